From an optimization exercise on the open Yosys and OpenROAD flow, aimed at small area, a short achievable clock period and few clock cycles; shortcuts taken in it are not production practice.
At most, simulation tests tie the RTL to the original design; equivalence was not proved.
Order is by start time. A run may have started before the one above it ended, and the first run may already hold edits.
The series may have gaps, and a smaller design here may also do less where the tests do not look.
No functional check of the RTL was part of run 1.
Power figures rest on the tool's default switching activity, not on a simulated workload.

===== flow/design.v =====
module fec_engine (
    input  wire        clk,
    input  wire        rst,
    input  wire        cfg_valid,
    output wire        cfg_ready,
    input  wire [9:0]  cfg_k,
    input  wire [11:0] cfg_len,
    output reg  [5:0]  stat_p,
    output reg         stat_m16,
    output reg         stat_unavail,
    input  wire        in_valid,
    output wire        in_ready,
    input  wire [15:0] in_sym,
    output wire        out_valid,
    input  wire        out_ready,
    output wire [15:0] out_sym
);
    localparam integer P_MAX = 52;           
    localparam [2:0] S_IDLE = 3'd0,
                     S_LOAD = 3'd1,
                     S_INV  = 3'd2,
                     S_MAC  = 3'd3,
                     S_OUT  = 3'd4;
    function [15:0] gmul;
        input [15:0] a;
        input [15:0] b;
        input        m16;
        reg   [30:0] prod;
        integer      n;
        begin
            prod = 31'd0;
            for (n = 0; n < 16; n = n + 1)
                if (b[n])
                    prod = prod ^ ({15'd0, a} << n);
            if (m16) begin
                for (n = 30; n >= 16; n = n - 1)
                    if (prod[n])
                        prod = prod ^ (31'h1100B << (n - 16));
            end else begin
                for (n = 14; n >= 8; n = n - 1)
                    if (prod[n])
                        prod = prod ^ (31'h11D << (n - 8));
            end
            gmul = prod[15:0];
        end
    endfunction
    reg  [2:0]  state;
    reg  [9:0]  k_r;
    reg  [5:0]  p_r;
    reg         m16_r;
    reg  [11:0] cols_left;
    reg  [9:0]  i_r;
    reg  [5:0]  j_r;
    reg  [15:0] sym_r;
    reg  [15:0] base_r;
    reg  [15:0] res_r;
    reg  [3:0]  bit_r;
    reg  [15:0] acc [0:P_MAX-1];
    wire [10:0] k_ext    = {1'b0, cfg_k};
    wire [10:0] p_div    = (k_ext + 11'd19) / 11'd20;
    wire [5:0]  p_calc   = (cfg_k <= 10'd20) ? 6'd1 : p_div[5:0];
    wire [10:0] rows     = k_ext + {5'd0, p_calc};
    wire        fits8    = (rows <= 11'd256);
    wire        m16_calc = !fits8 && !cfg_len[0];
    wire        unav     = !fits8 && cfg_len[0];
    wire [11:0] ncols    = unav ? 12'd0 : (m16_calc ? {1'b0, cfg_len[11:1]} : cfg_len);
    wire [15:0] kj       = {6'd0, k_r} + {10'd0, j_r};
    wire [15:0] sq       = gmul(base_r, base_r, m16_r);
    wire [15:0] mul      = gmul(res_r, base_r, m16_r);
    wire [15:0] prod     = gmul(res_r, sym_r, m16_r);
    wire [3:0]  last_bit = m16_r ? 4'd15 : 4'd7;
    assign cfg_ready = (state == S_IDLE);
    assign in_ready  = (state == S_LOAD);
    assign out_valid = (state == S_OUT);
    assign out_sym   = acc[j_r];
    integer q;
    always @(posedge clk) begin
        if (rst) begin
            state        <= S_IDLE;
            stat_p       <= 6'd0;
            stat_m16     <= 1'b0;
            stat_unavail <= 1'b0;
        end else begin
            case (state)
                S_IDLE: begin
                    if (cfg_valid) begin
                        k_r          <= cfg_k;
                        p_r          <= p_calc;
                        m16_r        <= m16_calc;
                        cols_left    <= ncols;
                        stat_p       <= p_calc;
                        stat_m16     <= m16_calc;
                        stat_unavail <= unav;
                        i_r          <= 10'd0;
                        for (q = 0; q < P_MAX; q = q + 1)
                            acc[q] <= 16'd0;
                        if (ncols != 12'd0)
                            state <= S_LOAD;
                    end
                end
                S_LOAD: begin
                    if (in_valid) begin
                        sym_r <= m16_r ? in_sym : {8'd0, in_sym[7:0]};
                        j_r   <= 6'd0;
                        state <= S_INV;
                        base_r <= {6'd0, i_r} ^ {6'd0, k_r};
                        res_r  <= 16'd1;
                        bit_r  <= 4'd0;
                    end
                end
                S_INV: begin
                    if (bit_r != 4'd0)
                        res_r <= mul;
                    base_r <= sq;
                    bit_r  <= bit_r + 4'd1;
                    if (bit_r == last_bit)
                        state <= S_MAC;
                end
                S_MAC: begin
                    acc[j_r] <= acc[j_r] ^ prod;
                    if (j_r + 6'd1 < p_r) begin
                        j_r    <= j_r + 6'd1;
                        base_r <= {6'd0, i_r} ^ (kj + 16'd1);
                        res_r  <= 16'd1;
                        bit_r  <= 4'd0;
                        state  <= S_INV;
                    end else begin
                        j_r <= 6'd0;
                        if (i_r + 10'd1 < k_r) begin
                            i_r   <= i_r + 10'd1;
                            state <= S_LOAD;
                        end else begin
                            state <= S_OUT;
                        end
                    end
                end
                S_OUT: begin
                    if (out_ready) begin
                        if (j_r + 6'd1 < p_r) begin
                            j_r <= j_r + 6'd1;
                        end else begin
                            j_r <= 6'd0;
                            i_r <= 10'd0;
                            for (q = 0; q < P_MAX; q = q + 1)
                                acc[q] <= 16'd0;
                            cols_left <= cols_left - 12'd1;
                            if (cols_left == 12'd1)
                                state <= S_IDLE;
                            else
                                state <= S_LOAD;
                        end
                    end
                end
                default: state <= S_IDLE;
            endcase
        end
    end
endmodule

===== flow/run.sh =====
#!/bin/bash
# synth_recipe.tcl (not shown) runs the flow's synth.tcl, then flattens the netlist and writes it again
# the make line also repeats each setting of config.mk as NAME=value (left out here)
make -C /OpenROAD-flow-scripts/flow DESIGN_CONFIG=/design/flow/config.mk WORK_HOME=/design/flow/orfs CLKGATE_MAP_FILE= SYNTH_SCRIPT=/design/flow/synth_recipe.tcl finish

===== flow/config.mk =====
export PLATFORM = sky130hd
export DESIGN_NAME = fec_engine
export DESIGN_NICKNAME = fec_engine
export VERILOG_FILES = /design/flow/design.v
export SDC_FILE = /design/flow/constraint.sdc
export NUM_CORES = 4
export LEC_CHECK = 0
export CAP_MARGIN = 20
export CORE_MARGIN = 2
export CORE_UTILIZATION = 40
export PLACE_DENSITY = 0.6
export SLEW_MARGIN = 20

===== flow/constraint.sdc =====
create_clock -name core_clock -period 10.0 [get_ports {clk}]
set_input_delay 2.0000 -clock core_clock [delete_from_list [all_inputs] [get_ports {clk}]]
set_output_delay 2.0000 -clock core_clock [all_outputs]
set_load 0.01 [all_outputs]

==> impl_metrics.json, run 1 <==
{
  "cts_hold_buffers": 0,
  "numCtsBuffers": 118,
  "place_ws_ns": 0.836,
  "tightestPinTransition_ns": 1.10,
  "max_clock_freq_ghz": 0.117,
  "clock_sink_count": 1138,
  "ios": 70,
  "cap_viol_max_count": 0,
  "vias": 35800,
  "mostFrequentLayoutCells": "edfxtp_1, nor2_1, nand2_1",
  "cp_max_fo": 25,
  "syn-cell-area_sq_um": 58500,
  "synth-seq-cells": 1138,
  "max_slew_margin_pct": 26.6,
  "dp_hpwl_um": 97200,
  "clockRootBuffer": "clkbuf_16",
  "die_area_sq_um": 149000,
  "antenna_found_initial": 2,
  "tns_ns": 0,
  "critPathRequiredTime_ns": 10.46,
  "critPathArrivalTime_ns": 9.03,
  "grt_start_max_net_pins": 144,
  "layoutNonFillerInstCount": 6465,
  "cts_resized": 0,
  "ir_worst_vdd_mv": 0.346,
  "grt_pass1_vias": 35700,
  "antenna_cells": 0,
  "final_nets": 4529,
  "setup_viol": 0,
  "synth_cell_types": 74,
  "yosys.area.top_type": "edfxtp_1",
  "synth-seq-area-share_pct": 58.1,
  "ant_nets": 0,
  "h-tree-depth": 3,
  "syn2layout_area_growth_pct": 10.9,
  "startpoint_type": "input pin",
  "finalWorstSetupSlack_ns": 1.44,
  "drt_iter0_drc": 3388,
  "synthArstFlopShare_pct": 0,
  "slew_viol_final": 0,
  "drtPass1Iterations": 5,
  "drc": 0,
  "synthCells": 4552,
  "clockBufferDepth": 3,
  "design_area_sq_um": 64900,
  "die_h_um": 386,
  "final_common_cell": "edfxtp_1",
  "cts_setup_buffers": 0,
  "place_area_sq_um": 61000,
  "criticalPathCategory": "in -> reg",
  "synth-edff-count": 1121,
  "rows": 140,
  "vias_per_cell": 5.54,
  "globalplace.congestion": 0.853,
  "synthTopCellsByArea": "edfxtp_1, mux4_2, xnor2_1, nor2_1, nand2_1",
  "ys.flop_type": "edfxtp_1",
  "p_leak_uw": 0.0225,
  "finalClockSkew_ns": 0.0926,
  "placedCellCount": 6247,
  "grt_pass1_wl_um": 240000,
  "initial_core_util_pct": 40.2,
  "dieWidth_um": 386,
  "clkLatencyLatePin_ns": 0.78,
  "portBuffers": 69,
  "hold_class": "reg -> reg",
  "wire_per_inst_um": 25.0,
  "track_usage_pct": 21.8,
  "cp-end-kind": "register",
  "cts_tree": "built",
  "synth_top_area_share_pct": 57.6,
  "fin_util_pct": 44.6,
  "drt-total-wl_um": 161000,
  "core_sq_um": 145000,
  "clkTransAtPathRegs_ns": 0.06,
  "avgSynthCellArea_sq_um": 12.8,
  "rsz0062_at_grt": "no",
  "status": "finished clean",
  "grt.overflow.total": 0,
  "finalCritPeriodShare_pct": 85.6,
  "fillers": 13000,
  "syn-num-nets": 4630,
  "hold_violations": 0,
  "fin_crit_ns": 8.56,
  "drive_gt1_share_pct": 14.4,
  "yosysWarnings": 1,
  "power.density_nw_per_um2": 245
}
## critical path, cell delays in order
cell and delay, ns:
clkdlybuf4s50_1 0.64, inv_1 0.08, ha_1 0.23, and3b_1 0.46
o21ai_0 0.20, xor2_1 0.45, o21ai_0 0.20, a31o_2 0.30
nor2_1 0.46, inv_1 0.35, nor4_1 0.37, o41ai_1 0.13
a41o_1 0.28, or2_2 0.30, ha_1 0.21, fa_1 0.41
a21oi_1 0.17, o21bai_1 0.12, a21o_1 0.22, o22ai_1 0.16
nand3_1 0.09, a221o_1 0.33, a22oi_1 0.20, buf_4 0.31
nor3b_1 0.09, a21oi_1 0.16, a21oi_1 0.08
## registers in the layout, summed over array words and instances (netlist names), 3 cells and up, named ones only
name       count
state          3
stat_p         6
base_r        16
p_r            6
sym_r         16
bit_r          4
cols_left     12
res_r         16
i_r           10
k_r           10
acc         1024
j_r            6
## cell families after synthesis
group	count (synthesis)	synth area share (%)
mux	357	13.3
simple gates	1737	11.8
xor+xnor	671	11.0
compound gates	183	1.95
buf+inv	431	3.04
fa+ha+maj	35	0.775
flops	1138	58.1
## per-layer routing
metal  vias to the layer above  global-route usage [%]  part of all wire, %
li1                      15800                       -                    -
met1                     18400                    30.0                   41
met2                      1419                    35.1                   48
met3                       244                    3.93                  8.2
met4                         0                    6.49                  3.0
met5                         -                       0                    0
## cells in the mapped netlist (all sizes together) (5+ instances only)
library cell and n:
edfxtp 1121, nor2 924, nand2 667, xnor2 462
mux4 336, clkbuf 253, xor2 178, buf 124
a21oi 63, inv 52, o21ai 41, ha 33
xnor3 30, nand3 21, and2 20, nor3 19
dfxtp 17, nor3b 17, nor4 14, mux2 12
nor2b 12, o211ai 10, and3 9, mux2i 9
a211oi 8, a21o 8, o21a 8, a22oi 7
nand2b 6, nand3b 5, or2 5
## power breakdown
| part | internal, uW | switching (uW) |
|---|---|---|
| registers | 5840 | 102 |
| clock network | 2470 | 1930 |
| logic | 1430 | 4120 |
## layout make-up
class | count | area, sq um | share of cell area [%]
clock inverters | 71 | 763 | 1.18
repair buffers | 156 | 1400 | 2.16
multi-input cells | 2983 | 23000 | 35.5
clock buffers | 146 | 3080 | 4.75
flip-flops and latches | 1138 | 34000 | 52.4
inverters | 54 | 203 | 0.312
well taps | 1917 | 2400 | 3.70
## path summary, 6_finish.rpt
path / cells after the start / startpoint / slack [ns] / end
hold reg to reg: 2 / stat_m16 / 0.50 / stat_m16
setup reg to reg: 12 / res_r[13] / 4.55 / acc[55][7]
setup / recovery: 27 / cfg_k[1] / 1.44 / cols_left[9]
hold / removal: 2 / stat_m16 / 0.50 / stat_m16
## through the flow
| stage | hold slack, ns | total power [uW] |
|---|---|---|
| floorplan | 0.481 | 9620 |
| global placement | 0.481 | 11500 |
| detailed placement | 0.496 | 11600 |
| CTS | 0.504 | 15900 |
| global route | 0.520 | 16500 |
| finish | 0.497 | 15900 |
==> run 2, diff against run 1 <==
==> flow/design.v (replaced) <==
module fec_engine (
    input  wire        clk,
    input  wire        rst,
    input  wire        cfg_valid,
    output wire        cfg_ready,
    input  wire [9:0]  cfg_k,
    input  wire [11:0] cfg_len,
    output reg  [5:0]  stat_p,
    output reg         stat_m16,
    output reg         stat_unavail,
    input  wire        in_valid,
    output wire        in_ready,
    input  wire [15:0] in_sym,
    output wire        out_valid,
    input  wire        out_ready,
    output wire [15:0] out_sym
);
    localparam integer NL = 15;              
    localparam integer NR = 53;              
    localparam integer NE = NR - NL;         
    function [7:0] t8;
        input [7:0] x;
        begin
            t8[0] = x[0] ^ x[2] ^ x[4] ^ x[6];
            t8[1] = x[2] ^ x[3] ^ x[4] ^ x[7];
            t8[2] = x[2] ^ x[4] ^ x[5];
            t8[3] = x[3] ^ x[5] ^ x[6] ^ x[7];
            t8[4] = x[4] ^ x[7];
            t8[5] = x[2] ^ x[6];
            t8[6] = x[1] ^ x[2] ^ x[3] ^ x[4] ^ x[6];
            t8[7] = x[5];
        end
    endfunction
    function [15:0] t16;
        input [15:0] x;
        begin
            t16[0] = x[0] ^ x[6] ^ x[7] ^ x[8] ^ x[13] ^ x[14];
            t16[1] = x[1] ^ x[4] ^ x[6] ^ x[13];
            t16[2] = x[1] ^ x[5] ^ x[6] ^ x[7] ^ x[10] ^ x[11] ^ x[13] ^ x[14];
            t16[3] = x[2] ^ x[6] ^ x[7] ^ x[9] ^ x[11] ^ x[13] ^ x[15];
            t16[4] = x[2] ^ x[3] ^ x[4] ^ x[7] ^ x[8] ^ x[13] ^ x[15];
            t16[5] = x[2] ^ x[5] ^ x[7] ^ x[8] ^ x[9] ^ x[14];
            t16[6] = x[3] ^ x[4] ^ x[5] ^ x[6] ^ x[8] ^ x[9] ^ x[12] ^ x[15];
            t16[7] = x[2] ^ x[5] ^ x[6] ^ x[7] ^ x[9] ^ x[10] ^ x[11] ^ x[12];
            t16[8] = x[2] ^ x[3] ^ x[4] ^ x[5] ^ x[7] ^ x[8] ^ x[9] ^ x[11] ^ x[14] ^ x[15];
            t16[9] = x[3] ^ x[4] ^ x[10] ^ x[11] ^ x[12] ^ x[15];
            t16[10] = x[2] ^ x[3] ^ x[4] ^ x[6] ^ x[10] ^ x[12] ^ x[13];
            t16[11] = x[1] ^ x[4] ^ x[14];
            t16[12] = x[1] ^ x[2] ^ x[4] ^ x[7] ^ x[8] ^ x[9] ^ x[11] ^ x[14] ^ x[15];
            t16[13] = x[9] ^ x[10] ^ x[11];
            t16[14] = x[5] ^ x[9] ^ x[10] ^ x[13] ^ x[15];
            t16[15] = x[13] ^ x[15];
        end
    endfunction
    function [7:0] i8;
        input [7:0] x;
        begin
            i8[0] = x[0] ^ x[1] ^ x[3] ^ x[7];
            i8[1] = x[1] ^ x[2] ^ x[4] ^ x[5] ^ x[6] ^ x[7];
            i8[2] = x[1] ^ x[2] ^ x[3] ^ x[5];
            i8[3] = x[2] ^ x[3] ^ x[4] ^ x[5];
            i8[4] = x[1] ^ x[3] ^ x[5] ^ x[7];
            i8[5] = x[7];
            i8[6] = x[1] ^ x[2] ^ x[3];
            i8[7] = x[1] ^ x[3] ^ x[4] ^ x[5] ^ x[7];
        end
    endfunction
    function [15:0] i16;
        input [15:0] x;
        begin
            i16[0] = x[0] ^ x[4] ^ x[5] ^ x[6] ^ x[7] ^ x[9] ^ x[10] ^ x[14];
            i16[1] = x[1] ^ x[2] ^ x[5] ^ x[7] ^ x[8] ^ x[10] ^ x[11] ^ x[13] ^ x[15];
            i16[2] = x[1] ^ x[3] ^ x[7] ^ x[8] ^ x[10] ^ x[12] ^ x[15];
            i16[3] = x[1] ^ x[2] ^ x[3] ^ x[8] ^ x[9] ^ x[10] ^ x[11] ^ x[12] ^ x[13];
            i16[4] = x[1] ^ x[2] ^ x[5] ^ x[6] ^ x[10] ^ x[13] ^ x[14];
            i16[5] = x[3] ^ x[5] ^ x[7] ^ x[8] ^ x[9] ^ x[15];
            i16[6] = x[1] ^ x[5] ^ x[12] ^ x[13] ^ x[14];
            i16[7] = x[3] ^ x[4] ^ x[5] ^ x[8] ^ x[9] ^ x[10] ^ x[11] ^ x[12] ^ x[15];
            i16[8] = x[1] ^ x[3] ^ x[6] ^ x[7] ^ x[8] ^ x[12] ^ x[14] ^ x[15];
            i16[9] = x[4] ^ x[5] ^ x[8] ^ x[11] ^ x[12] ^ x[15];
            i16[10] = x[3] ^ x[4] ^ x[7] ^ x[9] ^ x[11] ^ x[12] ^ x[14] ^ x[15];
            i16[11] = x[3] ^ x[5] ^ x[7] ^ x[8] ^ x[9] ^ x[13] ^ x[14];
            i16[12] = x[3] ^ x[4] ^ x[5] ^ x[7] ^ x[8] ^ x[11] ^ x[12] ^ x[14] ^ x[15];
            i16[13] = x[5] ^ x[6] ^ x[7] ^ x[8] ^ x[11] ^ x[12] ^ x[13] ^ x[15];
            i16[14] = x[6] ^ x[7] ^ x[8] ^ x[14] ^ x[15];
            i16[15] = x[5] ^ x[6] ^ x[7] ^ x[8] ^ x[11] ^ x[12] ^ x[13];
        end
    endfunction
    function [7:0] sq3;
        input [7:0] x;
        begin
            sq3[0] = x[0] ^ x[1] ^ x[3] ^ x[6];
            sq3[1] = x[1] ^ x[2] ^ x[6] ^ x[7];
            sq3[2] = x[2] ^ x[3] ^ x[5] ^ x[6] ^ x[7];
            sq3[3] = x[3] ^ x[4] ^ x[7];
            sq3[4] = x[4] ^ x[5] ^ x[7];
            sq3[5] = x[5] ^ x[6];
            sq3[6] = x[6] ^ x[7];
            sq3[7] = x[7];
        end
    endfunction
    function [7:0] musq3;
        input [7:0] x;
        begin
            musq3[0] = x[4] ^ x[5] ^ x[6];
            musq3[1] = x[5] ^ x[6] ^ x[7];
            musq3[2] = x[4] ^ x[6];
            musq3[3] = x[4] ^ x[5] ^ x[6] ^ x[7];
            musq3[4] = x[2] ^ x[4] ^ x[5];
            musq3[5] = x[2] ^ x[3] ^ x[5];
            musq3[6] = x[1] ^ x[2] ^ x[3] ^ x[4] ^ x[5] ^ x[7];
            musq3[7] = x[0] ^ x[3] ^ x[5] ^ x[6];
        end
    endfunction
    function [7:0] mu3;
        input [7:0] x;
        begin
            mu3[0] = x[4] ^ x[6];
            mu3[1] = x[5] ^ x[7];
            mu3[2] = x[4] ^ x[5] ^ x[7];
            mu3[3] = x[4] ^ x[6] ^ x[7];
            mu3[4] = x[2] ^ x[3] ^ x[6] ^ x[7];
            mu3[5] = x[2] ^ x[6];
            mu3[6] = x[1] ^ x[3] ^ x[5] ^ x[7];
            mu3[7] = x[0] ^ x[1] ^ x[2] ^ x[3] ^ x[4] ^ x[5] ^ x[6] ^ x[7];
        end
    endfunction
    function [15:0] tm;
        input [15:0] x;
        input        w16;
        begin
            tm = w16 ? t16(x) : {8'd0, t8(x[7:0])};
        end
    endfunction
    localparam [1:0] S_IDLE = 2'd0, S_CFG = 2'd1, S_RUN = 2'd2, S_DONE = 2'd3;
    localparam [2:0] F_IN = 3'd0, F_WAIT = 3'd1, F_OUT = 3'd2,
                     L_IN = 3'd4, L_WAIT = 3'd5, L_WIN = 3'd6, L_OUT = 3'd7;
    reg  [1:0]  st;
    reg  [2:0]  sub;
    reg  [9:0]  k_r;
    reg  [11:0] len_r;
    reg  [5:0]  p_r;
    reg         m16;
    reg         slow;
    reg  [11:0] cols_in;      
    reg  [9:0]  i_acc;        
    reg  [9:0]  i_cur;        
    reg  [5:0]  cnt;          
    reg  [5:0]  wcnt;         
    reg         ph;           
    reg  [5:0]  jw0;          
    reg  [5:0]  js_r;
    reg  [10:0] kj_r;
    reg  [4:1]  fst;          
    reg  [4:1]  lst;          
    reg  [2:1]  acd;          
    wire [10:0] k_ext    = {1'b0, k_r};
    wire [10:0] p_div    = (k_ext + 11'd19) / 11'd20;
    wire [5:0]  p_calc   = (k_r <= 10'd20) ? 6'd1 : p_div[5:0];
    wire [10:0] rows     = k_ext + {5'd0, p_calc};
    wire        fits8    = (rows <= 11'd256);
    wire        m16_calc = !fits8 && !len_r[0];
    wire        unav     = !fits8 && len_r[0];
    wire [11:0] ncols    = unav ? 12'd0 : (m16_calc ? {1'b0, len_r[11:1]} : len_r);
    reg  [15:0] out_r, sk_r;
    reg         out_v, sk_v;
    wire        pop  = out_v && out_ready;
    wire        run     = (st == S_RUN);
    wire        last_i  = (i_acc == k_r - 10'd1);
    wire        more    = (cols_in != 12'd0);
    wire        f_out   = run && (sub == F_OUT);
    wire        push_f  = f_out && (cnt != 6'd0) && !sk_v;
    wire        push_s  = run && (sub == L_OUT) && (jw0 == cnt) && !sk_v;
    wire        push    = push_f || push_s;
    wire        ph_ok   = !m16 || !ph;
    wire        rdy_f   = ((sub == F_IN) ||
                           (sub == F_OUT && more && (cnt == 6'd0 || (cnt == 6'd1 && !sk_v)))) && ph_ok;
    assign in_ready  = run && (slow ? (sub == L_IN) : rdy_f);
    assign cfg_ready = (st == S_CFG);
    assign out_valid = out_v;
    assign out_sym   = out_r;
    wire        accept  = in_valid && in_ready;
    wire        shift   = slow || push_f;
    wire        win     = run && (sub == L_WIN);
    wire        land    = m16 ? lst[4] : lst[3];
    wire        clr_f   = m16 ? fst[4] : fst[3];
    wire        en_hi   = m16 && !ph;
    wire        en_lo   = !m16 || !ph;
    wire        clr0    = slow ? (win && !ph && i_cur == 10'd0) : clr_f;
    wire        en0     = !slow || win;
    always @(posedge clk) begin
        if (rst) begin
            st    <= S_IDLE;
            sub   <= F_IN;
            ph    <= 1'b0;
            jw0   <= 6'd0;
            fst   <= 4'd0;
            lst   <= 4'd0;
            acd   <= 2'd0;
            out_v <= 1'b0;
            sk_v  <= 1'b0;
            stat_p       <= 6'd0;
            stat_m16     <= 1'b0;
            stat_unavail <= 1'b0;
        end else begin
            ph  <= !ph;
            jw0 <= (jw0 == 6'd52) ? 6'd0 : jw0 + 6'd1;
            fst <= {fst[3:1], accept && (i_acc == 10'd0)};
            lst <= {lst[3:1], accept && last_i};
            acd <= {acd[1], accept};
            if (push) begin
                if (!out_v || (pop && !sk_v)) begin
                    out_r <= pdata;
                    out_v <= 1'b1;
                end else if (pop) begin
                    out_r <= sk_r;
                    sk_r  <= pdata;
                end else begin
                    sk_r  <= pdata;
                    sk_v  <= 1'b1;
                end
            end else if (pop) begin
                out_r <= sk_r;
                out_v <= sk_v;
                sk_v  <= 1'b0;
            end
            case (st)
                S_IDLE: begin
                    k_r   <= cfg_k;
                    len_r <= cfg_len;
                    if (cfg_valid)
                        st <= S_CFG;
                end
                S_CFG: begin
                    if (cfg_valid) begin
                        stat_p       <= p_calc;
                        stat_m16     <= m16_calc;
                        stat_unavail <= unav;
                        p_r          <= p_calc;
                        m16          <= m16_calc;
                        slow         <= m16_calc && (p_calc > 6'd15);
                        cols_in      <= ncols;
                        i_acc        <= 10'd0;
                        sub          <= (m16_calc && (p_calc > 6'd15)) ? L_IN : F_IN;
                        st           <= (ncols == 12'd0) ? S_IDLE : S_RUN;
                    end else begin
                        st <= S_IDLE;
                    end
                end
                S_RUN: begin
                    if (accept) begin
                        i_cur <= i_acc;
                        if (last_i) begin
                            i_acc   <= 10'd0;
                            cols_in <= cols_in - 12'd1;
                        end else begin
                            i_acc <= i_acc + 10'd1;
                        end
                    end
                    case (sub)
                        F_IN: begin
                            if (accept && last_i)
                                sub <= F_WAIT;
                        end
                        F_WAIT: begin
                            if (land) begin
                                sub <= F_OUT;
                                cnt <= p_r;
                            end
                        end
                        F_OUT: begin
                            if (push_f)
                                cnt <= cnt - 6'd1;
                            if (accept)
                                sub <= last_i ? F_WAIT : F_IN;
                            else if (!more && (cnt == 6'd0 || (cnt == 6'd1 && push_f)))
                                st <= S_DONE;
                        end
                        L_IN: begin
                            wcnt <= 6'd0;
                            if (accept)
                                sub <= L_WAIT;
                        end
                        L_WAIT: begin
                            wcnt <= wcnt + 6'd1;
                            if (wcnt >= 6'd2 && ph) begin
                                sub  <= L_WIN;
                                wcnt <= 6'd0;
                            end
                        end
                        L_WIN: begin
                            if (!ph) begin
                                wcnt <= wcnt + 6'd1;
                                if (wcnt == 6'd52) begin
                                    if (i_acc == 10'd0) begin
                                        sub <= L_OUT;
                                        cnt <= 6'd0;
                                    end else begin
                                        sub <= L_IN;
                                    end
                                end
                            end
                        end
                        default: begin  
                            if (push_s) begin
                                cnt <= cnt + 6'd1;
                                if (cnt == p_r - 6'd1) begin
                                    if (more)
                                        sub <= L_IN;
                                    else
                                        st <= S_DONE;
                                end
                            end
                        end
                    endcase
                end
                default: begin  
                    if (!sk_v && (!out_v || pop))
                        st <= S_IDLE;
                end
            endcase
        end
    end
    reg  [15:0] s_raw, s_t, s_t2;
    reg  [15:0] u0, u1;
    wire [10:0] k_hi  = {1'b0, k_r[9:4], 4'd0};
    wire [10:0] k_hi1 = k_hi + 11'd16;
    wire [3:0]  kb    = k_r[3:0];
    always @(posedge clk) begin
        s_raw <= accept ? (m16 ? in_sym : {8'd0, in_sym[7:0]}) : 16'd0;
        s_t   <= tm(s_raw, m16);
        if (!slow || acd[2])
            s_t2 <= s_t;
        if (!(m16 && ph)) begin
            u0 <= tm({6'd0, i_acc ^ k_hi[9:0]}, m16);
            u1 <= tm({5'd0, {1'b0, i_acc} ^ k_hi1}, m16);
        end
        js_r <= (jw0 + 6'd5 + {5'd0, ph} >= 6'd53) ? jw0 + 6'd5 + {5'd0, ph} - 6'd53
                                                    : jw0 + 6'd5 + {5'd0, ph};
        kj_r <= {1'b0, k_r} + {5'd0, js_r};
    end
    wire [15:0] d_slow = t16({5'd0, {1'b0, i_cur} ^ kj_r});
    wire [15:0] pdata  = m16 ? i16(wv[0]) : {8'd0, i8(wv[0][7:0])};
    wire [15:0] wv [0:NL];
    reg  [15:0] ev [0:NE-1];
    assign wv[NL] = ev[0];
    integer e;
    always @(posedge clk) begin
        for (e = 0; e < NE - 1; e = e + 1)
            ev[e] <= ev[e + 1];
        ev[NE-1] <= wv[0];
    end
    genvar l;
    generate
        for (l = 0; l < NL; l = l + 1) begin : g_lane
            reg  [15:0] d_r, x_r, w_r;
            reg  [7:0]  n_r, q_r;
            wire [4:0]  bl  = {1'b0, kb} + l;
            wire [15:0] tv  = tm({12'd0, bl[3:0]}, m16);
            wire [15:0] dn  = (bl[4] ? u1 : u0) ^ tv;
            wire [7:0]  a1  = d_r[15:8];
            wire [7:0]  a0  = d_r[7:0];
            wire        phs = m16 && !ph;
            wire        phx = m16 && ph;
            wire [7:0]  ma, mb, mc, qi;
            gf_m3 u_ma (.a(phs ? a0 : s_t2[7:0]), .b(phs ? a1 : (a0 ^ a1)), .y(ma));
            gf_m3 u_mb (.a(phs ? x_r[15:8] : s_t2[15:8]), .b(phs ? q_r : a1), .y(mb));
            gf_m3 u_mc (.a(phs ? x_r[7:0] : (s_t2[7:0] ^ s_t2[15:8])), .b(phx ? a0 : q_r), .y(mc));
            gf_i3 u_inv (.a(m16 ? n_r : a0), .y(qi));
            wire [15:0] y;
            wire [15:0] wsrc;
            assign wv[l] = w_r;
            if (l == 0) begin : g_l0
                assign y    = {mb & {8{en_hi && en0}}, mc & {8{en_lo && en0}}};
                assign wsrc = ((shift ? wv[1] : w_r) & {16{!clr0}}) ^ y;
            end else begin : g_ln
                assign y    = {mb & {8{en_hi}}, mc & {8{en_lo}}};
                assign wsrc = shift ? wv[l + 1] : ((w_r & {16{!clr_f}}) ^ y);
            end
            always @(posedge clk) begin
                if (l == 0 && slow)
                    d_r <= d_slow;
                else
                    d_r <= dn;
                n_r <= sq3(a0) ^ ma ^ musq3(a1);
                q_r <= qi;
                x_r <= {mc ^ ma, ma ^ mu3(mb)};
                w_r <= wsrc;
            end
        end
    endgenerate
endmodule
module gf_m3 (
    input  wire [7:0] a,
    input  wire [7:0] b,
    output wire [7:0] y
);
    wire g1 = a[0] & b[0];
    wire g2 = a[1] & b[1];
    wire g3 = a[0] ^ a[1];
    wire g4 = b[0] ^ b[1];
    wire g5 = g3 & g4;
    wire g6 = g1 ^ g2;
    wire g7 = g5 ^ g1;
    wire g8 = a[2] & b[2];
    wire g9 = a[3] & b[3];
    wire g10 = a[2] ^ a[3];
    wire g11 = b[2] ^ b[3];
    wire g12 = g10 & g11;
    wire g13 = g8 ^ g9;
    wire g14 = g12 ^ g8;
    wire g15 = a[0] ^ a[2];
    wire g16 = a[1] ^ a[3];
    wire g17 = b[0] ^ b[2];
    wire g18 = b[1] ^ b[3];
    wire g19 = g15 & g17;
    wire g20 = g16 & g18;
    wire g21 = g15 ^ g16;
    wire g22 = g17 ^ g18;
    wire g23 = g21 & g22;
    wire g24 = g19 ^ g20;
    wire g25 = g23 ^ g19;
    wire g26 = g13 ^ g14;
    wire g27 = g6 ^ g14;
    wire g28 = g7 ^ g26;
    wire g29 = g24 ^ g6;
    wire g30 = g25 ^ g7;
    wire g31 = a[4] & b[4];
    wire g32 = a[5] & b[5];
    wire g33 = a[4] ^ a[5];
    wire g34 = b[4] ^ b[5];
    wire g35 = g33 & g34;
    wire g36 = g31 ^ g32;
    wire g37 = g35 ^ g31;
    wire g38 = a[6] & b[6];
    wire g39 = a[7] & b[7];
    wire g40 = a[6] ^ a[7];
    wire g41 = b[6] ^ b[7];
    wire g42 = g40 & g41;
    wire g43 = g38 ^ g39;
    wire g44 = g42 ^ g38;
    wire g45 = a[4] ^ a[6];
    wire g46 = a[5] ^ a[7];
    wire g47 = b[4] ^ b[6];
    wire g48 = b[5] ^ b[7];
    wire g49 = g45 & g47;
    wire g50 = g46 & g48;
    wire g51 = g45 ^ g46;
    wire g52 = g47 ^ g48;
    wire g53 = g51 & g52;
    wire g54 = g49 ^ g50;
    wire g55 = g53 ^ g49;
    wire g56 = g43 ^ g44;
    wire g57 = g36 ^ g44;
    wire g58 = g37 ^ g56;
    wire g59 = g54 ^ g36;
    wire g60 = g55 ^ g37;
    wire g61 = a[0] ^ a[4];
    wire g62 = a[1] ^ a[5];
    wire g63 = a[2] ^ a[6];
    wire g64 = a[3] ^ a[7];
    wire g65 = b[0] ^ b[4];
    wire g66 = b[1] ^ b[5];
    wire g67 = b[2] ^ b[6];
    wire g68 = b[3] ^ b[7];
    wire g69 = g61 & g65;
    wire g70 = g62 & g66;
    wire g71 = g61 ^ g62;
    wire g72 = g65 ^ g66;
    wire g73 = g71 & g72;
    wire g74 = g69 ^ g70;
    wire g75 = g73 ^ g69;
    wire g76 = g63 & g67;
    wire g77 = g64 & g68;
    wire g78 = g63 ^ g64;
    wire g79 = g67 ^ g68;
    wire g80 = g78 & g79;
    wire g81 = g76 ^ g77;
    wire g82 = g80 ^ g76;
    wire g83 = g61 ^ g63;
    wire g84 = g62 ^ g64;
    wire g85 = g65 ^ g67;
    wire g86 = g66 ^ g68;
    wire g87 = g83 & g85;
    wire g88 = g84 & g86;
    wire g89 = g83 ^ g84;
    wire g90 = g85 ^ g86;
    wire g91 = g89 & g90;
    wire g92 = g87 ^ g88;
    wire g93 = g91 ^ g87;
    wire g94 = g81 ^ g82;
    wire g95 = g74 ^ g82;
    wire g96 = g75 ^ g94;
    wire g97 = g92 ^ g74;
    wire g98 = g93 ^ g75;
    wire g99 = g59 ^ g60;
    wire g100 = g58 ^ g60;
    wire g101 = g57 ^ g58;
    wire g102 = g101 ^ g59;
    wire g103 = g102 ^ g60;
    wire g104 = g27 ^ g99;
    wire g105 = g28 ^ g59;
    wire g106 = g29 ^ g100;
    wire g107 = g30 ^ g103;
    wire g108 = g95 ^ g27;
    wire g109 = g96 ^ g28;
    wire g110 = g97 ^ g29;
    wire g111 = g98 ^ g30;
    assign y = {g111, g110, g109, g108, g107, g106, g105, g104};
endmodule
module gf_i3 (
    input  wire [7:0] a,
    output wire [7:0] y
);
    wire g1 = a[0] ^ a[1];
    wire g2 = g1 ^ a[3];
    wire g3 = a[1] ^ a[2];
    wire g4 = a[2] ^ a[3];
    wire g5 = a[0] & a[4];
    wire g6 = a[1] & a[5];
    wire g7 = a[4] ^ a[5];
    wire g8 = g1 & g7;
    wire g9 = g5 ^ g6;
    wire g10 = g8 ^ g5;
    wire g11 = a[2] & a[6];
    wire g12 = a[3] & a[7];
    wire g13 = a[6] ^ a[7];
    wire g14 = g4 & g13;
    wire g15 = g11 ^ g12;
    wire g16 = g14 ^ g11;
    wire g17 = a[0] ^ a[2];
    wire g18 = a[1] ^ a[3];
    wire g19 = a[4] ^ a[6];
    wire g20 = a[5] ^ a[7];
    wire g21 = g17 & g19;
    wire g22 = g18 & g20;
    wire g23 = g17 ^ g18;
    wire g24 = g19 ^ g20;
    wire g25 = g23 & g24;
    wire g26 = g21 ^ g22;
    wire g27 = g25 ^ g21;
    wire g28 = g15 ^ g16;
    wire g29 = g9 ^ g16;
    wire g30 = g10 ^ g28;
    wire g31 = g26 ^ g9;
    wire g32 = g27 ^ g10;
    wire g33 = g2 ^ g29;
    wire g34 = g3 ^ g30;
    wire g35 = g4 ^ g31;
    wire g36 = a[3] ^ g32;
    wire g37 = g7 ^ a[7];
    wire g38 = a[5] ^ a[6];
    wire g39 = g13 ^ a[7];
    wire g40 = g38 ^ a[7];
    wire g41 = g37 ^ g38;
    wire g42 = g41 ^ g13;
    wire g43 = g42 ^ a[7];
    wire g44 = g33 ^ g39;
    wire g45 = g34 ^ g13;
    wire g46 = g35 ^ g40;
    wire g47 = g36 ^ g43;
    wire g48 = g44 ^ g45;
    wire g49 = g44 & g46;
    wire g50 = g45 & g47;
    wire g51 = g46 ^ g47;
    wire g52 = g48 & g51;
    wire g53 = g49 ^ g50;
    wire g54 = g52 ^ g49;
    wire g55 = g48 ^ g53;
    wire g56 = g45 ^ g54;
    wire g57 = g51 ^ g47;
    wire g58 = g55 ^ g47;
    wire g59 = g56 ^ g57;
    wire g60 = g58 ^ g59;
    wire g61 = g44 ^ g46;
    wire g62 = g45 ^ g47;
    wire g63 = g61 & g60;
    wire g64 = g62 & g59;
    wire g65 = g61 ^ g62;
    wire g66 = g60 ^ g59;
    wire g67 = g65 & g66;
    wire g68 = g63 ^ g64;
    wire g69 = g67 ^ g63;
    wire g70 = g46 & g60;
    wire g71 = g47 & g59;
    wire g72 = g51 & g66;
    wire g73 = g70 ^ g71;
    wire g74 = g72 ^ g70;
    wire g75 = a[0] ^ a[4];
    wire g76 = a[1] ^ a[5];
    wire g77 = a[2] ^ a[6];
    wire g78 = a[3] ^ a[7];
    wire g79 = g75 & g68;
    wire g80 = g76 & g69;
    wire g81 = g75 ^ g76;
    wire g82 = g68 ^ g69;
    wire g83 = g81 & g82;
    wire g84 = g79 ^ g80;
    wire g85 = g83 ^ g79;
    wire g86 = g77 & g73;
    wire g87 = g78 & g74;
    wire g88 = g77 ^ g78;
    wire g89 = g73 ^ g74;
    wire g90 = g88 & g89;
    wire g91 = g86 ^ g87;
    wire g92 = g90 ^ g86;
    wire g93 = g75 ^ g77;
    wire g94 = g76 ^ g78;
    wire g95 = g68 ^ g73;
    wire g96 = g69 ^ g74;
    wire g97 = g93 & g95;
    wire g98 = g94 & g96;
    wire g99 = g93 ^ g94;
    wire g100 = g95 ^ g96;
    wire g101 = g99 & g100;
    wire g102 = g97 ^ g98;
    wire g103 = g101 ^ g97;
    wire g104 = g91 ^ g92;
    wire g105 = g84 ^ g92;
    wire g106 = g85 ^ g104;
    wire g107 = g102 ^ g84;
    wire g108 = g103 ^ g85;
    wire g109 = a[4] & g68;
    wire g110 = a[5] & g69;
    wire g111 = g7 & g82;
    wire g112 = g109 ^ g110;
    wire g113 = g111 ^ g109;
    wire g114 = a[6] & g73;
    wire g115 = a[7] & g74;
    wire g116 = g13 & g89;
    wire g117 = g114 ^ g115;
    wire g118 = g116 ^ g114;
    wire g119 = g19 & g95;
    wire g120 = g20 & g96;
    wire g121 = g24 & g100;
    wire g122 = g119 ^ g120;
    wire g123 = g121 ^ g119;
    wire g124 = g117 ^ g118;
    wire g125 = g112 ^ g118;
    wire g126 = g113 ^ g124;
    wire g127 = g122 ^ g112;
    wire g128 = g123 ^ g113;
    assign y = {g128, g127, g126, g125, g108, g107, g106, g105};
endmodule
==> impl_metrics.json, run 2 <==
{
  "status": "finished clean",
  "avgSynthCellArea_sq_um": 8.47,
  "rsz0062_at_grt": "no",
  "mostFrequentLayoutCells": "xnor2_1, dfxtp_1, nand2_1",
  "numCtsBuffers": 202,
  "portBuffers": 69,
  "cp-end-kind": "register",
  "rows": 211,
  "cts_setup_buffers": 0,
  "track_usage_pct": 24.6,
  "synthCells": 15700,
  "synth.top_cells.by_count": "xnor2_1, dfxtp_1, nand2_1",
  "h-tree-depth": 4,
  "grt_pass1_vias": 99200,
  "cp_slowest_cell": "or4_1",
  "grt_start_max_net_pins": 245,
  "cts_tree": "built",
  "fin_crit_ns": 8.50,
  "synth-seq-cells": 1786,
  "critPathRequiredTime_ns": 10.58,
  "synth_top_area_share_pct": 24.6,
  "synthArstFlopShare_pct": 0,
  "drt_iter0_drc": 10900,
  "r2r_start": "k_r[1]",
  "cts_hold_buffers": 0,
  "drt-total-wl_um": 432000,
  "vias_per_cell": 5.40,
  "syn2layout_area_growth_pct": 8.54,
  "reg.largest.list": "ev x608, g_lane.w_r x240, g_lane.x_r x240",
  "antenna_found_initial": 32,
  "reg2reg_slack_ns": 1.50,
  "tightestPinTransition_ns": 1.32,
  "final_common_cell": "xnor2_1",
  "synth-edff-count": 152,
  "largest_register": "ev",
  "cp_max_fo": 20,
  "hold_violations": 0,
  "ant_nets": 0,
  "wire_per_inst_um": 21.6,
  "criticalPathCategory": "reg -> reg",
  "hp-start": "ev[33][7]",
  "fillers": 32500,
  "startpoint_type": "register",
  "max_stage_delay_ns": 0.60,
  "drc": 0,
  "clkLatencyLatePin_ns": 0.96,
  "max_slew_margin_pct": 12.3,
  "ys.flop_type": "dfxtp_1",
  "tns_ns": 0,
  "dp_hpwl_um": 316000,
  "clockBufferDepth": 4,
  "cts_resized": 0,
  "final_nets": 15600,
  "grt_pass1_wl_um": 639000,
  "syn-cell-area_sq_um": 133000,
  "clockRootBuffer": "clkbuf_16",
  "ios": 70,
  "drive_gt1_share_pct": 6.39,
  "cap_viol_max_count": 0,
  "synth-seq-area-share_pct": 28.0,
  "finalCritPeriodShare_pct": 85.0,
  "clock_sink_count": 1786,
  "worstSetupStartpoint": "k_r[1]",
  "yosys.area.top_type": "dfxtp_1",
  "finalClockSkew_ns": 0.155,
  "syn-num-nets": 15900,
  "die_area_sq_um": 338000,
  "max_clock_freq_ghz": 0.118,
  "setup_viol": 0,
  "critPathArrivalTime_ns": 9.08,
  "globalplace.congestion": 1.01,
  "hold_class": "reg -> reg",
  "dieWidth_um": 581,
  "synthTopCellsByArea": "dfxtp_1, xnor2_1, xor2_1, mux2i_1, nand2_1",
  "drtPass1Iterations": 6,
  "initial_core_util_pct": 40.3,
  "grt.overflow.total": 0,
  "core_sq_um": 331000,
  "slew_viol_final": 0,
  "synth.most_common_cell": "xnor2_1",
  "vias": 108000,
  "synth_cell_types": 119,
  "die_h_um": 581,
  "yosysWarnings": 2,
  "largest_reg_flops": 608,
  "clkTransAtPathRegs_ns": 0.06
}
[run 2: changes by cell type in the layout (fill, tap and decap cells not counted), sizes merged, moves of 277 or more]
cell and delta:
inv +277, dfxtp +1617, xnor2 +2902, edfxtp -969, nand2 +906, mux2i +708
o21ai +900, a21oi +906, xor2 +1379, mux4 -336
[run 2: final timing paths]
kind | endpoint | cells past startpoint
worst max register to register | cols_in[4] | 29
worst max-delay path | cols_in[4] | 29
worst min-delay path | ev[32][7] | 0
worst min register to register | ev[32][7] | 0
[run 2: critical path, delay by kind of cell (launching register included)]
| family | cells | cell delay (ns) |
|---|---|---|
| and+or+nand+nor | 9 | 3.04 |
| DFF | 1 | 0.45 |
| muxes | 1 | 0.13 |
| AOI/OAI and AO/OA | 9 | 2.19 |
| buffers and inverters | 4 | 0.90 |
| xor gates and xnor gates | 2 | 0.31 |
| adders and majority gates | 4 | 1.21 |
[run 2: final cells by class]
type | instances | area [sq um] | share of cell area (%)
well taps | 4366 | 5460 | 3.78
repair buffers | 246 | 2160 | 1.49
multi-input cells | 12900 | 91600 | 63.3
diodes | 11 | 27.5 | 0.0190
inverters | 313 | 1180 | 0.819
flip-flops and latches | 1786 | 37300 | 25.8
clock inverters | 94 | 1170 | 0.813
clock buffers | 267 | 5750 | 3.98
[run 2: logic make-up after synthesis]
logic type | synth area share, %
adder cells (fa/ha/maj) | 1.42
AO/OA/AOI/OAI | 12.8
buffers and inverters | 3.43
XOR/XNOR | 33.7
flip-flops | 28.0
multiplexers | 7.19
AND/OR/NAND/NOR | 13.5
[run 2: per-stage QoR]
step	worst slack (ns)	instances	utilization [%]	hold WS (ns)	cell area (sq um)
floorplan	2.56	15700	-	0.310	133000
global placement	1.54	19600	41.6	0.310	138000
detailed placement	1.61	19600	41.6	0.312	138000
CTS	1.57	19900	43.7	0.252	145000
global route	0.758	19900	43.7	0.259	145000
finish	1.50	20000	43.7	0.270	145000
[run 2: per-layer routing]
| layer | up-vias | wire [um] | GRT usage [%] | part of all wire, % |
|---|---|---|---|---|
| met3 | 934 | 34300 | 4.10 | 7.9 |
| met1 | 51100 | 189000 | 33.3 | 44 |
| li1 | 51900 | - | - | - |
| met2 | 3957 | 185000 | 37.7 | 43 |
| met4 | 14 | 23400 | 11.9 | 5.4 |
| met5 | - | 102 | 0 | 0.024 |
Testbench counts for the RTL of run 2, summed over its fixed seeds: cycles 47,489.
Power of run 2 is not shown: default switching activity piles up to over one toggle a cycle in this logic, so the estimate is an artifact.
==> run 3, diff against run 2 <==
--- a/flow/design.v
+++ b/flow/design.v
@@ -134,6 +134,6 @@
     endfunction
-    localparam [1:0] S_IDLE = 2'd0, S_CFG = 2'd1, S_RUN = 2'd2, S_DONE = 2'd3;
+    localparam [2:0] S_IDLE = 3'd0, S_PRE = 3'd1, S_CFG = 3'd2, S_RUN = 3'd3, S_DONE = 3'd4;
     localparam [2:0] F_IN = 3'd0, F_WAIT = 3'd1, F_OUT = 3'd2,
                      L_IN = 3'd4, L_WAIT = 3'd5, L_WIN = 3'd6, L_OUT = 3'd7;
-    reg  [1:0]  st;
+    reg  [2:0]  st;
     reg  [2:0]  sub;
@@ -156,9 +156,10 @@
     reg  [2:1]  acd;          
-    wire [10:0] k_ext    = {1'b0, k_r};
-    wire [10:0] p_div    = (k_ext + 11'd19) / 11'd20;
-    wire [5:0]  p_calc   = (k_r <= 10'd20) ? 6'd1 : p_div[5:0];
-    wire [10:0] rows     = k_ext + {5'd0, p_calc};
-    wire        fits8    = (rows <= 11'd256);
-    wire        m16_calc = !fits8 && !len_r[0];
-    wire        unav     = !fits8 && len_r[0];
+    reg  [8:0]  y_r;          
+    reg         small_r;      
+    reg         big_r;        
+    reg         over_r;       
+    wire [17:0] y_mul    = {9'd0, y_r} * 18'd205;
+    wire [5:0]  p_calc   = small_r ? 6'd1 : y_mul[15:10];
+    wire        m16_calc = big_r && !len_r[0];
+    wire        unav     = big_r && len_r[0];
     wire [11:0] ncols    = unav ? 12'd0 : (m16_calc ? {1'b0, len_r[11:1]} : len_r);
@@ -231,3 +232,10 @@
                     if (cfg_valid)
-                        st <= S_CFG;
+                        st <= S_PRE;
+                end
+                S_PRE: begin
+                    y_r     <= ({1'b0, k_r} + 11'd19) >> 2;
+                    small_r <= (k_r <= 10'd20);
+                    big_r   <= (k_r > 10'd243);
+                    over_r  <= (k_r > 10'd300);
+                    st      <= cfg_valid ? S_CFG : S_IDLE;
                 end
@@ -240,6 +248,6 @@
                         m16          <= m16_calc;
-                        slow         <= m16_calc && (p_calc > 6'd15);
+                        slow         <= m16_calc && over_r;
                         cols_in      <= ncols;
                         i_acc        <= 10'd0;
-                        sub          <= (m16_calc && (p_calc > 6'd15)) ? L_IN : F_IN;
+                        sub          <= (m16_calc && over_r) ? L_IN : F_IN;
                         st           <= (ncols == 12'd0) ? S_IDLE : S_RUN;
@@ -368,3 +376,3 @@
             gf_m3 u_mc (.a(phs ? x_r[7:0] : (s_t2[7:0] ^ s_t2[15:8])), .b(phx ? a0 : q_r), .y(mc));
-            gf_i3 u_inv (.a(m16 ? n_r : a0), .y(qi));
+            gf_i3 u_inv (.a(n_r), .y(qi));
             wire [15:0] y;
@@ -384,3 +392,3 @@
                     d_r <= dn;
-                n_r <= sq3(a0) ^ ma ^ musq3(a1);
+                n_r <= m16 ? (sq3(a0) ^ ma ^ musq3(a1)) : dn[7:0];
                 q_r <= qi;
--- a/flow/config.mk
+++ b/flow/config.mk
@@ -11,2 +11,3 @@
 export PLACE_DENSITY = 0.6
+export SETUP_SLACK_MARGIN = 5
 export SLEW_MARGIN = 20
==> impl_metrics.json, run 3 <==
{
  "numCtsBuffers": 201,
  "fin_crit_ns": 5.16,
  "final_nets": 16200,
  "cp_cell_sequence": "or4_4 -> or3_4 -> nor2_4 -> nand4b_1 -> nor2b_4 -> o21ai_1 -> a21oi_1 -> buf_4 -> buf_2",
  "h-tree-depth": 4,
  "ant_nets": 0,
  "drt-total-wl_um": 487000,
  "met2_usage_pct": 41.0,
  "clkTransAtPathRegs_ns": 0.06,
  "synth_comb_area_leader": "XOR/XNOR gates",
  "largest_reg_flops": 608,
  "grt_pass1_vias": 103000,
  "max_clock_freq_ghz": 0.194,
  "syn-num-nets": 16600,
  "vias": 114000,
  "synthArstFlopShare_pct": 0,
  "top_usage_layer": "met2",
  "yosys.area.top_type": "dfxtp_1",
  "synth_cell_types": 90,
  "synth_top_area_share_pct": 24.4,
  "tightestPinTransition_ns": 1.26,
  "synth-seq-cells": 1799,
  "clock_sink_count": 1799,
  "use_met3_pct": 5.06,
  "synthCells": 16300,
  "hold_end": "ev[5][10]",
  "rsz0062_at_grt": "yes",
  "yosysWarnings": 2,
  "drc": 0,
  "cpLargestDelayFamily": "simple AND/OR/NAND/NOR gates",
  "synth.area.mux_share_pct": 5.29,
  "status": "finished clean",
  "die_h_um": 583,
  "synth-compound-area-share_pct": 13.3,
  "max_stage_delay_ns": 0.54,
  "hp-start": "ev[6][10]",
  "drtPass1Iterations": 6,
  "ios": 70,
  "clockRootBuffer": "clkbuf_16",
  "drive_gt1_share_pct": 6.27,
  "dieWidth_um": 583,
  "syn2layout_area_growth_pct": 9.66,
  "grt_pass1_wl_um": 699000,
  "slew_viol_final": 0,
  "fillers": 33000,
  "synth.most_common_cell": "xnor2_1",
  "track_usage_pct": 27.4,
  "hold_violations": 0,
  "globalplace.congestion": 1.01,
  "rows": 212,
  "synth_simple_gate_area_share_pct": 13.9,
  "syn-cell-area_sq_um": 134000,
  "final_common_cell": "xnor2_1",
  "synth.top_cells.by_count": "xnor2_1, xor2_1, nand2_1",
  "cts_hold_buffers": 0,
  "critPathRequiredTime_ns": 8.00,
  "cap_viol_max_count": 0,
  "hold_class": "reg -> reg",
  "core_sq_um": 334000,
  "initial_core_util_pct": 40.2,
  "reg.largest.list": "ev x608, g_lane.w_r x240, g_lane.x_r x240",
  "finalCritPeriodShare_pct": 51.6,
  "synthAdderAreaFrac_pct": 1.86,
  "worst-path-buf-inv": 2,
  "tns_ns": 0,
  "synth-seq-area-share_pct": 28.1,
  "clkLatencyLatePin_ns": 0.93,
  "criticalPathCategory": "reg -> out",
  "vias_per_cell": 5.53,
  "met1_usage_pct": 36.1,
  "synth-xor-area-share_pct": 34.1,
  "startpoint_type": "register",
  "r2r_cells": 13,
  "multiInputGateArea_sq_um": 93000,
  "cp_max_fo": 2,
  "largest_register": "ev",
  "ys.flop_type": "dfxtp_1",
  "reg2reg_to": "g_lane[5].n_r[3]",
  "wire_per_inst_um": 23.7,
  "hold_depth": 0,
  "portBuffers": 69,
  "cts_tree": "built",
  "critPathArrivalTime_ns": 3.16,
  "reg2reg_slack_ns": 4.97,
  "cp-end-kind": "output port",
  "r2r_start": "m16",
  "synth-edff-count": 164,
  "antenna_found_initial": 42,
  "setup_viol": 0,
  "avgSynthCellArea_sq_um": 8.21,
  "drt_iter0_drc": 12400,
  "seqCellArea_sq_um": 37700,
  "cp_slowest_cell": "or4_4",
  "worstSetupStartpoint": "cols_in[4]",
  "max_slew_margin_pct": 15.3,
  "dp_hpwl_um": 351000,
  "fin_util_pct": 44.1,
  "grt_start_max_net_pins": 182,
  "die_area_sq_um": 340000,
  "synthTopCellsByArea": "dfxtp_1, xnor2_1, xor2_1, nand2_1, a21oi_1",
  "clockBufferDepth": 4,
  "finalClockSkew_ns": 0.0852,
  "grt.overflow.total": 0,
  "mostFrequentLayoutCells": "xnor2_1, nand2_1, xor2_1"
}
## run 3: cell count changes after synthesis, moves of 57 or more
cell      change
o21ai_1      -57
nand2_1     +146
o21ai_0     +133
xor2_1      +176
a31oi_1      +61
buf_1        +97
nand3_1      +64
a21oi_1     +169
clkbuf_1    +108
mux2i_1     -141
nor2_1      +213
## run 3: worst max-delay path by stage
stage,endpoint,slack (ns),cells after the start
after floorplan,g_lane[12].q_r[7],5.60,17
after global placement,g_lane[11].n_r[0],4.30,13
after detailed placement,g_lane[11].n_r[0],4.29,13
after CTS,in_ready,4.73,9
after global routing,in_ready,4.74,9
final,in_ready,4.84,9
## run 3: metrics by stage
step           hold WS [ns]  cells  cell area (sq um)  setup slack, ns
6_report              0.315  20500             147000             4.84
5_1_grt               0.315  20500             147000             4.74
4_1_cts               0.315  20500             146000             4.73
3_5_place_dp          0.312  20100             138000             4.29
3_3_place_gp          0.310  20100             138000             4.30
2_1_floorplan         0.310  16300             134000             5.60
## run 3: layout make-up
type | instances | area share [%]
clock inverter | 112 | 0.856
antenna | 30 | 0.0511
tap | 4387 | 3.73
timing repair buffer | 309 | 1.98
sequential | 1799 | 25.6
multi-input combinational | 13300 | 63.2
inverter | 297 | 0.765
clock buffer | 248 | 3.77
## run 3: cells by family (layout without fill, tap and decap cells)
group,after synthesis,in the layout
multiplexers,686,686
AO/OA/AOI/OAI,3076,3076
buffers and inverters,1189,966
flip-flops,1799,1799
adder cells (fa/ha/maj),190,190
other,0,30
AND/OR/NAND/NOR,4275,4278
XOR/XNOR,5117,5117
## run 3: layer usage
metal / up-vias / routed length, um
li1: 53500 / -
met1: 53600 / 200000
met2: 5225 / 204000
met3: 1282 / 45600
met4: 8 / 36900
met5: - / 57
## run 3: what timing repair did
item                       in CTS  in global routing
resized for setup              91                135
setup buffers                  25                 32
setup endpoints to repair     552                293
pin swaps                      10                 13
gates cloned                    4                  2
Testbench counts for the RTL of run 3, summed over its fixed seeds: cycles 47,564.
Power of run 3 is left out for the same reason.
==> run 4, diff against run 3 <==
--- a/flow/design.v
+++ b/flow/design.v
@@ -167,18 +167,15 @@
     reg         out_v, sk_v;
+    reg         in_rdy, cfg_rdy;
+    reg         last_r;       
     wire        pop  = out_v && out_ready;
     wire        run     = (st == S_RUN);
-    wire        last_i  = (i_acc == k_r - 10'd1);
     wire        more    = (cols_in != 12'd0);
-    wire        f_out   = run && (sub == F_OUT);
-    wire        push_f  = f_out && (cnt != 6'd0) && !sk_v;
+    wire        push_f  = run && (sub == F_OUT) && (cnt != 6'd0) && !sk_v;
     wire        push_s  = run && (sub == L_OUT) && (jw0 == cnt) && !sk_v;
     wire        push    = push_f || push_s;
-    wire        ph_ok   = !m16 || !ph;
-    wire        rdy_f   = ((sub == F_IN) ||
-                           (sub == F_OUT && more && (cnt == 6'd0 || (cnt == 6'd1 && !sk_v)))) && ph_ok;
-    assign in_ready  = run && (slow ? (sub == L_IN) : rdy_f);
-    assign cfg_ready = (st == S_CFG);
+    assign in_ready  = in_rdy;
+    assign cfg_ready = cfg_rdy;
     assign out_valid = out_v;
     assign out_sym   = out_r;
-    wire        accept  = in_valid && in_ready;
+    wire        accept  = in_valid && in_rdy;
     wire        shift   = slow || push_f;
@@ -191,13 +188,132 @@
     wire        en0     = !slow || win;
+    reg  [2:0]  st_n, sub_n;
+    reg  [5:0]  cnt_n, wcnt_n;
+    reg  [11:0] cols_in_n;
+    reg  [9:0]  i_acc_n;
+    reg         out_v_n, sk_v_n, m16_n, slow_n;
+    always @* begin
+        st_n      = st;
+        sub_n     = sub;
+        cnt_n     = cnt;
+        wcnt_n    = wcnt;
+        cols_in_n = cols_in;
+        i_acc_n   = i_acc;
+        m16_n     = m16;
+        slow_n    = slow;
+        out_v_n   = out_v;
+        sk_v_n    = sk_v;
+        if (push) begin
+            if (!out_v || (pop && !sk_v))
+                out_v_n = 1'b1;
+            else if (!pop)
+                sk_v_n = 1'b1;
+        end else if (pop) begin
+            out_v_n = sk_v;
+            sk_v_n  = 1'b0;
+        end
+        case (st)
+            S_IDLE: begin
+                if (cfg_valid)
+                    st_n = S_PRE;
+            end
+            S_PRE: begin
+                st_n = cfg_valid ? S_CFG : S_IDLE;
+            end
+            S_CFG: begin
+                if (cfg_valid) begin
+                    m16_n     = m16_calc;
+                    slow_n    = m16_calc && over_r;
+                    cols_in_n = ncols;
+                    i_acc_n   = 10'd0;
+                    sub_n     = (m16_calc && over_r) ? L_IN : F_IN;
+                    st_n      = (ncols == 12'd0) ? S_IDLE : S_RUN;
+                end else begin
+                    st_n = S_IDLE;
+                end
+            end
+            S_RUN: begin
+                if (accept) begin
+                    if (last_r) begin
+                        i_acc_n   = 10'd0;
+                        cols_in_n = cols_in - 12'd1;
+                    end else begin
+                        i_acc_n = i_acc + 10'd1;
+                    end
+                end
+                case (sub)
+                    F_IN: begin
+                        if (accept && last_r)
+                            sub_n = F_WAIT;
+                    end
+                    F_WAIT: begin
+                        if (land) begin
+                            sub_n = F_OUT;
+                            cnt_n = p_r;
+                        end
+                    end
+                    F_OUT: begin
+                        if (push_f)
+                            cnt_n = cnt - 6'd1;
+                        if (accept)
+                            sub_n = last_r ? F_WAIT : F_IN;
+                        else if (!more && (cnt == 6'd0 || (cnt == 6'd1 && push_f)))
+                            st_n = S_DONE;
+                    end
+                    L_IN: begin
+                        wcnt_n = 6'd0;
+                        if (accept)
+                            sub_n = L_WAIT;
+                    end
+                    L_WAIT: begin
+                        wcnt_n = wcnt + 6'd1;
+                        if (wcnt >= 6'd2 && ph) begin
+                            sub_n  = L_WIN;
+                            wcnt_n = 6'd0;
+                        end
+                    end
+                    L_WIN: begin
+                        if (!ph) begin
+                            wcnt_n = wcnt + 6'd1;
+                            if (wcnt == 6'd52) begin
+                                if (i_acc == 10'd0) begin
+                                    sub_n = L_OUT;
+                                    cnt_n = 6'd0;
+                                end else begin
+                                    sub_n = L_IN;
+                                end
+                            end
+                        end
+                    end
+                    default: begin  
+                        if (push_s) begin
+                            cnt_n = cnt + 6'd1;
+                            if (cnt == p_r - 6'd1) begin
+                                if (more)
+                                    sub_n = L_IN;
+                                else
+                                    st_n = S_DONE;
+                            end
+                        end
+                    end
+                endcase
+            end
+            default: begin  
+                if (!sk_v && (!out_v || pop))
+                    st_n = S_IDLE;
+            end
+        endcase
+    end
     always @(posedge clk) begin
         if (rst) begin
-            st    <= S_IDLE;
-            sub   <= F_IN;
-            ph    <= 1'b0;
-            jw0   <= 6'd0;
-            fst   <= 4'd0;
-            lst   <= 4'd0;
-            acd   <= 2'd0;
-            out_v <= 1'b0;
-            sk_v  <= 1'b0;
+            st      <= S_IDLE;
+            sub     <= F_IN;
+            ph      <= 1'b0;
+            jw0     <= 6'd0;
+            fst     <= 4'd0;
+            lst     <= 4'd0;
+            acd     <= 2'd0;
+            out_v   <= 1'b0;
+            sk_v    <= 1'b0;
+            in_rdy  <= 1'b0;
+            cfg_rdy <= 1'b0;
             stat_p       <= 6'd0;
@@ -206,2 +322,19 @@
         end else begin
+            st      <= st_n;
+            sub     <= sub_n;
+            cnt     <= cnt_n;
+            wcnt    <= wcnt_n;
+            cols_in <= cols_in_n;
+            i_acc   <= i_acc_n;
+            m16     <= m16_n;
+            slow    <= slow_n;
+            out_v   <= out_v_n;
+            sk_v    <= sk_v_n;
+            cfg_rdy <= (st_n == S_CFG);
+            in_rdy  <= (st_n == S_RUN) &&
+                       (slow_n ? (sub_n == L_IN)
+                               : (((sub_n == F_IN) ||
+                                   (sub_n == F_OUT && cols_in_n != 12'd0 &&
+                                    (cnt_n == 6'd0 || (cnt_n == 6'd1 && !sk_v_n)))) &&
+                                  (!m16_n || ph)));
             ph  <= !ph;
@@ -209,3 +342,3 @@
             fst <= {fst[3:1], accept && (i_acc == 10'd0)};
-            lst <= {lst[3:1], accept && last_i};
+            lst <= {lst[3:1], accept && last_r};
             acd <= {acd[1], accept};
@@ -214,3 +347,2 @@
                     out_r <= pdata;
-                    out_v <= 1'b1;
                 end else if (pop) begin
@@ -220,3 +352,2 @@
                     sk_r  <= pdata;
-                    sk_v  <= 1'b1;
                 end
@@ -224,5 +355,5 @@
                 out_r <= sk_r;
-                out_v <= sk_v;
-                sk_v  <= 1'b0;
             end
+            if (accept)
+                i_cur <= i_acc;
             case (st)
@@ -231,4 +362,2 @@
                     len_r <= cfg_len;
-                    if (cfg_valid)
-                        st <= S_PRE;
                 end
@@ -239,3 +368,2 @@
                     over_r  <= (k_r > 10'd300);
-                    st      <= cfg_valid ? S_CFG : S_IDLE;
                 end
@@ -247,85 +375,8 @@
                         p_r          <= p_calc;
-                        m16          <= m16_calc;
-                        slow         <= m16_calc && over_r;
-                        cols_in      <= ncols;
-                        i_acc        <= 10'd0;
-                        sub          <= (m16_calc && over_r) ? L_IN : F_IN;
-                        st           <= (ncols == 12'd0) ? S_IDLE : S_RUN;
-                    end else begin
-                        st <= S_IDLE;
                     end
                 end
-                S_RUN: begin
-                    if (accept) begin
-                        i_cur <= i_acc;
-                        if (last_i) begin
-                            i_acc   <= 10'd0;
-                            cols_in <= cols_in - 12'd1;
-                        end else begin
-                            i_acc <= i_acc + 10'd1;
-                        end
-                    end
-                    case (sub)
-                        F_IN: begin
-                            if (accept && last_i)
-                                sub <= F_WAIT;
-                        end
-                        F_WAIT: begin
-                            if (land) begin
-                                sub <= F_OUT;
-                                cnt <= p_r;
-                            end
-                        end
-                        F_OUT: begin
-                            if (push_f)
-                                cnt <= cnt - 6'd1;
-                            if (accept)
-                                sub <= last_i ? F_WAIT : F_IN;
-                            else if (!more && (cnt == 6'd0 || (cnt == 6'd1 && push_f)))
-                                st <= S_DONE;
-                        end
-                        L_IN: begin
-                            wcnt <= 6'd0;
-                            if (accept)
-                                sub <= L_WAIT;
-                        end
-                        L_WAIT: begin
-                            wcnt <= wcnt + 6'd1;
-                            if (wcnt >= 6'd2 && ph) begin
-                                sub  <= L_WIN;
-                                wcnt <= 6'd0;
-                            end
-                        end
-                        L_WIN: begin
-                            if (!ph) begin
-                                wcnt <= wcnt + 6'd1;
-                                if (wcnt == 6'd52) begin
-                                    if (i_acc == 10'd0) begin
-                                        sub <= L_OUT;
-                                        cnt <= 6'd0;
-                                    end else begin
-                                        sub <= L_IN;
-                                    end
-                                end
-                            end
-                        end
-                        default: begin  
-                            if (push_s) begin
-                                cnt <= cnt + 6'd1;
-                                if (cnt == p_r - 6'd1) begin
-                                    if (more)
-                                        sub <= L_IN;
-                                    else
-                                        st <= S_DONE;
-                                end
-                            end
-                        end
-                    endcase
-                end
-                default: begin  
-                    if (!sk_v && (!out_v || pop))
-                        st <= S_IDLE;
-                end
+                default: ;
             endcase
         end
+        last_r <= (i_acc_n == k_r - 10'd1);
     end
==> impl_metrics.json, run 4 <==
{
  "grt_start_max_net_pins": 208,
  "finalWorstSetupSlack_ns": 4.98,
  "cap_viol_max_count": 0,
  "avgSynthCellArea_sq_um": 8.24,
  "critPathRequiredTime_ns": 10.69,
  "globalplace.congestion": 1.00,
  "slew_viol_final": 0,
  "synth-seq-area-share_pct": 28.2,
  "antenna_found_initial": 46,
  "hold_violations": 0,
  "max_clock_freq_ghz": 0.199,
  "criticalPathCategory": "reg -> reg",
  "final_nets": 16100,
  "yosysWarnings": 2,
  "drive_gt1_share_pct": 6.24,
  "synth.most_common_cell": "xnor2_1",
  "critPathArrivalTime_ns": 5.71,
  "largest_reg_flops": 608,
  "fin_crit_ns": 5.02,
  "reg.largest.list": "ev x608, g_lane.w_r x240, g_lane.x_r x240",
  "clockBufferDepth": 4,
  "worstSetupStartpoint": "ph",
  "rsz0062_at_grt": "yes",
  "die_h_um": 582,
  "clockRootBuffer": "clkbuf_16",
  "portBuffers": 69,
  "tightestPinTransition_ns": 1.25,
  "worst-path-buf-inv": 2,
  "mostFrequentLayoutCells": "xnor2_1, nand2_1, xor2_1",
  "startpoint_type": "register",
  "ys.flop_type": "dfxtp_1",
  "numCtsBuffers": 201,
  "track_usage_pct": 26.2,
  "synthArstFlopShare_pct": 0,
  "initial_core_util_pct": 40.2,
  "wire_per_inst_um": 22.7,
  "syn-cell-area_sq_um": 134000,
  "dp_hpwl_um": 336000,
  "synth_top_area_share_pct": 24.5,
  "finalCritPeriodShare_pct": 50.2,
  "synth-seq-cells": 1802,
  "cpLargestDelayFamily": "XOR/XNOR gates",
  "cp_cell_sequence": "nand2b_4 -> clkbuf_8 -> and2_2 -> buf_4 -> a21oi_1 -> xnor2_1 -> xnor2_1 -> nor2_1 -> a21oi_1 -> xnor2_1 -> xnor2_1 -> xnor2_1 -> o21ai_0",
  "crit_top_cell": "xnor2_1",
  "synthCells": 16200,
  "rows": 212,
  "vias_per_cell": 5.53,
  "grt_pass1_wl_um": 677000,
  "final_common_cell": "xnor2_1",
  "core_sq_um": 333000,
  "cp_slowest_cell": "dfxtp_2",
  "drc": 0,
  "syn-num-nets": 16500,
  "ios": 70,
  "hold_class": "reg -> reg",
  "hp-start": "ev[19][0]",
  "finalClockSkew_ns": 0.0959,
  "vias": 113000,
  "cp-end-kind": "register",
  "ant_nets": 0,
  "yosys.area.top_type": "dfxtp_1",
  "max_slew_margin_pct": 15.9,
  "cts_tree": "built",
  "tns_ns": 0,
  "grt.overflow.total": 0,
  "largest_register": "ev",
  "place_ws_ns": 4.19,
  "place_area_sq_um": 138000,
  "synth_cell_types": 100,
  "syn2layout_area_growth_pct": 9.84,
  "fin_util_pct": 44.1,
  "drt_iter0_drc": 11500,
  "synth-edff-count": 164,
  "grt_pass1_vias": 104000,
  "cp_max_fo": 60,
  "r2r_start": "ph",
  "drt-total-wl_um": 465000,
  "die_area_sq_um": 339000,
  "setup_viol": 0,
  "design_area_sq_um": 147000,
  "h-tree-depth": 4,
  "clkLatencyLatePin_ns": 0.92,
  "drtPass1Iterations": 6,
  "clock_sink_count": 1802,
  "synthTopCellsByArea": "dfxtp_1, xnor2_1, xor2_1, nand2_1, mux2i_1",
  "synth.top_cells.by_count": "xnor2_1, nand2_1, xor2_1",
  "clkTransAtPathRegs_ns": 0.06,
  "dieWidth_um": 582,
  "fillers": 33100,
  "max_stage_delay_ns": 0.61,
  "status": "finished clean"
}
## run 4: changes by cell type in the layout (fill, tap and decap cells not counted), sizes merged, moves of 21 or more
cell and change:
xor2 -71, buf -47, nor2 +39, a21oi -41, nand2 +43, mux2i +31, inv -77, xnor2 -44
o22ai +23, and3 -21, nand3b +24
## run 4: area by class of cell
cell class	instances	area [sq um]	area share, %
repair buffers	264	2640	1.80
multi-input cells	13400	93000	63.3
clock buffers	254	5610	3.81
clock inverters	105	1550	1.05
flip-flops and latches	1802	37700	25.7
inverters	223	853	0.580
well taps	4387	5490	3.73
diodes	40	100	0.0681
## run 4: worst register-to-register path, stage by stage (launching register included)
cell and delay [ns]:
dfxtp_2 0.61, nand2b_4 0.28, clkbuf_8 0.42, and2_2 0.49, buf_4 0.50, a21oi_1 0.30
xnor2_1 0.52, xnor2_1 0.18, nor2_1 0.05, a21oi_1 0.19, xnor2_1 0.10, xnor2_1 0.55
xnor2_1 0.15, o21ai_0 0.49
## run 4: per-stage QoR
step	hold slack (ns)	cells
detailed placement	0.312	20000
finish	0.297	20400
global route	0.307	20400
CTS	0.312	20400
global placement	0.310	20000
floorplan	0.310	16200
## run 4: cells by family (layout without fill, tap and decap cells)
group | count (synthesis) | after routing | synth area share [%]
xor+xnor | 5002 | 5002 | 33.4
simple gates | 4379 | 4381 | 14.3
compound gates | 3060 | 3060 | 13.4
flops | 1802 | 1802 | 28.2
buf+inv | 1085 | 846 | 3.22
mux | 725 | 725 | 5.59
fa+ha+maj | 189 | 189 | 1.85
other cells | 0 | 40 | 0
## run 4: routing by layer
layer  up-vias  GRT usage [%]  share of wire [%]
met1     53100           33.6                 41
met5         -              0              0.028
met3      1316           5.22                9.1
li1      53400              -                  -
met2      5006           39.9                 43
met4        16           17.2                7.3
## run 4: repair_timing
action,in CTS,in global routing
pin swaps,2,8
setup buffers,5,21
hold buffers,0,0
endpoints found under the setup margin,496,277
gates resized for setup,82,137
cloned,5,1
## run 4: path summary, 6_finish.rpt
kind              depth (start not counted)  slack (ns)                end
setup / recovery                         13        4.98  g_lane[11].n_r[5]
hold / removal                            0        0.30          ev[18][0]
setup reg to reg                         13        4.98  g_lane[11].n_r[5]
hold reg to reg                           0        0.30          ev[18][0]
Testbench counts for the RTL of run 4, summed over its fixed seeds: cycles 47,564.
Power of run 4 is left out for the same reason.
==> run 5, diff against run 4 <==
--- a/flow/design.v
+++ b/flow/design.v
@@ -424,3 +424,3 @@
             wire [7:0]  ma, mb, mc, qi;
-            gf_m3 u_ma (.a(phs ? a0 : s_t2[7:0]), .b(phs ? a1 : (a0 ^ a1)), .y(ma));
+            gf_m3 u_ma (.a(phs ? a0 : s_t2[7:0]), .b(a0 ^ a1), .y(ma));
             gf_m3 u_mb (.a(phs ? x_r[15:8] : s_t2[15:8]), .b(phs ? q_r : a1), .y(mb));
@@ -443,3 +443,3 @@
                     d_r <= dn;
-                n_r <= m16 ? (sq3(a0) ^ ma ^ musq3(a1)) : dn[7:0];
+                n_r <= m16 ? (ma ^ musq3(a1)) : dn[7:0];
                 q_r <= qi;
--- a/flow/config.mk
+++ b/flow/config.mk
@@ -9,4 +9,4 @@
 export CORE_MARGIN = 2
-export CORE_UTILIZATION = 40
-export PLACE_DENSITY = 0.6
+export CORE_UTILIZATION = 60
+export PLACE_DENSITY = 0.7
 export SETUP_SLACK_MARGIN = 5
==> impl_metrics.json, run 5 <==
{
  "status": "finished clean",
  "cp_slowest_cell": "edfxtp_1",
  "cp_max_fo": 15,
  "crit_end": "g_lane[11].w_r[5]",
  "r2r_cells": 14,
  "synthArstFlopShare_pct": 0,
  "yosysWarnings": 2,
  "synthCells": 15700,
  "synth_cell_types": 104,
  "cap_viol_max_count": 0,
  "criticalPathCategory": "reg -> reg",
  "avgSynthCellArea_sq_um": 8.30,
  "ant_nets": 0,
  "crit_top_cell": "xnor2_1",
  "synth-seq-cells": 1802,
  "drc": 0,
  "mostFrequentLayoutCells": "xnor2_1, dfxtp_1, xor2_1",
  "largest_register": "ev",
  "reg2reg_slack_ns": 4.89,
  "drive_gt1_share_pct": 6.56,
  "drt_iter0_drc": 14500,
  "setup_viol": 0,
  "drtPass1Iterations": 7,
  "antenna_found_initial": 51,
  "vias": 112000,
  "clock_sink_count": 1802,
  "track_usage_pct": 39.3,
  "vias_per_cell": 6.07,
  "final_common_cell": "xnor2_1",
  "syn-cell-area_sq_um": 131000,
  "globalplace.congestion": 1.05,
  "rsz0062_at_grt": "yes",
  "synth.most_common_cell": "xnor2_1",
  "grt_start_max_net_pins": 209,
  "startpoint_type": "register",
  "hold_violations": 0,
  "grt_pass1_wl_um": 659000,
  "clkLatencyLatePin_ns": 0.90,
  "synth_top_area_share_pct": 25.1,
  "grt_pass1_vias": 101000,
  "fillers": 18600,
  "clockBufferDepth": 3,
  "largest_reg_flops": 608,
  "tns_ns": 0,
  "cts_tree": "built",
  "dp_hpwl_um": 325000,
  "cts_hold_buffers": 0,
  "grt.overflow.total": 0,
  "drt-total-wl_um": 455000,
  "clkTransAtPathRegs_ns": 0.06,
  "hold_class": "reg -> reg",
  "tightestPinTransition_ns": 1.39,
  "worstSetupStartpoint": "s_t2[7]",
  "core_sq_um": 217000,
  "initial_core_util_pct": 60.2,
  "portBuffers": 69,
  "synth-seq-area-share_pct": 28.9,
  "critPathRequiredTime_ns": 10.69,
  "reg2reg_to": "g_lane[11].w_r[5]",
  "cp_cell_sequence": "buf_4 -> xnor2_1 -> nand2_2 -> buf_4 -> o21ai_1 -> xnor2_1 -> nand2_1 -> xor2_1 -> a22oi_1 -> xnor2_1 -> xnor2_1 -> nand2_1 -> xnor2_1 -> o21ai_0",
  "wire_per_inst_um": 24.7,
  "die_h_um": 471,
  "rows": 171,
  "ios": 70,
  "max_clock_freq_ghz": 0.196,
  "r2r_start": "s_t2[7]",
  "synth-edff-count": 164,
  "die_area_sq_um": 222000,
  "numCtsBuffers": 190,
  "h-tree-depth": 4,
  "critPathArrivalTime_ns": 5.80,
  "finalClockSkew_ns": 0.0877,
  "clockRootBuffer": "clkbuf_16",
  "max_stage_delay_ns": 0.64,
  "dieWidth_um": 471,
  "fin_crit_ns": 5.11,
  "multiInputGateArea_sq_um": 89800,
  "syn-num-nets": 16000,
  "finalCritPeriodShare_pct": 51.1,
  "seqCellArea_sq_um": 37700,
  "ys.flop_type": "dfxtp_1",
  "slew_viol_final": 0,
  "synth.top_cells.by_count": "xnor2_1, dfxtp_1, xor2_1",
  "yosys.area.top_type": "dfxtp_1",
  "synthTopCellsByArea": "dfxtp_1, xnor2_1, xor2_1, nand2_1, mux2i_1",
  "syn2layout_area_growth_pct": 8.46,
  "final_nets": 15600,
  "max_slew_margin_pct": 6.96,
  "reg.largest.list": "ev x608, g_lane.w_r x240, g_lane.x_r x240",
  "cp-end-kind": "register"
}
-- run 5: cells by family (layout without fill, tap and decap cells) --
group | after synthesis | count (layout) | synth area share (%)
buf+inv | 1100 | 888 | 3.32
simple gates | 3920 | 3922 | 13.1
other cells | 0 | 45 | 0
fa+ha+maj | 188 | 188 | 1.89
xor+xnor | 4727 | 4727 | 32.3
mux | 760 | 760 | 6.02
flops | 1802 | 1802 | 28.9
compound gates | 3242 | 3242 | 14.5
-- run 5: worst max-delay path: cells and delay by family, from the launching register on --
kind / cells / cell delay [ns]
xor+xnor: 6 / 1.61
compound gates: 3 / 0.86
simple gates: 3 / 0.62
flops: 1 / 0.64
buf+inv: 2 / 1.12
-- run 5: worst min-delay path by stage --
stage                          start          to  depth (start not counted)
after floorplan             ev[1][0]    ev[0][0]                          0
after global placement     ev[24][1]   ev[23][1]                          0
after detailed placement  ev[11][11]  ev[10][11]                          0
after CTS                  ev[19][8]   ev[18][8]                          0
after global routing       ev[27][6]   ev[26][6]                          0
final                      ev[22][9]   ev[21][9]                          0
-- run 5: layer usage --
metal  wire [um]  global-route usage, %  vias to the layer above
met5         426                      0                        -
met4       28800                   21.4                       40
met3       56900                   10.8                     1274
met2      187000                   56.8                     6154
met1      182000                   52.9                    52300
li1            -                      -                    52000
-- run 5: area by class of cell --
cell class                 instances  share of cell area (%)
multi-input combinational      12800                    63.3
sequential                      1802                    26.6
clock buffer                     239                    3.70
tap                             2854                    2.52
timing repair buffer             259                    1.78
clock inverter                   118                    1.26
inverter                         272                   0.730
antenna                           45                  0.0794
-- run 5: timing repair --
item,CTS,global route
setup buffers,10,22
gates resized for setup,59,156
endpoints found under the setup margin,426,293
hold endpoints to repair,0,0
gates cloned,5,1
pin swaps,3,11
-- run 5: metrics by stage --
stage	instance area [sq um]	hold slack [ns]	worst slack, ns	utilization [%]	std cells
3_3_place_gp	133000	0.310	4.30	61.4	18000
2_1_floorplan	131000	0.310	5.01	-	15700
3_5_place_dp	133000	0.312	4.16	61.4	18000
5_1_grt	142000	0.292	4.93	65.3	18400
6_report	142000	0.298	4.89	65.3	18400
4_1_cts	141000	0.287	4.94	64.8	18400
Testbench counts for the RTL of run 5, summed over its fixed seeds: cycles 47,564.
Power of run 5 is left out for the same reason.
==> run 6, diff against run 5 <==
--- a/flow/config.mk
+++ b/flow/config.mk
@@ -13 +13,2 @@
 export SLEW_MARGIN = 20
+export TNS_END_PERCENT = 20
==> impl_metrics.json, run 6 <==
{
  "status": "finished clean",
  "criticalPathCategory": "reg -> reg",
  "cp-end-kind": "register",
  "slew_viol_final": 0,
  "track_usage_pct": 39.3,
  "synthCells": 15700,
  "syn2layout_area_growth_pct": 8.30,
  "dp_hpwl_um": 325000,
  "drtPass1Iterations": 12,
  "hold_class": "reg -> reg",
  "met2_usage_pct": 56.7,
  "synth_top_area_share_pct": 25.1,
  "finalClockSkew_ns": 0.0871,
  "portBuffers": 69,
  "clock_sink_count": 1802,
  "yosys.area.top_type": "dfxtp_1",
  "final_nets": 15600,
  "fin_crit_ns": 5.26,
  "wire_per_inst_um": 24.7,
  "clkTransAtPathRegs_ns": 0.07,
  "clkLatencyLatePin_ns": 0.90,
  "fillers": 18600,
  "rows": 171,
  "tns_ns": 0,
  "setup_viol": 0,
  "cap_viol_max_count": 0,
  "synth.top_cells.by_count": "xnor2_1, dfxtp_1, xor2_1",
  "globalplace.congestion": 1.05,
  "dieWidth_um": 471,
  "grt.overflow.total": 0,
  "grt_pass1_wl_um": 659000,
  "syn-num-nets": 16000,
  "critPathArrivalTime_ns": 5.98,
  "clockRootBuffer": "clkbuf_16",
  "numCtsBuffers": 190,
  "cp_max_fo": 28,
  "cts_tree": "built",
  "synthArstFlopShare_pct": 0,
  "drt-total-wl_um": 456000,
  "synth-seq-area-share_pct": 28.9,
  "initial_core_util_pct": 60.2,
  "ant_nets": 0,
  "avgSynthCellArea_sq_um": 8.30,
  "vias": 112000,
  "finalCritPeriodShare_pct": 52.6,
  "startpoint_type": "register",
  "use_met3_pct": 10.7,
  "antenna_found_initial": 53,
  "die_area_sq_um": 222000,
  "mostFrequentLayoutCells": "xnor2_1, dfxtp_1, xor2_1",
  "grt_start_max_net_pins": 209,
  "synth_cell_types": 104,
  "largest_register": "ev",
  "hold_violations": 0,
  "drt_iter0_drc": 14500,
  "syn-cell-area_sq_um": 131000,
  "largest_reg_flops": 608,
  "max_clock_freq_ghz": 0.190,
  "ios": 70,
  "drive_gt1_share_pct": 6.29,
  "max_slew_margin_pct": 9.79,
  "synthTopCellsByArea": "dfxtp_1, xnor2_1, xor2_1, nand2_1, mux2i_1",
  "critPathRequiredTime_ns": 10.71,
  "grt_pass1_vias": 101000,
  "top_usage_layer": "met2",
  "die_h_um": 471,
  "core_sq_um": 217000,
  "drc": 0,
  "synth.most_common_cell": "xnor2_1",
  "final_common_cell": "xnor2_1",
  "met1_usage_pct": 52.9,
  "tightestPinTransition_ns": 1.34,
  "yosysWarnings": 2,
  "vias_per_cell": 6.09,
  "rsz0062_at_grt": "yes",
  "h-tree-depth": 4,
  "synth-edff-count": 164,
  "ys.flop_type": "dfxtp_1",
  "clockBufferDepth": 3,
  "reg.largest.list": "ev x608, g_lane.w_r x240, g_lane.x_r x240",
  "synth-seq-cells": 1802
}
run 6: cell counts after synthesis:
Identical to the previous run, type by type.
run 6: per-stage QoR:
step | hold slack [ns] | std cells | area [sq um] | util [%] | setup slack [ns]
finish | 0.298 | 18400 | 142000 | 65.2 | 4.74
global route | 0.292 | 18400 | 141000 | 65.2 | 4.82
CTS | 0.287 | 18400 | 141000 | 64.8 | 4.90
detailed placement | 0.312 | 18000 | 133000 | 61.4 | 4.16
global placement | 0.310 | 18000 | 133000 | 61.4 | 4.30
floorplan | 0.310 | 15700 | 131000 | - | 5.01
run 6: final timing paths:
check / startpoint / to / slack, ns / cells past startpoint
worst min register to register: ev[22][9] / ev[21][9] / 0.30 / 0
worst max register to register: s_t2[6] / g_lane[1].n_r[2] / 4.74 / 14
worst min-delay path: ev[22][9] / ev[21][9] / 0.30 / 0
worst max-delay path: s_t2[6] / g_lane[1].n_r[2] / 4.74 / 14
run 6: repair_timing:
action	4_1_cts	5_1_grt
hold buffers	0	0
cloned	5	1
endpoints found under the setup margin	426	312
resized for setup	50	115
pin swaps	2	10
setup buffers	10	20
run 6: layout make-up:
class                      count  area [sq um]  area share, %
antenna                       57           143          0.101
clock buffer                 239          5240           3.70
clock inverter               118          1790           1.26
inverter                     272          1030          0.728
multi-input combinational  12800         89600           63.3
sequential                  1802         37700           26.7
tap                         2854          3570           2.52
timing repair buffer         257          2490           1.76
run 6: kinds of logic after synthesis:
group	after synthesis	share of synthesized area, %
adder cells (fa/ha/maj)	188	1.89
AND/OR/NAND/NOR	3920	13.1
flip-flops	1802	28.9
buffers and inverters	1100	3.32
AO/OA/AOI/OAI	3242	14.5
XOR/XNOR	4727	32.3
multiplexers	760	6.02
run 6: per-layer routing:
metal | wire [um] | part of all wire, % | up-vias
li1 | - | - | 52000
met1 | 182000 | 40 | 52500
met2 | 188000 | 41 | 6386
met3 | 57300 | 13 | 1299
met4 | 28300 | 6.2 | 32
met5 | 267 | 0.059 | -
run 6: critical path, stage by stage, from the launching register on:
cell	delay, ns
edfxtp_1	0.32
buf_4	0.58
clkinv_1	0.67
buf_4	0.41
nor2_4	0.24
buf_4	0.28
a21oi_1	0.14
xnor2_1	0.45
nand2_1	0.09
mux2_2	0.27
o32ai_1	0.24
xnor2_1	0.23
xnor2_1	0.53
xor2_1	0.11
o21ai_0	0.43
Power of run 6 is left out for the same reason.
==> run 7, diff against run 6 <==
--- a/flow/design.v
+++ b/flow/design.v
@@ -23,8 +23,8 @@
         begin
-            t8[0] = x[0] ^ x[2] ^ x[4] ^ x[6];
-            t8[1] = x[2] ^ x[3] ^ x[4] ^ x[7];
-            t8[2] = x[2] ^ x[4] ^ x[5];
-            t8[3] = x[3] ^ x[5] ^ x[6] ^ x[7];
-            t8[4] = x[4] ^ x[7];
-            t8[5] = x[2] ^ x[6];
+            t8[0] = x[0] ^ x[1] ^ x[4] ^ x[5] ^ x[6];
+            t8[1] = x[2] ^ x[5];
+            t8[2] = x[2] ^ x[7];
+            t8[3] = x[1] ^ x[4] ^ x[6] ^ x[7];
+            t8[4] = x[4] ^ x[5] ^ x[7];
+            t8[5] = x[1] ^ x[3] ^ x[4] ^ x[5];
             t8[6] = x[1] ^ x[2] ^ x[3] ^ x[4] ^ x[6];
@@ -36,17 +36,17 @@
         begin
-            t16[0] = x[0] ^ x[6] ^ x[7] ^ x[8] ^ x[13] ^ x[14];
-            t16[1] = x[1] ^ x[4] ^ x[6] ^ x[13];
-            t16[2] = x[1] ^ x[5] ^ x[6] ^ x[7] ^ x[10] ^ x[11] ^ x[13] ^ x[14];
-            t16[3] = x[2] ^ x[6] ^ x[7] ^ x[9] ^ x[11] ^ x[13] ^ x[15];
-            t16[4] = x[2] ^ x[3] ^ x[4] ^ x[7] ^ x[8] ^ x[13] ^ x[15];
-            t16[5] = x[2] ^ x[5] ^ x[7] ^ x[8] ^ x[9] ^ x[14];
-            t16[6] = x[3] ^ x[4] ^ x[5] ^ x[6] ^ x[8] ^ x[9] ^ x[12] ^ x[15];
-            t16[7] = x[2] ^ x[5] ^ x[6] ^ x[7] ^ x[9] ^ x[10] ^ x[11] ^ x[12];
-            t16[8] = x[2] ^ x[3] ^ x[4] ^ x[5] ^ x[7] ^ x[8] ^ x[9] ^ x[11] ^ x[14] ^ x[15];
-            t16[9] = x[3] ^ x[4] ^ x[10] ^ x[11] ^ x[12] ^ x[15];
-            t16[10] = x[2] ^ x[3] ^ x[4] ^ x[6] ^ x[10] ^ x[12] ^ x[13];
-            t16[11] = x[1] ^ x[4] ^ x[14];
-            t16[12] = x[1] ^ x[2] ^ x[4] ^ x[7] ^ x[8] ^ x[9] ^ x[11] ^ x[14] ^ x[15];
+            t16[0] = x[0] ^ x[1] ^ x[2] ^ x[4] ^ x[5] ^ x[7] ^ x[9] ^ x[10] ^ x[13] ^ x[14];
+            t16[1] = x[8] ^ x[9] ^ x[11];
+            t16[2] = x[4] ^ x[6] ^ x[10];
+            t16[3] = x[1] ^ x[2] ^ x[4] ^ x[5] ^ x[7] ^ x[8] ^ x[10] ^ x[11] ^ x[12] ^ x[13] ^ x[14];
+            t16[4] = x[1] ^ x[2] ^ x[4] ^ x[7] ^ x[8] ^ x[11] ^ x[13] ^ x[14];
+            t16[5] = x[2] ^ x[3] ^ x[4] ^ x[6] ^ x[13];
+            t16[6] = x[5] ^ x[9] ^ x[10] ^ x[14];
+            t16[7] = x[6] ^ x[8] ^ x[11] ^ x[14];
+            t16[8] = x[2] ^ x[5] ^ x[7] ^ x[8] ^ x[11] ^ x[12] ^ x[13] ^ x[14] ^ x[15];
+            t16[9] = x[1] ^ x[2] ^ x[3] ^ x[5] ^ x[7] ^ x[8] ^ x[12] ^ x[13] ^ x[14] ^ x[15];
+            t16[10] = x[3] ^ x[4] ^ x[5] ^ x[6] ^ x[7] ^ x[8] ^ x[11] ^ x[12] ^ x[13] ^ x[15];
+            t16[11] = x[2] ^ x[7] ^ x[8] ^ x[10] ^ x[13];
+            t16[12] = x[1] ^ x[2] ^ x[4] ^ x[7] ^ x[8] ^ x[10] ^ x[14] ^ x[15];
             t16[13] = x[9] ^ x[10] ^ x[11];
-            t16[14] = x[5] ^ x[9] ^ x[10] ^ x[13] ^ x[15];
+            t16[14] = x[5] ^ x[9] ^ x[10];
             t16[15] = x[13] ^ x[15];
@@ -57,10 +57,10 @@
         begin
-            i8[0] = x[0] ^ x[1] ^ x[3] ^ x[7];
-            i8[1] = x[1] ^ x[2] ^ x[4] ^ x[5] ^ x[6] ^ x[7];
-            i8[2] = x[1] ^ x[2] ^ x[3] ^ x[5];
-            i8[3] = x[2] ^ x[3] ^ x[4] ^ x[5];
-            i8[4] = x[1] ^ x[3] ^ x[5] ^ x[7];
+            i8[0] = x[0] ^ x[1] ^ x[2] ^ x[3];
+            i8[1] = x[1] ^ x[3] ^ x[4] ^ x[5] ^ x[6] ^ x[7];
+            i8[2] = x[1] ^ x[7];
+            i8[3] = x[2] ^ x[3] ^ x[6];
+            i8[4] = x[1] ^ x[2] ^ x[4];
             i8[5] = x[7];
-            i8[6] = x[1] ^ x[2] ^ x[3];
-            i8[7] = x[1] ^ x[3] ^ x[4] ^ x[5] ^ x[7];
+            i8[6] = x[1] ^ x[5] ^ x[6];
+            i8[7] = x[1] ^ x[2] ^ x[7];
         end
@@ -70,18 +70,18 @@
         begin
-            i16[0] = x[0] ^ x[4] ^ x[5] ^ x[6] ^ x[7] ^ x[9] ^ x[10] ^ x[14];
-            i16[1] = x[1] ^ x[2] ^ x[5] ^ x[7] ^ x[8] ^ x[10] ^ x[11] ^ x[13] ^ x[15];
-            i16[2] = x[1] ^ x[3] ^ x[7] ^ x[8] ^ x[10] ^ x[12] ^ x[15];
-            i16[3] = x[1] ^ x[2] ^ x[3] ^ x[8] ^ x[9] ^ x[10] ^ x[11] ^ x[12] ^ x[13];
-            i16[4] = x[1] ^ x[2] ^ x[5] ^ x[6] ^ x[10] ^ x[13] ^ x[14];
-            i16[5] = x[3] ^ x[5] ^ x[7] ^ x[8] ^ x[9] ^ x[15];
-            i16[6] = x[1] ^ x[5] ^ x[12] ^ x[13] ^ x[14];
-            i16[7] = x[3] ^ x[4] ^ x[5] ^ x[8] ^ x[9] ^ x[10] ^ x[11] ^ x[12] ^ x[15];
-            i16[8] = x[1] ^ x[3] ^ x[6] ^ x[7] ^ x[8] ^ x[12] ^ x[14] ^ x[15];
-            i16[9] = x[4] ^ x[5] ^ x[8] ^ x[11] ^ x[12] ^ x[15];
-            i16[10] = x[3] ^ x[4] ^ x[7] ^ x[9] ^ x[11] ^ x[12] ^ x[14] ^ x[15];
-            i16[11] = x[3] ^ x[5] ^ x[7] ^ x[8] ^ x[9] ^ x[13] ^ x[14];
-            i16[12] = x[3] ^ x[4] ^ x[5] ^ x[7] ^ x[8] ^ x[11] ^ x[12] ^ x[14] ^ x[15];
-            i16[13] = x[5] ^ x[6] ^ x[7] ^ x[8] ^ x[11] ^ x[12] ^ x[13] ^ x[15];
-            i16[14] = x[6] ^ x[7] ^ x[8] ^ x[14] ^ x[15];
-            i16[15] = x[5] ^ x[6] ^ x[7] ^ x[8] ^ x[11] ^ x[12] ^ x[13];
+            i16[0] = x[0] ^ x[1] ^ x[12] ^ x[13] ^ x[14] ^ x[15];
+            i16[1] = x[1] ^ x[2] ^ x[3] ^ x[4] ^ x[5] ^ x[7] ^ x[10] ^ x[12] ^ x[13];
+            i16[2] = x[1] ^ x[3] ^ x[5] ^ x[6] ^ x[7] ^ x[9] ^ x[13] ^ x[14] ^ x[15];
+            i16[3] = x[1] ^ x[2] ^ x[7] ^ x[8] ^ x[9] ^ x[11] ^ x[12] ^ x[13] ^ x[15];
+            i16[4] = x[1] ^ x[2] ^ x[3] ^ x[4] ^ x[5] ^ x[6] ^ x[7] ^ x[10] ^ x[11] ^ x[13] ^ x[14] ^ x[15];
+            i16[5] = x[3] ^ x[4] ^ x[5] ^ x[10] ^ x[11] ^ x[13] ^ x[14] ^ x[15];
+            i16[6] = x[1] ^ x[4] ^ x[6] ^ x[7] ^ x[12] ^ x[13] ^ x[14] ^ x[15];
+            i16[7] = x[3] ^ x[7] ^ x[8] ^ x[9] ^ x[10] ^ x[11] ^ x[15];
+            i16[8] = x[1] ^ x[3] ^ x[5] ^ x[10] ^ x[11] ^ x[12] ^ x[13];
+            i16[9] = x[4] ^ x[12] ^ x[13] ^ x[15];
+            i16[10] = x[3] ^ x[5] ^ x[10] ^ x[11] ^ x[12];
+            i16[11] = x[3] ^ x[4] ^ x[5] ^ x[10] ^ x[11] ^ x[15];
+            i16[12] = x[3] ^ x[12] ^ x[13] ^ x[14] ^ x[15];
+            i16[13] = x[5] ^ x[6] ^ x[8] ^ x[10] ^ x[14];
+            i16[14] = x[6] ^ x[14];
+            i16[15] = x[5] ^ x[6] ^ x[8] ^ x[10] ^ x[14] ^ x[15];
         end
@@ -91,8 +91,8 @@
         begin
-            sq3[0] = x[0] ^ x[1] ^ x[3] ^ x[6];
-            sq3[1] = x[1] ^ x[2] ^ x[6] ^ x[7];
-            sq3[2] = x[2] ^ x[3] ^ x[5] ^ x[6] ^ x[7];
-            sq3[3] = x[3] ^ x[4] ^ x[7];
-            sq3[4] = x[4] ^ x[5] ^ x[7];
-            sq3[5] = x[5] ^ x[6];
+            sq3[0] = x[0] ^ x[1] ^ x[2] ^ x[6] ^ x[7];
+            sq3[1] = x[1] ^ x[2] ^ x[3] ^ x[7];
+            sq3[2] = x[2] ^ x[3] ^ x[5] ^ x[6];
+            sq3[3] = x[3] ^ x[4] ^ x[6] ^ x[7];
+            sq3[4] = x[4] ^ x[5] ^ x[6];
+            sq3[5] = x[5] ^ x[6] ^ x[7];
             sq3[6] = x[6] ^ x[7];
@@ -104,10 +104,10 @@
         begin
-            musq3[0] = x[4] ^ x[5] ^ x[6];
-            musq3[1] = x[5] ^ x[6] ^ x[7];
+            musq3[0] = x[5] ^ x[6];
+            musq3[1] = x[4] ^ x[6] ^ x[7];
             musq3[2] = x[4] ^ x[6];
             musq3[3] = x[4] ^ x[5] ^ x[6] ^ x[7];
-            musq3[4] = x[2] ^ x[4] ^ x[5];
-            musq3[5] = x[2] ^ x[3] ^ x[5];
-            musq3[6] = x[1] ^ x[2] ^ x[3] ^ x[4] ^ x[5] ^ x[7];
-            musq3[7] = x[0] ^ x[3] ^ x[5] ^ x[6];
+            musq3[4] = x[2] ^ x[3] ^ x[5] ^ x[7];
+            musq3[5] = x[3] ^ x[4] ^ x[6];
+            musq3[6] = x[1] ^ x[2] ^ x[4] ^ x[5];
+            musq3[7] = x[0] ^ x[2] ^ x[3] ^ x[5];
         end
@@ -117,8 +117,8 @@
         begin
-            mu3[0] = x[4] ^ x[6];
-            mu3[1] = x[5] ^ x[7];
-            mu3[2] = x[4] ^ x[5] ^ x[7];
-            mu3[3] = x[4] ^ x[6] ^ x[7];
-            mu3[4] = x[2] ^ x[3] ^ x[6] ^ x[7];
-            mu3[5] = x[2] ^ x[6];
+            mu3[0] = x[5] ^ x[7];
+            mu3[1] = x[4] ^ x[5] ^ x[6] ^ x[7];
+            mu3[2] = x[4] ^ x[5] ^ x[6];
+            mu3[3] = x[4] ^ x[7];
+            mu3[4] = x[2] ^ x[6];
+            mu3[5] = x[3] ^ x[7];
             mu3[6] = x[1] ^ x[3] ^ x[5] ^ x[7];
@@ -458,14 +458,14 @@
     wire g2 = a[1] & b[1];
-    wire g3 = a[0] ^ a[1];
-    wire g4 = b[0] ^ b[1];
-    wire g5 = g3 & g4;
-    wire g6 = g1 ^ g2;
-    wire g7 = g5 ^ g1;
+    wire g3 = a[0] & b[1];
+    wire g4 = a[1] & b[0];
+    wire g5 = g3 ^ g4;
+    wire g6 = g5 ^ g2;
+    wire g7 = g1 ^ g2;
     wire g8 = a[2] & b[2];
     wire g9 = a[3] & b[3];
-    wire g10 = a[2] ^ a[3];
-    wire g11 = b[2] ^ b[3];
-    wire g12 = g10 & g11;
-    wire g13 = g8 ^ g9;
-    wire g14 = g12 ^ g8;
+    wire g10 = a[2] & b[3];
+    wire g11 = a[3] & b[2];
+    wire g12 = g10 ^ g11;
+    wire g13 = g12 ^ g9;
+    wire g14 = g8 ^ g9;
     wire g15 = a[0] ^ a[2];
@@ -476,26 +476,26 @@
     wire g20 = g16 & g18;
-    wire g21 = g15 ^ g16;
-    wire g22 = g17 ^ g18;
-    wire g23 = g21 & g22;
-    wire g24 = g19 ^ g20;
-    wire g25 = g23 ^ g19;
-    wire g26 = g13 ^ g14;
-    wire g27 = g6 ^ g14;
-    wire g28 = g7 ^ g26;
-    wire g29 = g24 ^ g6;
-    wire g30 = g25 ^ g7;
+    wire g21 = g15 & g18;
+    wire g22 = g16 & g17;
+    wire g23 = g21 ^ g22;
+    wire g24 = g23 ^ g20;
+    wire g25 = g19 ^ g20;
+    wire g26 = g25 ^ g7;
+    wire g27 = g24 ^ g6;
+    wire g28 = g14 ^ g13;
+    wire g29 = g7 ^ g28;
+    wire g30 = g6 ^ g14;
     wire g31 = a[4] & b[4];
     wire g32 = a[5] & b[5];
-    wire g33 = a[4] ^ a[5];
-    wire g34 = b[4] ^ b[5];
-    wire g35 = g33 & g34;
-    wire g36 = g31 ^ g32;
-    wire g37 = g35 ^ g31;
+    wire g33 = a[4] & b[5];
+    wire g34 = a[5] & b[4];
+    wire g35 = g33 ^ g34;
+    wire g36 = g35 ^ g32;
+    wire g37 = g31 ^ g32;
     wire g38 = a[6] & b[6];
     wire g39 = a[7] & b[7];
-    wire g40 = a[6] ^ a[7];
-    wire g41 = b[6] ^ b[7];
-    wire g42 = g40 & g41;
-    wire g43 = g38 ^ g39;
-    wire g44 = g42 ^ g38;
+    wire g40 = a[6] & b[7];
+    wire g41 = a[7] & b[6];
+    wire g42 = g40 ^ g41;
+    wire g43 = g42 ^ g39;
+    wire g44 = g38 ^ g39;
     wire g45 = a[4] ^ a[6];
@@ -506,12 +506,12 @@
     wire g50 = g46 & g48;
-    wire g51 = g45 ^ g46;
-    wire g52 = g47 ^ g48;
-    wire g53 = g51 & g52;
-    wire g54 = g49 ^ g50;
-    wire g55 = g53 ^ g49;
-    wire g56 = g43 ^ g44;
-    wire g57 = g36 ^ g44;
-    wire g58 = g37 ^ g56;
-    wire g59 = g54 ^ g36;
-    wire g60 = g55 ^ g37;
+    wire g51 = g45 & g48;
+    wire g52 = g46 & g47;
+    wire g53 = g51 ^ g52;
+    wire g54 = g53 ^ g50;
+    wire g55 = g49 ^ g50;
+    wire g56 = g55 ^ g37;
+    wire g57 = g54 ^ g36;
+    wire g58 = g44 ^ g43;
+    wire g59 = g37 ^ g58;
+    wire g60 = g36 ^ g44;
     wire g61 = a[0] ^ a[4];
@@ -526,14 +526,14 @@
     wire g70 = g62 & g66;
-    wire g71 = g61 ^ g62;
-    wire g72 = g65 ^ g66;
-    wire g73 = g71 & g72;
-    wire g74 = g69 ^ g70;
-    wire g75 = g73 ^ g69;
+    wire g71 = g61 & g66;
+    wire g72 = g62 & g65;
+    wire g73 = g71 ^ g72;
+    wire g74 = g73 ^ g70;
+    wire g75 = g69 ^ g70;
     wire g76 = g63 & g67;
     wire g77 = g64 & g68;
-    wire g78 = g63 ^ g64;
-    wire g79 = g67 ^ g68;
-    wire g80 = g78 & g79;
-    wire g81 = g76 ^ g77;
-    wire g82 = g80 ^ g76;
+    wire g78 = g63 & g68;
+    wire g79 = g64 & g67;
+    wire g80 = g78 ^ g79;
+    wire g81 = g80 ^ g77;
+    wire g82 = g76 ^ g77;
     wire g83 = g61 ^ g63;
@@ -544,26 +544,25 @@
     wire g88 = g84 & g86;
-    wire g89 = g83 ^ g84;
-    wire g90 = g85 ^ g86;
-    wire g91 = g89 & g90;
-    wire g92 = g87 ^ g88;
-    wire g93 = g91 ^ g87;
-    wire g94 = g81 ^ g82;
-    wire g95 = g74 ^ g82;
-    wire g96 = g75 ^ g94;
-    wire g97 = g92 ^ g74;
-    wire g98 = g93 ^ g75;
-    wire g99 = g59 ^ g60;
-    wire g100 = g58 ^ g60;
-    wire g101 = g57 ^ g58;
-    wire g102 = g101 ^ g59;
-    wire g103 = g102 ^ g60;
-    wire g104 = g27 ^ g99;
-    wire g105 = g28 ^ g59;
-    wire g106 = g29 ^ g100;
-    wire g107 = g30 ^ g103;
-    wire g108 = g95 ^ g27;
-    wire g109 = g96 ^ g28;
-    wire g110 = g97 ^ g29;
-    wire g111 = g98 ^ g30;
-    assign y = {g111, g110, g109, g108, g107, g106, g105, g104};
+    wire g89 = g83 & g86;
+    wire g90 = g84 & g85;
+    wire g91 = g89 ^ g90;
+    wire g92 = g91 ^ g88;
+    wire g93 = g87 ^ g88;
+    wire g94 = g93 ^ g75;
+    wire g95 = g92 ^ g74;
+    wire g96 = g82 ^ g81;
+    wire g97 = g75 ^ g96;
+    wire g98 = g74 ^ g82;
+    wire g99 = g97 ^ g29;
+    wire g100 = g98 ^ g30;
+    wire g101 = g94 ^ g26;
+    wire g102 = g95 ^ g27;
+    wire g103 = g60 ^ g57;
+    wire g104 = g59 ^ g60;
+    wire g105 = g104 ^ g56;
+    wire g106 = g105 ^ g57;
+    wire g107 = g29 ^ g56;
+    wire g108 = g30 ^ g57;
+    wire g109 = g26 ^ g103;
+    wire g110 = g27 ^ g106;
+    assign y = {g102, g101, g100, g99, g110, g109, g108, g107};
 endmodule
@@ -574,130 +573,145 @@
     wire g1 = a[0] ^ a[1];
-    wire g2 = g1 ^ a[3];
+    wire g2 = g1 ^ a[2];
     wire g3 = a[1] ^ a[2];
-    wire g4 = a[2] ^ a[3];
-    wire g5 = a[0] & a[4];
-    wire g6 = a[1] & a[5];
-    wire g7 = a[4] ^ a[5];
-    wire g8 = g1 & g7;
-    wire g9 = g5 ^ g6;
-    wire g10 = g8 ^ g5;
-    wire g11 = a[2] & a[6];
-    wire g12 = a[3] & a[7];
-    wire g13 = a[6] ^ a[7];
-    wire g14 = g4 & g13;
-    wire g15 = g11 ^ g12;
-    wire g16 = g14 ^ g11;
-    wire g17 = a[0] ^ a[2];
-    wire g18 = a[1] ^ a[3];
-    wire g19 = a[4] ^ a[6];
-    wire g20 = a[5] ^ a[7];
-    wire g21 = g17 & g19;
-    wire g22 = g18 & g20;
-    wire g23 = g17 ^ g18;
-    wire g24 = g19 ^ g20;
-    wire g25 = g23 & g24;
-    wire g26 = g21 ^ g22;
-    wire g27 = g25 ^ g21;
-    wire g28 = g15 ^ g16;
-    wire g29 = g9 ^ g16;
-    wire g30 = g10 ^ g28;
-    wire g31 = g26 ^ g9;
-    wire g32 = g27 ^ g10;
-    wire g33 = g2 ^ g29;
-    wire g34 = g3 ^ g30;
-    wire g35 = g4 ^ g31;
-    wire g36 = a[3] ^ g32;
-    wire g37 = g7 ^ a[7];
-    wire g38 = a[5] ^ a[6];
-    wire g39 = g13 ^ a[7];
-    wire g40 = g38 ^ a[7];
-    wire g41 = g37 ^ g38;
-    wire g42 = g41 ^ g13;
+    wire g4 = g3 ^ a[3];
+    wire g5 = a[2] ^ a[3];
+    wire g6 = a[0] & a[4];
+    wire g7 = a[1] & a[5];
+    wire g8 = a[0] & a[5];
+    wire g9 = a[1] & a[4];
+    wire g10 = g8 ^ g9;
+    wire g11 = g10 ^ g7;
+    wire g12 = g6 ^ g7;
+    wire g13 = a[2] & a[6];
+    wire g14 = a[3] & a[7];
+    wire g15 = a[2] & a[7];
+    wire g16 = a[3] & a[6];
+    wire g17 = g15 ^ g16;
+    wire g18 = g17 ^ g14;
+    wire g19 = g13 ^ g14;
+    wire g20 = a[0] ^ a[2];
+    wire g21 = a[1] ^ a[3];
+    wire g22 = a[4] ^ a[6];
+    wire g23 = a[5] ^ a[7];
+    wire g24 = g20 & g22;
+    wire g25 = g21 & g23;
+    wire g26 = g20 & g23;
+    wire g27 = g21 & g22;
+    wire g28 = g26 ^ g27;
+    wire g29 = g28 ^ g25;
+    wire g30 = g24 ^ g25;
+    wire g31 = g30 ^ g12;
+    wire g32 = g29 ^ g11;
+    wire g33 = g19 ^ g18;
+    wire g34 = g12 ^ g33;
+    wire g35 = g11 ^ g19;
+    wire g36 = g2 ^ g34;
+    wire g37 = g4 ^ g35;
+    wire g38 = g5 ^ g31;
+    wire g39 = a[3] ^ g32;
+    wire g40 = a[4] ^ a[5];
+    wire g41 = g40 ^ a[6];
+    wire g42 = a[5] ^ a[6];
     wire g43 = g42 ^ a[7];
-    wire g44 = g33 ^ g39;
-    wire g45 = g34 ^ g13;
-    wire g46 = g35 ^ g40;
-    wire g47 = g36 ^ g43;
-    wire g48 = g44 ^ g45;
-    wire g49 = g44 & g46;
-    wire g50 = g45 & g47;
-    wire g51 = g46 ^ g47;
-    wire g52 = g48 & g51;
+    wire g44 = a[6] ^ a[7];
+    wire g45 = g43 ^ a[7];
+    wire g46 = g41 ^ g43;
+    wire g47 = g46 ^ g44;
+    wire g48 = g47 ^ a[7];
+    wire g49 = g36 ^ g44;
+    wire g50 = g37 ^ a[7];
+    wire g51 = g38 ^ g45;
+    wire g52 = g39 ^ g48;
     wire g53 = g49 ^ g50;
-    wire g54 = g52 ^ g49;
-    wire g55 = g48 ^ g53;
-    wire g56 = g45 ^ g54;
-    wire g57 = g51 ^ g47;
-    wire g58 = g55 ^ g47;
-    wire g59 = g56 ^ g57;
-    wire g60 = g58 ^ g59;
-    wire g61 = g44 ^ g46;
-    wire g62 = g45 ^ g47;
-    wire g63 = g61 & g60;
-    wire g64 = g62 & g59;
-    wire g65 = g61 ^ g62;
-    wire g66 = g60 ^ g59;
-    wire g67 = g65 & g66;
-    wire g68 = g63 ^ g64;
-    wire g69 = g67 ^ g63;
-    wire g70 = g46 & g60;
-    wire g71 = g47 & g59;
-    wire g72 = g51 & g66;
-    wire g73 = g70 ^ g71;
-    wire g74 = g72 ^ g70;
-    wire g75 = a[0] ^ a[4];
-    wire g76 = a[1] ^ a[5];
-    wire g77 = a[2] ^ a[6];
-    wire g78 = a[3] ^ a[7];
-    wire g79 = g75 & g68;
-    wire g80 = g76 & g69;
-    wire g81 = g75 ^ g76;
-    wire g82 = g68 ^ g69;
-    wire g83 = g81 & g82;
-    wire g84 = g79 ^ g80;
-    wire g85 = g83 ^ g79;
-    wire g86 = g77 & g73;
-    wire g87 = g78 & g74;
-    wire g88 = g77 ^ g78;
-    wire g89 = g73 ^ g74;
-    wire g90 = g88 & g89;
-    wire g91 = g86 ^ g87;
-    wire g92 = g90 ^ g86;
-    wire g93 = g75 ^ g77;
-    wire g94 = g76 ^ g78;
-    wire g95 = g68 ^ g73;
-    wire g96 = g69 ^ g74;
-    wire g97 = g93 & g95;
-    wire g98 = g94 & g96;
-    wire g99 = g93 ^ g94;
-    wire g100 = g95 ^ g96;
-    wire g101 = g99 & g100;
-    wire g102 = g97 ^ g98;
-    wire g103 = g101 ^ g97;
-    wire g104 = g91 ^ g92;
-    wire g105 = g84 ^ g92;
-    wire g106 = g85 ^ g104;
-    wire g107 = g102 ^ g84;
-    wire g108 = g103 ^ g85;
-    wire g109 = a[4] & g68;
-    wire g110 = a[5] & g69;
-    wire g111 = g7 & g82;
-    wire g112 = g109 ^ g110;
-    wire g113 = g111 ^ g109;
-    wire g114 = a[6] & g73;
-    wire g115 = a[7] & g74;
-    wire g116 = g13 & g89;
-    wire g117 = g114 ^ g115;
-    wire g118 = g116 ^ g114;
-    wire g119 = g19 & g95;
-    wire g120 = g20 & g96;
-    wire g121 = g24 & g100;
-    wire g122 = g119 ^ g120;
-    wire g123 = g121 ^ g119;
-    wire g124 = g117 ^ g118;
-    wire g125 = g112 ^ g118;
-    wire g126 = g113 ^ g124;
-    wire g127 = g122 ^ g112;
-    wire g128 = g123 ^ g113;
-    assign y = {g128, g127, g126, g125, g108, g107, g106, g105};
+    wire g54 = g49 & g51;
+    wire g55 = g50 & g52;
+    wire g56 = g49 & g52;
+    wire g57 = g50 & g51;
+    wire g58 = g56 ^ g57;
+    wire g59 = g58 ^ g55;
+    wire g60 = g54 ^ g55;
+    wire g61 = g53 ^ g60;
+    wire g62 = g50 ^ g59;
+    wire g63 = g51 ^ g52;
+    wire g64 = g63 ^ g52;
+    wire g65 = g61 ^ g64;
+    wire g66 = g62 ^ g63;
+    wire g67 = g65 ^ g66;
+    wire g68 = g49 ^ g51;
+    wire g69 = g50 ^ g52;
+    wire g70 = g68 & g67;
+    wire g71 = g69 & g66;
+    wire g72 = g68 & g66;
+    wire g73 = g69 & g67;
+    wire g74 = g72 ^ g73;
+    wire g75 = g74 ^ g71;
+    wire g76 = g70 ^ g71;
+    wire g77 = g51 & g67;
+    wire g78 = g52 & g66;
+    wire g79 = g51 & g66;
+    wire g80 = g52 & g67;
+    wire g81 = g79 ^ g80;
+    wire g82 = g81 ^ g78;
+    wire g83 = g77 ^ g78;
+    wire g84 = a[0] ^ a[4];
+    wire g85 = a[1] ^ a[5];
+    wire g86 = a[2] ^ a[6];
+    wire g87 = a[3] ^ a[7];
+    wire g88 = g84 & g76;
+    wire g89 = g85 & g75;
+    wire g90 = g84 & g75;
+    wire g91 = g85 & g76;
+    wire g92 = g90 ^ g91;
+    wire g93 = g92 ^ g89;
+    wire g94 = g88 ^ g89;
+    wire g95 = g86 & g83;
+    wire g96 = g87 & g82;
+    wire g97 = g86 & g82;
+    wire g98 = g87 & g83;
+    wire g99 = g97 ^ g98;
+    wire g100 = g99 ^ g96;
+    wire g101 = g95 ^ g96;
+    wire g102 = g84 ^ g86;
+    wire g103 = g85 ^ g87;
+    wire g104 = g76 ^ g83;
+    wire g105 = g75 ^ g82;
+    wire g106 = g102 & g104;
+    wire g107 = g103 & g105;
+    wire g108 = g102 & g105;
+    wire g109 = g103 & g104;
+    wire g110 = g108 ^ g109;
+    wire g111 = g110 ^ g107;
+    wire g112 = g106 ^ g107;
+    wire g113 = g112 ^ g94;
+    wire g114 = g111 ^ g93;
+    wire g115 = g101 ^ g100;
+    wire g116 = g94 ^ g115;
+    wire g117 = g93 ^ g101;
+    wire g118 = a[4] & g76;
+    wire g119 = a[5] & g75;
+    wire g120 = a[4] & g75;
+    wire g121 = a[5] & g76;
+    wire g122 = g120 ^ g121;
+    wire g123 = g122 ^ g119;
+    wire g124 = g118 ^ g119;
+    wire g125 = a[6] & g83;
+    wire g126 = a[7] & g82;
+    wire g127 = a[6] & g82;
+    wire g128 = a[7] & g83;
+    wire g129 = g127 ^ g128;
+    wire g130 = g129 ^ g126;
+    wire g131 = g125 ^ g126;
+    wire g132 = g22 & g104;
+    wire g133 = g23 & g105;
+    wire g134 = g22 & g105;
+    wire g135 = g23 & g104;
+    wire g136 = g134 ^ g135;
+    wire g137 = g136 ^ g133;
+    wire g138 = g132 ^ g133;
+    wire g139 = g138 ^ g124;
+    wire g140 = g137 ^ g123;
+    wire g141 = g131 ^ g130;
+    wire g142 = g124 ^ g141;
+    wire g143 = g123 ^ g131;
+    assign y = {g140, g139, g143, g142, g114, g113, g117, g116};
 endmodule
--- a/flow/config.mk
+++ b/flow/config.mk
@@ -13,2 +13 @@
 export SLEW_MARGIN = 20
-export TNS_END_PERCENT = 20
==> impl_metrics.json, run 7 <==
{
  "synth-seq-cells": 1802,
  "hold_violations": 0,
  "design_area_sq_um": 138000,
  "critPathArrivalTime_ns": 5.81,
  "wire_per_inst_um": 25.4,
  "clkTransAtPathRegs_ns": 0.07,
  "hold_class": "reg -> reg",
  "drive_gt1_share_pct": 6.62,
  "vias": 110000,
  "cpLargestDelayFamily": "XOR/XNOR gates",
  "multiInputGateArea_sq_um": 86600,
  "globalplace.congestion": 1.05,
  "grt_pass1_wl_um": 657000,
  "max_stage_delay_ns": 0.87,
  "dieWidth_um": 464,
  "grt_pass1_vias": 103000,
  "reg.largest.list": "ev x608, g_lane.w_r x240, g_lane.x_r x240",
  "dp_hpwl_um": 325000,
  "critPathRequiredTime_ns": 10.74,
  "initial_core_util_pct": 60.5,
  "largest_register": "ev",
  "mostFrequentLayoutCells": "xnor2_1, dfxtp_1, nand2_1",
  "cts_hold_buffers": 0,
  "grt.overflow.total": 0,
  "avgSynthCellArea_sq_um": 8.38,
  "ios": 70,
  "startpoint_type": "register",
  "cap_viol_max_count": 0,
  "place_ws_ns": 3.91,
  "syn2layout_area_growth_pct": 8.59,
  "max_clock_freq_ghz": 0.197,
  "yosysWarnings": 2,
  "finalWorstSetupSlack_ns": 4.92,
  "seqCellArea_sq_um": 37700,
  "synth_top_area_share_pct": 25.8,
  "final_common_cell": "xnor2_1",
  "tns_ns": 0,
  "clockRootBuffer": "clkbuf_16",
  "finalClockSkew_ns": 0.110,
  "place_area_sq_um": 130000,
  "h-tree-depth": 4,
  "criticalPathCategory": "reg -> reg",
  "cp-end-kind": "register",
  "synthCells": 15200,
  "track_usage_pct": 40.3,
  "numCtsBuffers": 190,
  "max_slew_margin_pct": 16.0,
  "finalCritPeriodShare_pct": 50.8,
  "synth.top_cells.by_count": "xnor2_1, dfxtp_1, nand2_1",
  "cp_slowest_cell": "nand2_2",
  "synth_cell_types": 107,
  "cp_max_fo": 20,
  "synth-edff-count": 164,
  "setup_viol": 0,
  "fillers": 17600,
  "ys.flop_type": "dfxtp_1",
  "ant_nets": 0,
  "fin_crit_ns": 5.08,
  "yosys.area.top_type": "dfxtp_1",
  "syn-num-nets": 15400,
  "drc": 0,
  "portBuffers": 69,
  "crit_top_cell": "xnor2_1",
  "rows": 168,
  "clockBufferDepth": 3,
  "status": "finished clean",
  "clock_sink_count": 1802,
  "clkLatencyLatePin_ns": 0.92,
  "drt-total-wl_um": 454000,
  "synthTopCellsByArea": "dfxtp_1, xnor2_1, xor2_1, nand2_1, nor2_1",
  "core_sq_um": 210000,
  "cp_cell_sequence": "buf_4 -> xnor2_1 -> nand2_2 -> o21ai_0 -> xnor2_1 -> nor2b_1 -> xnor2_1 -> o21ai_0 -> xnor2_1 -> xnor2_1 -> xnor2_1 -> xor2_1 -> xnor2_1",
  "worst-path-buf-inv": 1,
  "die_h_um": 464,
  "antenna_found_initial": 52,
  "cts_tree": "built",
  "vias_per_cell": 6.13,
  "drt_iter0_drc": 13500,
  "hold_ws_ns": 0.305,
  "synth.most_common_cell": "xnor2_1",
  "synthArstFlopShare_pct": 0,
  "die_area_sq_um": 216000,
  "final_nets": 15100,
  "syn-cell-area_sq_um": 127000,
  "drtPass1Iterations": 8,
  "rsz0062_at_grt": "yes",
  "largest_reg_flops": 608,
  "synth-seq-area-share_pct": 29.7,
  "slew_viol_final": 0,
  "tightestPinTransition_ns": 1.25,
  "grt_start_max_net_pins": 202
}
[run 7: changes by cell type in the layout (fill, tap and decap cells not counted), moves of 56 or more]
cell / change
nand2b_1: +56
xor2_1: -163
mux2i_1: -155
nor2_1: +91
a21oi_1: -147
o21ai_0: -126
a22oi_1: -85
[run 7: layout make-up]
cell class	instances	area share, %
multi-input combinational	12400	62.7
sequential	1802	27.3
clock buffer	244	3.82
tap	2805	2.54
timing repair buffer	248	1.72
clock inverter	110	1.12
inverter	223	0.624
antenna	72	0.131
[run 7: worst reg2reg max path: cells and delay by family (launching register included)]
kind | cells | cell delay [ns]
AO/OA/AOI/OAI | 2 | 0.64
XOR/XNOR | 8 | 2.15
flip-flops | 1 | 0.33
buffers and inverters | 1 | 0.71
AND/OR/NAND/NOR | 2 | 1.09
[run 7: path summary, 6_finish.rpt]
check	startpoint	end	slack, ns	cells after the start
worst max register to register	s_t2[14]	g_lane[0].x_r[7]	4.92	13
worst min-delay path	ev[22][2]	ev[21][2]	0.30	0
worst max-delay path	s_t2[14]	g_lane[0].x_r[7]	4.92	13
worst min register to register	ev[22][2]	ev[21][2]	0.30	0
[run 7: kinds of logic after synthesis]
logic type | count (synthesis) | synth area share, %
AO/OA/AOI/OAI | 2833 | 13.0
XOR/XNOR | 4672 | 33.2
adder cells (fa/ha/maj) | 189 | 1.95
buffers and inverters | 984 | 3.20
flip-flops | 1802 | 29.7
multiplexers | 604 | 4.92
AND/OR/NAND/NOR | 4077 | 14.1
[run 7: what timing repair did]
item	in CTS	in global routing
setup buffers	2	13
endpoints found under the setup margin	531	292
gates resized for setup	76	179
gates cloned	2	1
pin swaps	0	5
[run 7: stage by stage]
step                util (%)  instances
CTS                     65.2      17800
floorplan                  -      15200
detailed placement      61.7      17400
global route            65.6      17800
global placement        61.7      17400
finish                  65.7      17900
[run 7: layer usage]
| metal | track usage (%) | wire, um |
|---|---|---|
| met1 | 52.0 | 177000 |
| met2 | 59.4 | 189000 |
| met3 | 11.4 | 55600 |
| met4 | 24.5 | 31300 |
| met5 | 0 | 369 |
Testbench counts for the RTL of run 7, summed over its fixed seeds: cycles 47,564.
Power of run 7 is left out for the same reason.
==> run 8, diff against run 7 <==
--- a/flow/design.v
+++ b/flow/design.v
@@ -36,10 +36,10 @@
         begin
-            t16[0] = x[0] ^ x[1] ^ x[2] ^ x[4] ^ x[5] ^ x[7] ^ x[9] ^ x[10] ^ x[13] ^ x[14];
-            t16[1] = x[8] ^ x[9] ^ x[11];
-            t16[2] = x[4] ^ x[6] ^ x[10];
-            t16[3] = x[1] ^ x[2] ^ x[4] ^ x[5] ^ x[7] ^ x[8] ^ x[10] ^ x[11] ^ x[12] ^ x[13] ^ x[14];
-            t16[4] = x[1] ^ x[2] ^ x[4] ^ x[7] ^ x[8] ^ x[11] ^ x[13] ^ x[14];
-            t16[5] = x[2] ^ x[3] ^ x[4] ^ x[6] ^ x[13];
-            t16[6] = x[5] ^ x[9] ^ x[10] ^ x[14];
-            t16[7] = x[6] ^ x[8] ^ x[11] ^ x[14];
+            t16[0] = x[0] ^ x[3] ^ x[4] ^ x[6] ^ x[7] ^ x[13] ^ x[14];
+            t16[1] = x[1] ^ x[2] ^ x[4] ^ x[5] ^ x[6] ^ x[8] ^ x[9] ^ x[11] ^ x[14];
+            t16[2] = x[1] ^ x[5] ^ x[6] ^ x[11] ^ x[12] ^ x[13];
+            t16[3] = x[3] ^ x[4] ^ x[9] ^ x[15];
+            t16[4] = x[1] ^ x[4] ^ x[6] ^ x[7] ^ x[8] ^ x[9] ^ x[10] ^ x[11] ^ x[14] ^ x[15];
+            t16[5] = x[3] ^ x[4] ^ x[5] ^ x[10] ^ x[12] ^ x[14];
+            t16[6] = x[3] ^ x[4] ^ x[6] ^ x[7] ^ x[8] ^ x[10] ^ x[15];
+            t16[7] = x[1] ^ x[2] ^ x[4] ^ x[5] ^ x[8] ^ x[9] ^ x[10];
             t16[8] = x[2] ^ x[5] ^ x[7] ^ x[8] ^ x[11] ^ x[12] ^ x[13] ^ x[14] ^ x[15];
@@ -70,18 +70,18 @@
         begin
-            i16[0] = x[0] ^ x[1] ^ x[12] ^ x[13] ^ x[14] ^ x[15];
-            i16[1] = x[1] ^ x[2] ^ x[3] ^ x[4] ^ x[5] ^ x[7] ^ x[10] ^ x[12] ^ x[13];
-            i16[2] = x[1] ^ x[3] ^ x[5] ^ x[6] ^ x[7] ^ x[9] ^ x[13] ^ x[14] ^ x[15];
-            i16[3] = x[1] ^ x[2] ^ x[7] ^ x[8] ^ x[9] ^ x[11] ^ x[12] ^ x[13] ^ x[15];
-            i16[4] = x[1] ^ x[2] ^ x[3] ^ x[4] ^ x[5] ^ x[6] ^ x[7] ^ x[10] ^ x[11] ^ x[13] ^ x[14] ^ x[15];
-            i16[5] = x[3] ^ x[4] ^ x[5] ^ x[10] ^ x[11] ^ x[13] ^ x[14] ^ x[15];
-            i16[6] = x[1] ^ x[4] ^ x[6] ^ x[7] ^ x[12] ^ x[13] ^ x[14] ^ x[15];
-            i16[7] = x[3] ^ x[7] ^ x[8] ^ x[9] ^ x[10] ^ x[11] ^ x[15];
-            i16[8] = x[1] ^ x[3] ^ x[5] ^ x[10] ^ x[11] ^ x[12] ^ x[13];
-            i16[9] = x[4] ^ x[12] ^ x[13] ^ x[15];
-            i16[10] = x[3] ^ x[5] ^ x[10] ^ x[11] ^ x[12];
-            i16[11] = x[3] ^ x[4] ^ x[5] ^ x[10] ^ x[11] ^ x[15];
-            i16[12] = x[3] ^ x[12] ^ x[13] ^ x[14] ^ x[15];
-            i16[13] = x[5] ^ x[6] ^ x[8] ^ x[10] ^ x[14];
-            i16[14] = x[6] ^ x[14];
-            i16[15] = x[5] ^ x[6] ^ x[8] ^ x[10] ^ x[14] ^ x[15];
+            i16[0] = x[0] ^ x[1] ^ x[8] ^ x[9] ^ x[11] ^ x[14];
+            i16[1] = x[1] ^ x[2] ^ x[3] ^ x[4] ^ x[5] ^ x[7] ^ x[9] ^ x[10] ^ x[11];
+            i16[2] = x[1] ^ x[3] ^ x[5] ^ x[6] ^ x[7] ^ x[9] ^ x[11] ^ x[12] ^ x[13];
+            i16[3] = x[1] ^ x[2] ^ x[7] ^ x[9] ^ x[11] ^ x[15];
+            i16[4] = x[1] ^ x[2] ^ x[3] ^ x[4] ^ x[5] ^ x[6] ^ x[7] ^ x[8] ^ x[9] ^ x[11] ^ x[12];
+            i16[5] = x[3] ^ x[4] ^ x[5] ^ x[8] ^ x[9] ^ x[10] ^ x[13] ^ x[14] ^ x[15];
+            i16[6] = x[1] ^ x[4] ^ x[6] ^ x[7] ^ x[8] ^ x[9] ^ x[13];
+            i16[7] = x[3] ^ x[7] ^ x[8] ^ x[9] ^ x[11] ^ x[13] ^ x[14] ^ x[15];
+            i16[8] = x[1] ^ x[3] ^ x[5] ^ x[8] ^ x[9] ^ x[10] ^ x[11] ^ x[13] ^ x[14];
+            i16[9] = x[4] ^ x[9] ^ x[10] ^ x[11] ^ x[15];
+            i16[10] = x[3] ^ x[5] ^ x[8] ^ x[11] ^ x[13];
+            i16[11] = x[3] ^ x[4] ^ x[5] ^ x[8] ^ x[9] ^ x[10] ^ x[15];
+            i16[12] = x[3] ^ x[9] ^ x[12] ^ x[14] ^ x[15];
+            i16[13] = x[5] ^ x[6] ^ x[8] ^ x[9] ^ x[10] ^ x[11] ^ x[12] ^ x[15];
+            i16[14] = x[6] ^ x[8] ^ x[10] ^ x[11] ^ x[15];
+            i16[15] = x[5] ^ x[6] ^ x[8] ^ x[9] ^ x[10] ^ x[11] ^ x[12];
         end
@@ -104,10 +104,10 @@
         begin
-            musq3[0] = x[5] ^ x[6];
-            musq3[1] = x[4] ^ x[6] ^ x[7];
-            musq3[2] = x[4] ^ x[6];
-            musq3[3] = x[4] ^ x[5] ^ x[6] ^ x[7];
-            musq3[4] = x[2] ^ x[3] ^ x[5] ^ x[7];
-            musq3[5] = x[3] ^ x[4] ^ x[6];
-            musq3[6] = x[1] ^ x[2] ^ x[4] ^ x[5];
-            musq3[7] = x[0] ^ x[2] ^ x[3] ^ x[5];
+            musq3[0] = x[1];
+            musq3[1] = x[0];
+            musq3[2] = x[1] ^ x[2] ^ x[3];
+            musq3[3] = x[0] ^ x[3];
+            musq3[4] = x[1] ^ x[5] ^ x[6] ^ x[7];
+            musq3[5] = x[0] ^ x[4] ^ x[7];
+            musq3[6] = x[1] ^ x[2] ^ x[3] ^ x[7];
+            musq3[7] = x[0] ^ x[3] ^ x[6];
         end
@@ -117,10 +117,10 @@
         begin
-            mu3[0] = x[5] ^ x[7];
-            mu3[1] = x[4] ^ x[5] ^ x[6] ^ x[7];
-            mu3[2] = x[4] ^ x[5] ^ x[6];
-            mu3[3] = x[4] ^ x[7];
-            mu3[4] = x[2] ^ x[6];
-            mu3[5] = x[3] ^ x[7];
-            mu3[6] = x[1] ^ x[3] ^ x[5] ^ x[7];
-            mu3[7] = x[0] ^ x[1] ^ x[2] ^ x[3] ^ x[4] ^ x[5] ^ x[6] ^ x[7];
+            mu3[0] = x[1] ^ x[2] ^ x[5];
+            mu3[1] = x[0] ^ x[1] ^ x[3] ^ x[4] ^ x[5];
+            mu3[2] = x[1] ^ x[7];
+            mu3[3] = x[0] ^ x[1] ^ x[6] ^ x[7];
+            mu3[4] = x[1] ^ x[2];
+            mu3[5] = x[0] ^ x[1] ^ x[3];
+            mu3[6] = x[1];
+            mu3[7] = x[0] ^ x[1];
         end
==> impl_metrics.json, run 8 <==
{
  "synthArstFlopShare_pct": 0,
  "synthCells": 15200,
  "final_common_cell": "xnor2_1",
  "yosysWarnings": 2,
  "ys.flop_type": "dfxtp_1",
  "initial_core_util_pct": 60.5,
  "antenna_found_initial": 50,
  "clkTransAtPathRegs_ns": 0.06,
  "clockRootBuffer": "clkbuf_16",
  "setup_viol": 0,
  "met2_usage_pct": 59.4,
  "largest_reg_flops": 608,
  "reg.largest.list": "ev x608, g_lane.w_r x240, g_lane.x_r x240",
  "cp_cell_sequence": "buf_12 -> nand2b_4 -> buf_12 -> buf_12 -> and2_1 -> a21oi_1 -> xnor2_1 -> nor2_1 -> xor2_1 -> o22ai_1 -> xor2_1 -> xnor2_1 -> xor2_1 -> xnor2_1",
  "vias": 109000,
  "tns_ns": 0,
  "wire_per_inst_um": 25.1,
  "die_h_um": 464,
  "die_area_sq_um": 215000,
  "numCtsBuffers": 193,
  "synth-edff-count": 164,
  "synth-seq-area-share_pct": 29.7,
  "final_nets": 15100,
  "hold_class": "reg -> reg",
  "cts_tree": "built",
  "mostFrequentLayoutCells": "xnor2_1, dfxtp_1, nand2_1",
  "hold_violations": 0,
  "finalCritPeriodShare_pct": 50.6,
  "drc": 0,
  "yosys.area.top_type": "dfxtp_1",
  "h-tree-depth": 4,
  "so_faults": "max-capacitance violations, max-slew violations",
  "core_sq_um": 210000,
  "use_met3_pct": 11.1,
  "rsz0062_at_grt": "yes",
  "fillers": 17600,
  "top_usage_layer": "met2",
  "max_clock_freq_ghz": 0.198,
  "synth-seq-cells": 1802,
  "fin_util_pct": 65.4,
  "cp-end-kind": "register",
  "largest_register": "ev",
  "grt.overflow.total": 0,
  "track_usage_pct": 40.1,
  "ios": 70,
  "finalClockSkew_ns": 0.102,
  "max_stage_delay_ns": 1.22,
  "drt_iter0_drc": 13100,
  "grt_pass1_vias": 103000,
  "tightestPinTransition_ns": 1.51,
  "fin_crit_ns": 5.06,
  "clockBufferDepth": 3,
  "syn-num-nets": 15400,
  "critPathArrivalTime_ns": 5.82,
  "status": "complete, but fails checks",
  "ant_nets": 0,
  "cp_slowest_cell": "and2_1",
  "criticalPathCategory": "reg -> reg",
  "rows": 168,
  "dp_hpwl_um": 320000,
  "cap_viol_max_count": 1,
  "synth.most_common_cell": "xnor2_1",
  "drtPass1Iterations": 7,
  "portBuffers": 69,
  "synth_top_area_share_pct": 25.8,
  "critPathRequiredTime_ns": 10.76,
  "met1_usage_pct": 50.5,
  "globalplace.congestion": 1.04,
  "grt_start_max_net_pins": 226,
  "max_slew_margin_pct": -0.733,
  "syn2layout_area_growth_pct": 8.15,
  "synthTopCellsByArea": "dfxtp_1, xnor2_1, xor2_1, nand2_1, nor2_1",
  "vias_per_cell": 6.10,
  "clkLatencyLatePin_ns": 0.92,
  "drive_gt1_share_pct": 6.06,
  "synth.top_cells.by_count": "xnor2_1, dfxtp_1, nand2_1",
  "syn-cell-area_sq_um": 127000,
  "cp_max_fo": 102,
  "cts_hold_buffers": 0,
  "drt-total-wl_um": 448000,
  "avgSynthCellArea_sq_um": 8.38,
  "synth_cell_types": 125,
  "startpoint_type": "register",
  "grt_pass1_wl_um": 656000,
  "slew_viol_final": 8,
  "dieWidth_um": 464,
  "clock_sink_count": 1802
}
-- run 8: per-layer routing --
layer  vias to the layer above  wire [um]
li1                      49700          -
met3                      1480      52000
met4                        26      33700
met1                     51600     173000
met2                      6215     189000
met5                         -        452
-- run 8: per-stage QoR --
stage / worst slack (ns) / cell area, sq um / hold WS (ns) / instances
after floorplan: 5.01 / 127000 / 0.310 / 15200
after CTS: 4.89 / 137000 / 0.298 / 17800
after global routing: 4.93 / 137000 / 0.314 / 17800
final: 4.94 / 137000 / 0.314 / 17900
after global placement: 4.26 / 129000 / 0.310 / 17400
after detailed placement: 4.26 / 129000 / 0.312 / 17400
-- run 8: path summary, 6_finish.rpt --
kind                            startpoint               end  slack, ns  depth (start not counted)
worst max-delay path                   m16  g_lane[4].x_r[3]       4.94                         14
worst min-delay path            ev[24][10]        ev[23][10]       0.31                          0
worst max register to register         m16  g_lane[4].x_r[3]       4.94                         14
worst min register to register  ev[24][10]        ev[23][10]       0.31                          0
-- run 8: kinds of logic after synthesis --
family,Yosys count,synth area share (%)
AO/OA/AOI/OAI,2886,13.2
AND/OR/NAND/NOR,4081,14.1
buffers and inverters,993,3.30
XOR/XNOR,4627,33.2
adder cells (fa/ha/maj),187,1.93
flip-flops,1802,29.7
multiplexers,576,4.65
-- run 8: layout make-up --
| cell class | count | area (sq um) | share of cell area (%) |
|---|---|---|---|
| antenna | 57 | 143 | 0.104 |
| clock buffer | 259 | 5480 | 3.99 |
| clock inverter | 100 | 1460 | 1.06 |
| inverter | 241 | 915 | 0.666 |
| multi-input combinational | 12400 | 85700 | 62.4 |
| sequential | 1802 | 37700 | 27.5 |
| tap | 2805 | 3510 | 2.56 |
| timing repair buffer | 248 | 2420 | 1.77 |
-- run 8: worst max-delay path, delay by kind of cell (launching register included) --
| family | cells | cell delay, ns |
|---|---|---|
| xor gates and xnor gates | 6 | 1.64 |
| buffers and inverters | 3 | 0.75 |
| and+or+nand+nor | 3 | 1.45 |
| DFF | 1 | 0.51 |
| AOI/OAI and AO/OA | 2 | 0.41 |
-- run 8: what timing repair did --
action,CTS,global route
cloned,5,1
setup endpoints to repair,490,378
setup buffers,0,22
pin swaps,0,8
gates resized for setup,36,89
Testbench counts for the RTL of run 8, summed over its fixed seeds: cycles 47,564.
Power of run 8 is left out for the same reason.
==> run 9, diff against run 8 <==
--- a/flow/config.mk
+++ b/flow/config.mk
@@ -10,2 +10,3 @@
 export CORE_UTILIZATION = 60
+export CTS_BUF_LIST = sky130_fd_sc_hd__clkbuf_8
 export PLACE_DENSITY = 0.7
==> impl_metrics.json, run 9 <==
{
  "placedCellCount": 17400,
  "cp-end-kind": "register",
  "critPathRequiredTime_ns": 10.93,
  "wire_per_inst_um": 24.8,
  "final_nets": 15200,
  "h-tree-depth": 5,
  "vias": 109000,
  "startpoint_type": "register",
  "core_sq_um": 210000,
  "drive_gt1_share_pct": 6.89,
  "clkLatencyLatePin_ns": 1.07,
  "ios": 70,
  "setup_viol": 0,
  "status": "finished clean",
  "max_clock_freq_ghz": 0.196,
  "grt_pass1_vias": 103000,
  "max_stage_delay_ns": 0.65,
  "synth_comb_area_leader": "XOR/XNOR gates",
  "drt-total-wl_um": 448000,
  "rows": 168,
  "synth_simple_gate_area_share_pct": 14.1,
  "clockBufferDepth": 4,
  "fin_util_pct": 65.3,
  "synth-seq-area-share_pct": 29.7,
  "worst-path-buf-inv": 4,
  "drc": 0,
  "criticalPathCategory": "reg -> reg",
  "cp_max_fo": 22,
  "synth_cell_types": 125,
  "cap_viol_max_count": 0,
  "clkTransAtPathRegs_ns": 0.07,
  "slew_viol_final": 0,
  "synth-xor-area-share_pct": 33.2,
  "die_h_um": 464,
  "synth.top_cells.by_count": "xnor2_1, dfxtp_1, nand2_1",
  "clockRootBuffer": "clkbuf_8",
  "cts_tree": "built",
  "antenna_found_initial": 47,
  "grt.overflow.total": 0,
  "synth.area.mux_share_pct": 4.65,
  "reg.largest.list": "ev x608, g_lane.w_r x240, g_lane.x_r x240",
  "met2_usage_pct": 59.2,
  "avgSynthCellArea_sq_um": 8.38,
  "ys.flop_type": "dfxtp_1",
  "syn-num-nets": 15400,
  "rsz0062_at_grt": "yes",
  "mostFrequentLayoutCells": "xnor2_1, dfxtp_1, nand2_1",
  "synth.most_common_cell": "xnor2_1",
  "cp_cell_sequence": "buf_4 -> inv_1 -> nor2_4 -> buf_4 -> a21oi_1 -> xnor2_1 -> inv_1 -> nor3_1 -> a21oi_1 -> o32ai_1 -> xnor2_1 -> xor2_1 -> xor2_1 -> xnor2_1 -> xnor2_1",
  "synthTopCellsByArea": "dfxtp_1, xnor2_1, xor2_1, nand2_1, nor2_1",
  "vias_per_cell": 6.04,
  "syn2layout_area_growth_pct": 7.98,
  "use_met3_pct": 10.7,
  "drt_iter0_drc": 13000,
  "max_slew_margin_pct": 9.07,
  "grt_pass1_wl_um": 654000,
  "yosysWarnings": 2,
  "drtPass1Iterations": 12,
  "tightestPinTransition_ns": 1.36,
  "track_usage_pct": 39.9,
  "met1_usage_pct": 50.3,
  "synthArstFlopShare_pct": 0,
  "cp_slowest_cell": "buf_4",
  "synthAdderAreaFrac_pct": 1.93,
  "fin_crit_ns": 5.10,
  "top_usage_layer": "met2",
  "crit_top_cell": "xnor2_1",
  "finalClockSkew_ns": 0.0933,
  "final_common_cell": "xnor2_1",
  "syn-cell-area_sq_um": 127000,
  "cpLargestDelayFamily": "buffers and inverters",
  "clock_sink_count": 1802,
  "synth-edff-count": 164,
  "cts_hold_buffers": 0,
  "largest_register": "ev",
  "initial_core_util_pct": 60.5,
  "synth_top_area_share_pct": 25.8,
  "largest_reg_flops": 608,
  "critPathArrivalTime_ns": 6.03,
  "die_area_sq_um": 215000,
  "finalCritPeriodShare_pct": 51.0,
  "layoutNonFillerInstCount": 18100,
  "portBuffers": 69,
  "tns_ns": 0,
  "globalplace.congestion": 1.04,
  "synth-compound-area-share_pct": 13.2,
  "dieWidth_um": 464,
  "synthCells": 15200,
  "numCtsBuffers": 320,
  "hold_violations": 0,
  "ant_nets": 0,
  "grt_start_max_net_pins": 226,
  "hold_class": "reg -> reg",
  "dp_hpwl_um": 320000,
  "yosys.area.top_type": "dfxtp_1",
  "synth-seq-cells": 1802
}
-- run 9: cell counts after synthesis --
Identical to the previous run, type by type.
-- run 9: layout make-up --
type                       count  area, sq um
timing repair buffer         240         2320
sequential                  1802        37700
antenna                       48          120
tap                         2805         3510
clock inverter               177         1630
inverter                     241          917
fill                       17700        72900
clock buffer                 379         5220
multi-input combinational  12400        85700
-- run 9: final timing paths --
check,slack [ns],end,cells past startpoint,from
worst min register to register,0.28,ev[30][7],0,ev[31][7]
worst max register to register,4.90,g_lane[2].x_r[1],15,s_t2[6]
worst max-delay path,4.90,g_lane[2].x_r[1],15,s_t2[6]
worst min-delay path,0.28,ev[30][7],0,ev[31][7]
-- run 9: per-layer routing --
metal  part of all wire (%)  up-vias
met5                  0.048        -
met4                    7.9       26
met3                     12     1571
met2                     42     5984
met1                     39    51400
li1                       -    50000
-- run 9: what timing repair did --
item                       CTS  global route
gates cloned                 4             2
setup endpoints to repair  484           279
setup buffers                0            15
resized for setup           35            94
pin swaps                    0             8
-- run 9: logic make-up (layout without fill, tap and decap cells) --
kind of cell,after synthesis,in the layout
AO/OA/AOI/OAI,2886,2886
XOR/XNOR,4627,4627
adder cells (fa/ha/maj),187,187
buffers and inverters,993,1037
flip-flops,1802,1802
multiplexers,576,576
other,0,48
AND/OR/NAND/NOR,4081,4084
-- run 9: through the flow --
stage	hold WS, ns	setup slack (ns)	instance area, sq um
after floorplan	0.310	5.01	127000
after global placement	0.310	4.26	129000
after detailed placement	0.312	4.26	129000
after CTS	0.277	4.95	136000
after global routing	0.286	4.90	137000
final	0.284	4.90	137000
Power of run 9 is left out for the same reason.

[re-timing with driven ports]
How much do the figures lean on ideal ports? The routed layouts below were timed once more, with nothing changed but the port constraints. Step 1, drivers: a clkbuf_16 drives clk and a buf_2 each remaining input, both assumed. Step 2 moves the port delays by t, midway between the first and last clock arrival at a register: inputs arrive t later, outputs are due t later. That takes back most of the time a late clock gives input paths. Slacks: ideal / step 1 / step 2; pairs: ideal / step 1.
| run | t (ns) | slack for setup (ns) | slew at the worst register clock pin (ns) | worst data-port slew with drivers (ns) |
|---|---|---|---|---|
| run 1 | 0.819 | 1.435 / 1.495 / 0.676 | 0.07 / 0.07 | 0.06 |
| run 2 | 0.986 | 1.500 / 1.500 / 1.500 | 0.07 / 0.07 | 0.05 |
| run 3 | 0.990 | 4.840 / 4.738 / 4.966 | 0.08 / 0.08 | 0.04 |
| run 4 | 0.993 | 4.978 / 4.978 / 4.358 | 0.07 / 0.07 | 0.06 |
| run 5 | 0.957 | 4.893 / 4.893 / 4.505 | 0.07 / 0.07 | 0.05 |
| run 6 | 0.954 | 4.736 / 4.736 / 4.484 | 0.07 / 0.07 | 0.05 |
| run 7 | 0.964 | 4.923 / 4.923 / 4.294 | 0.07 / 0.07 | 0.10 |
| run 8 | 0.974 | 4.938 / 4.938 / 4.600 | 0.07 / 0.07 | 0.04 |
| run 9 | 1.119 | 4.902 / 4.902 / 4.303 | 0.07 / 0.07 | 0.04 |
The setup slack of run 1, which loses most, moves by +0.060 ns with the drivers and by -0.759 ns with both steps.
